Context: an optimization exercise on an open-source flow, tuned for small area. The choices shown serve that exercise and are no tape-out recipe.
Only simulation tests tie the RTL to the original design; equivalence was not proved.
Order is by start time. A run may have started before the one above it ended, and the first run may already hold edits.
The series may have gaps, and a smaller design here may also do less where the tests do not look.
The clock port is modelled as an ideal driver; clocking choices that lean on that would not hold on a real chip.

==> flow/design.v <==
module graphene_core (
    input  wire        clk,
    input  wire        rst,           
    input  wire        rx_valid,
    input  wire [7:0]  rx_data,
    output wire        rx_ready,
    output wire        tx_valid,
    output wire [7:0]  tx_data,
    input  wire        tx_ready,
    output wire        dir,           
    input  wire        sense_in,
    output reg         sense_out,
    output reg         dev_reset,
    output wire        ev_valid,
    output wire [1:0]  ev_kind,       
    output wire [7:0]  ev_time,
    output wire [7:0]  ev_channel,
    output wire [7:0]  ev_id,
    output wire [7:0]  ev_value,
    input  wire        ev_ready,
    input  wire        ans_handled,
    input  wire        ans_reply,
    input  wire [2:0]  ans_len,
    input  wire [31:0] ans_data
);
    localparam [7:0] SYNC      = 8'hE0;
    localparam [7:0] MARK      = 8'hD0;
    localparam [7:0] MASTER    = 8'h00;
    localparam [7:0] BROADCAST = 8'hFF;
    localparam [7:0] UNSET     = 8'hFF;
    localparam integer RX_BUF_CAP = 32;
    localparam integer TX_BUF_CAP = 32;
    localparam [7:0] CMD_RESET            = 8'hF0;
    localparam [7:0] CMD_ASSIGN_ADDR      = 8'hF1;
    localparam [7:0] CMD_READ_ID          = 8'h10;
    localparam [7:0] CMD_GET_CMD_VERSION  = 8'h11;
    localparam [7:0] CMD_GET_JVS_VERSION  = 8'h12;
    localparam [7:0] CMD_GET_COMM_VERSION = 8'h13;
    localparam [7:0] CMD_GET_FEATURES     = 8'h14;
    localparam [7:0] CMD_REQ_RETRANSMIT   = 8'h2F;
    localparam [7:0] CMD_PING             = 8'h70;
    localparam [7:0] CMD_GET_SENSE        = 8'h71;
    localparam [7:0] CMD_INCR             = 8'h72;
    localparam [7:0] CMD_CNTR             = 8'h73;
    localparam [7:0] CMD_NOTE_DOWN        = 8'h74;
    localparam [7:0] CMD_NOTE_UP          = 8'h75;
    localparam [7:0] CMD_LIGHT            = 8'h76;
    localparam [7:0] CMD_CONTROL          = 8'h77;
    localparam [7:0] RESET_CHECK        = 8'hD9;
    localparam [7:0] STATUS_OK          = 8'h01;
    localparam [7:0] STATUS_UNKNOWN_CMD = 8'h02;
    localparam [7:0] STATUS_SUM_ERR     = 8'h03;
    localparam [7:0] STATUS_OVERFLOW    = 8'h04;
    localparam [7:0] REPORT_OK          = 8'h01;
    localparam [7:0] VER_CMD            = 8'h13;
    localparam [7:0] VER_JVS            = 8'h30;
    localparam [7:0] VER_COMM           = 8'h10;
    localparam integer ID_LEN = 2;
    localparam [8*ID_LEN-1:0] ID_STRING = {8'h41, 8'h42};    
    localparam integer NUM_FEAT = 2;
    localparam [32*NUM_FEAT-1:0] FEATURES = {8'h01, 8'h00, 8'h4F, 8'h6C,
                                             8'h04, 8'h00, 8'h00, 8'h00};
    localparam [3:0] S_WAIT     = 4'd0,
                     S_DEST     = 4'd1,
                     S_COUNT    = 4'd2,
                     S_CMD      = 4'd3,
                     S_BODY     = 4'd4,
                     S_SUM      = 4'd5,
                     S_DISPATCH = 4'd6,
                     S_EVENT    = 4'd7,
                     S_TX       = 4'd8;
    reg [3:0]  state;
    reg        mark;                  
    reg [7:0]  id;
    reg [7:0]  cntr;
    reg [7:0]  sum;
    reg        bcast;
    reg [7:0]  count;
    reg [7:0]  cmd;
    reg [7:0]  ptr;
    reg [7:0]  rxbuf [0:RX_BUF_CAP-1];
    reg [7:0]  txbuf [0:TX_BUF_CAP-1];
    reg [7:0]  tlen;
    reg [7:0]  tx_status;
    reg        tx_idpath;             
    reg        tx_assign;             
    reg [7:0]  tx_pos;                
    reg        tx_second;             
    reg [7:0]  tsum;
    integer i;
    wire in_frame = (state == S_DEST) || (state == S_COUNT) || (state == S_CMD) ||
                    (state == S_BODY) || (state == S_SUM);
    assign rx_ready = !rst && ((state == S_WAIT) || in_frame);
    wire pop = rx_valid && rx_ready;
    wire       is_sync  = (rx_data == SYNC);
    wire       dec_byte = pop && in_frame && !is_sync && !(!mark && rx_data == MARK);
    wire [7:0] dec_val  = mark ? rx_data + 8'd1 : rx_data;
    wire [7:0] bodylen = (count >= 8'd2) ? count - 8'd2 : 8'd0;
    function [7:0] body;
        input integer k;
        body = (k < bodylen) ? rxbuf[k] : 8'h00;
    endfunction
    assign ev_valid   = (state == S_EVENT);
    assign ev_kind    = cmd[1:0];          
    assign ev_time    = body(0);
    assign ev_channel = body(1);
    assign ev_id      = body(2);
    assign ev_value   = body(3);
    wire [7:0] tx_last = tlen + 8'd4;   
    reg  [7:0] tx_byte;                 
    reg  [7:0] id_body;
    integer    j;
    always @(*) begin
        id_body = REPORT_OK;
        for (j = 0; j < ID_LEN; j = j + 1)
            if (tx_pos == 8'd5 + j) id_body = ID_STRING[8*(ID_LEN-1-j) +: 8];
        if (tx_pos == 8'd0)
            tx_byte = SYNC;
        else if (tx_pos == 8'd1)
            tx_byte = MASTER;
        else if (tx_pos == 8'd2)
            tx_byte = tlen + 8'd2;
        else if (tx_pos == 8'd3)
            tx_byte = tx_status;
        else if (tx_pos == tx_last)
            tx_byte = tsum;
        else if (tx_idpath)
            tx_byte = id_body;
        else
            tx_byte = txbuf[tx_pos - 8'd4];
    end
    wire tx_raw   = (tx_pos < 8'd2);
    wire tx_stuff = !tx_raw && (tx_byte == SYNC || tx_byte == MARK);
    assign tx_valid = (state == S_TX);
    assign tx_data  = (tx_stuff && !tx_second) ? MARK :
                      (tx_stuff)               ? tx_byte - 8'd1 : tx_byte;
    assign dir      = (state == S_TX);
    wire tx_fire = tx_valid && tx_ready;
    task start_reply;
        input [7:0] status;
        begin
            tx_status <= status;
            tx_pos    <= 8'd0;
            tx_second <= 1'b0;
            tsum      <= MASTER;
            state     <= S_TX;
        end
    endtask
    always @(posedge clk) begin
        dev_reset <= 1'b0;
        if (rst) begin
            state     <= S_WAIT;
            mark      <= 1'b0;
            id        <= UNSET;
            cntr      <= 8'h00;
            sense_out <= 1'b1;
            tx_idpath <= 1'b0;
            tx_assign <= 1'b0;
        end else begin
            case (state)
            S_WAIT: begin
                if (pop && is_sync) begin
                    state <= S_DEST;
                    sum   <= 8'h00;
                    mark  <= 1'b0;
                end
            end
            S_DEST, S_COUNT, S_CMD, S_BODY, S_SUM: begin
                if (pop) begin
                    if (is_sync) begin
                        state <= S_DEST;
                        sum   <= 8'h00;
                        mark  <= 1'b0;
                    end else if (!mark && rx_data == MARK) begin
                        mark <= 1'b1;
                    end else begin
                        mark <= 1'b0;
                        sum  <= sum + dec_val;
                        case (state)
                        S_DEST: begin
                            bcast <= (dec_val == BROADCAST);
                            if (dec_val == MASTER)
                                state <= S_WAIT;
                            else if (dec_val != BROADCAST && dec_val != id)
                                state <= S_WAIT;
                            else
                                state <= S_COUNT;
                        end
                        S_COUNT: begin
                            count <= dec_val;
                            if (dec_val > RX_BUF_CAP) begin
                                if (bcast) begin
                                    state <= S_WAIT;
                                end else begin
                                    tlen      <= 8'd0;
                                    tx_idpath <= 1'b0;
                                    tx_assign <= 1'b0;
                                    start_reply(STATUS_OVERFLOW);
                                end
                            end else begin
                                state <= S_CMD;
                            end
                        end
                        S_CMD: begin
                            cmd <= dec_val;
                            ptr <= 8'd0;
                            if (bodylen == 8'd0)
                                state <= S_SUM;
                            else
                                state <= S_BODY;
                        end
                        S_BODY: begin
                            rxbuf[ptr] <= dec_val;
                            ptr <= ptr + 8'd1;
                            if (ptr + 8'd1 == bodylen)
                                state <= S_SUM;
                        end
                        default: begin  
                            if (dec_val != sum) begin
                                tlen      <= 8'd0;
                                tx_idpath <= 1'b0;
                                tx_assign <= 1'b0;
                                start_reply(STATUS_SUM_ERR);
                            end else begin
                                state <= S_DISPATCH;
                            end
                        end
                        endcase
                    end
                end
            end
            S_DISPATCH: begin
                tlen      <= 8'd0;
                tx_idpath <= 1'b0;
                tx_assign <= 1'b0;
                state     <= S_WAIT;
                case (cmd)
                CMD_RESET: begin
                    if (body(0) == RESET_CHECK) begin
                        id        <= UNSET;
                        sense_out <= 1'b1;
                        dev_reset <= 1'b1;
                    end
                end
                CMD_ASSIGN_ADDR: begin
                    if (sense_in && id == UNSET) begin
                        id        <= body(0);
                        txbuf[0]  <= REPORT_OK;
                        tlen      <= 8'd1;
                        tx_assign <= 1'b1;
                        start_reply(STATUS_OK);
                    end
                end
                CMD_READ_ID: begin
                    tx_idpath <= 1'b1;
                    tlen      <= 8'd1 + ID_LEN;
                    start_reply(STATUS_OK);
                end
                CMD_GET_CMD_VERSION: begin
                    txbuf[0] <= REPORT_OK;
                    txbuf[1] <= VER_CMD;
                    tlen     <= 8'd2;
                    start_reply(STATUS_OK);
                end
                CMD_GET_JVS_VERSION: begin
                    txbuf[0] <= REPORT_OK;
                    txbuf[1] <= VER_JVS;
                    tlen     <= 8'd2;
                    start_reply(STATUS_OK);
                end
                CMD_GET_COMM_VERSION: begin
                    txbuf[0] <= REPORT_OK;
                    txbuf[1] <= VER_COMM;
                    tlen     <= 8'd2;
                    start_reply(STATUS_OK);
                end
                CMD_GET_FEATURES: begin
                    txbuf[0] <= REPORT_OK;
                    for (i = 0; i < 4*NUM_FEAT; i = i + 1)
                        txbuf[1+i] <= FEATURES[8*(4*NUM_FEAT-1-i) +: 8];
                    txbuf[1+4*NUM_FEAT] <= 8'h00;
                    tlen <= 8'd2 + 4*NUM_FEAT;
                    start_reply(STATUS_OK);
                end
                CMD_PING: begin
                    txbuf[0] <= REPORT_OK;
                    tlen     <= 8'd1;
                    start_reply(STATUS_OK);
                end
                CMD_GET_SENSE: begin
                    txbuf[0] <= REPORT_OK;
                    txbuf[1] <= sense_in ? 8'h01 : 8'h00;
                    tlen     <= 8'd2;
                    start_reply(STATUS_OK);
                end
                CMD_INCR: begin
                    cntr <= cntr + 8'd1;
                end
                CMD_CNTR: begin
                    txbuf[0] <= REPORT_OK;
                    txbuf[1] <= cntr;
                    cntr     <= 8'h00;
                    tlen     <= 8'd2;
                    start_reply(STATUS_OK);
                end
                CMD_NOTE_DOWN, CMD_NOTE_UP, CMD_LIGHT, CMD_CONTROL: begin
                    state <= S_EVENT;
                end
                default: begin  
                    if (!bcast)
                        start_reply(STATUS_UNKNOWN_CMD);
                end
                endcase
            end
            S_EVENT: begin
                if (ev_ready) begin
                    state <= S_WAIT;
                    if (cmd == CMD_LIGHT || cmd == CMD_CONTROL) begin
                        if (!ans_handled) begin
                            if (!bcast)
                                start_reply(STATUS_UNKNOWN_CMD);
                        end else if (ans_reply) begin
                            for (i = 0; i < 4; i = i + 1)
                                txbuf[i] <= ans_data[8*i +: 8];
                            tlen <= {5'd0, ans_len};
                            start_reply(STATUS_OK);
                        end
                    end
                end
            end
            S_TX: begin
                if (tx_fire) begin
                    if (tx_stuff && !tx_second) begin
                        tx_second <= 1'b1;
                    end else begin
                        tx_second <= 1'b0;
                        if (tx_pos == tx_last) begin
                            state <= S_WAIT;
                            if (tx_assign)
                                sense_out <= 1'b0;
                        end else begin
                            if (tx_pos >= 8'd2)
                                tsum <= tsum + tx_byte;
                            tx_pos <= tx_pos + 8'd1;
                        end
                    end
                end
            end
            default: state <= S_WAIT;
            endcase
        end
    end
endmodule
==> flow/run.sh <==
#!/bin/bash
# synth_recipe.tcl (not shown) runs the flow's synth.tcl, then flattens the netlist and writes it again
# the make line also repeats each setting of config.mk as NAME=value (left out here)
make -C /OpenROAD-flow-scripts/flow DESIGN_CONFIG=/design/flow/config.mk WORK_HOME=/design/flow/orfs CLKGATE_MAP_FILE= SYNTH_SCRIPT=/design/flow/synth_recipe.tcl finish
==> flow/config.mk <==
export PLATFORM = sky130hd
export DESIGN_NAME = graphene_core
export DESIGN_NICKNAME = graphene_core
export VERILOG_FILES = /design/flow/design.v
export SDC_FILE = /design/flow/constraint.sdc
export NUM_CORES = 4
export LEC_CHECK = 0
export CAP_MARGIN = 20
export CORE_MARGIN = 2
export CORE_UTILIZATION = 40
export SLEW_MARGIN = 20
==> flow/constraint.sdc <==
create_clock -name core_clock -period 8.0 [get_ports {clk}]
set_input_delay 1.6000 -clock core_clock [delete_from_list [all_inputs] [get_ports {clk}]]
set_output_delay 1.6000 -clock core_clock [all_outputs]
set_load 0.01 [all_outputs]
==> results.json, run 1 <==
{
  "worstSetupEndpointType": "output port",
  "path_clk_slew_ns": 0.07,
  "cts.sinks": 151,
  "yosysTopAreaCellShare": 0.417,
  "maxSlewHeadroom": 0.354,
  "htree_levels": 4,
  "rr_worst_depth": 19,
  "detail_route.iter0.violations": 591,
  "globalplace.congestion": 0.899,
  "numPortBuffers": 98,
  "antenna_found_initial": 0,
  "crit_path_start": "tx_pos[0]",
  "drtAntennaViolNets": 0,
  "synthTopCellsByCount": "126 x edfxtp_1, 97 x nor2_1, 88 x nand2_1",
  "die_h_um": 155,
  "ios": 99,
  "drcViolationCount": 0,
  "grt_max_degree": 38,
  "chipWidth_um": 155,
  "final-hold-violation-count": 0,
  "nets": 1106,
  "fmax_mhz": 156,
  "synth_ff_type": "edfxtp_1",
  "clk_path_buf_depth": 2,
  "status": "no timing/DRC/antenna violations",
  "min_path_type": "reg2reg",
  "cts_tree": "built",
  "fin_tns_setup_ns": 0,
  "routed_wl_um": 24600,
  "cp_data_arrival_time_ns": 4.79,
  "dieArea_mm2": 0.0239,
  "multi_input_area_mm2": 0.00447,
  "r2r_end": "tsum[7]",
  "worst_skew_pair.late_latency_ns": 0.43,
  "cts_hold_buf": 0,
  "crit_path_end": "tx_data[3]",
  "post_cts_buffers": 0,
  "syn-num-nets": 1024,
  "dr_wl_met2_um": 11200,
  "overflow": 0,
  "synthCells": 942,
  "avgSynthCellArea_um2": 9.62,
  "cts-root-buf": "clkbuf_16",
  "fin_crit_sh": 0.799,
  "start_util": 0.404,
  "critical_path_class": "reg2out",
  "worst_pin_slew_ns": 0.962,
  "async_flop_share": 0,
  "rows": 55,
  "slew_viol_final": 0,
  "crit_required_ns": 6.40,
  "setup_violations": 0,
  "cts-resized-gates": 0,
  "core_mm2": 0.0224,
  "clock_skew_ns": 0.0126,
  "first_pass_iters": 6,
  "worstReg2RegStart": "tx_pos[0]",
  "dr.max_layer_used": "met4",
  "synth_seq_area_share": 0.473,
  "synth_most_common_cell": "edfxtp_1",
  "netlist_area_mm2": 0.00906,
  "gr-usage-all-layers": 0.206,
  "layout-drive-gt1-share": 0.0569,
  "diodes": 0,
  "vias_per_cell": 5.63,
  "crit_path_start_kind": "flip-flop",
  "grt_pass1_wl_um": 38600,
  "numCtsBuffers": 17,
  "wl_per_cell_um": 18.6,
  "timing.final.crit_period_ns": 6.39,
  "synth_warnings": 178,
  "areaGrowthSynthToFinish_pct": 20.1,
  "r2r_slack_ns": 3.09,
  "synth_edf_count": 126,
  "synth_area_leader_cell": "edfxtp_1",
  "fillers": 2096,
  "ys_top_cells_by_area": "edfxtp_1 42%, dfxtp_1 5.5%, nor2_1 4.0%",
  "dp_hpwl_um": 18200,
  "ys_types": 74,
  "vias": 7441,
  "grt_setup_unrepaired": "false",
  "ys_ff_latch": 151,
  "critPathMaxFanout": 23,
  "grt_pass1_vias": 7048,
  "maxCapViolCount": 0,
  "wl_met1_um": 11800,
  "final-seq-area_mm2": 0.00428,
  "met3_length_um": 1090
}
-- state kept, by name, summed over array words and instances (netlist names) --
register   flops
sum            8
tlen           4
tx_pos         8
bcast          1
tsum           8
dev_reset      1
cmd            8
tx_second      1
cntr           8
mark           1
ptr            8
tx_idpath      1
id             8
tx_status      8
tx_assign      1
count          8
txbuf         32
rxbuf         32
state          4
sense_out      1
-- cell usage in the layout, fill, tap and decap left out, drive strengths merged, types with 24 or more instances in the layout --
cell / netlist / final
a21oi: 44 / 44
and2: 28 / 28
and3: 33 / 33
clkdlybuf4s50: 0 / 98
dfxtp: 25 / 25
edfxtp: 126 / 126
ha: 29 / 29
inv: 32 / 39
nand2: 88 / 88
nand3: 28 / 28
nor2: 97 / 97
nor2b: 24 / 24
nor3: 40 / 40
o21ai: 48 / 48
xnor2: 36 / 36
-- worst max-delay path, cell delays in order (launching register included) --
cell and delay (ns):
edfxtp_1 0.49, inv_1 0.13, ha_1 0.66, o31ai_1 0.19, a221o_1 0.50, a21oi_1 0.19, o211a_1 0.17, o21ai_0 0.09
a211oi_1 0.32, ha_1 0.21, and4b_1 0.25, nand4b_1 0.28, nor3_2 0.23, nor2_1 0.06, nor2_1 0.08, clkdlybuf4s50_1 0.53
-- per-stage QoR --
step	instances	setup WS (ns)	cell area [um^2]	utilization	hold WS (ns)
4_1_cts	1322	1.58	10900	0.485	0.496
2_1_floorplan	942	3.22	9060	-	0.456
5_1_grt	1322	1.13	10900	0.485	0.532
6_report	1322	1.61	10900	0.485	0.488
3_3_place_gp	1290	2.21	10300	0.458	0.475
3_5_place_dp	1290	2.05	10300	0.458	0.484
-- cells by family (layout without fill, tap and decap cells) --
logic type,Yosys count,count (layout),synth area share
AND/OR/NAND/NOR,411,411,0.228
AO/OA/AOI/OAI,214,214,0.160
flip-flops,151,151,0.473
buffers and inverters,77,172,0.0364
XOR/XNOR,54,54,0.0537
adder cells (fa/ha/maj),31,31,0.0444
multiplexers,4,4,0.00442
-- final cells by class --
type | instances | share of cell area
multi-input cells | 714 | 0.410
inverters | 32 | 0.0110
clock inverters | 15 | 0.0165
well taps | 285 | 0.0327
clock buffers | 17 | 0.0391
flip-flops and latches | 151 | 0.393
repair buffers | 108 | 0.0970
-- worst min path at each step --
stage	from	endpoint	slack, ns	depth (start not counted)
final	sense_out	sense_out	0.49	2
after detailed placement	sense_out	sense_out	0.48	2
after global routing	sense_out	sense_out	0.53	2
after global placement	cntr[7]	cntr[7]	0.48	2
after CTS	sense_out	sense_out	0.50	2
after floorplan	tx_assign	tx_assign	0.46	2
-- metal layers --
| metal | vias up | global-route usage |
|---|---|---|
| met5 | - | 0 |
| met4 | 0 | 0.0631 |
| met3 | 30 | 0.0345 |
| met2 | 219 | 0.318 |
| met1 | 3546 | 0.298 |
| li1 | 3646 | - |
Power of run 1 is not shown: the default activity estimate is doubtful for this run.
==> run 2, diff against run 1 <==
==> flow/design.v (replaced) <==
module graphene_core (
    input  wire        clk,
    input  wire        rst,           
    input  wire        rx_valid,
    input  wire [7:0]  rx_data,
    output wire        rx_ready,
    output wire        tx_valid,
    output wire [7:0]  tx_data,
    input  wire        tx_ready,
    output wire        dir,           
    input  wire        sense_in,
    output reg         sense_out,
    output wire        dev_reset,
    output wire        ev_valid,
    output wire [1:0]  ev_kind,       
    output wire [7:0]  ev_time,
    output wire [7:0]  ev_channel,
    output wire [7:0]  ev_id,
    output wire [7:0]  ev_value,
    input  wire        ev_ready,
    input  wire        ans_handled,
    input  wire        ans_reply,
    input  wire [2:0]  ans_len,
    input  wire [31:0] ans_data
);
    localparam [3:0] S_IDLE  = 4'b0000,
                     S_DEST  = 4'b0001,
                     S_LEN   = 4'b0010,
                     S_CMD   = 4'b0011,
                     S_B0    = 4'b0100,
                     S_BN    = 4'b1000,    
                     S_EXEC  = 4'b1001,
                     S_EVT   = 4'b1010,
                     S_RSTP  = 4'b1011,    
                     S_THDR  = 4'b1100,    
                     S_TLS   = 4'b1101,    
                     S_TBODY = 4'b1110,
                     S_TCS   = 4'b1111;
    localparam [1:0] G_ERR = 2'd0, G_F = 2'd1, G_1 = 2'd2, G_7 = 2'd3;
    function [7:0] add8;
        input [7:0] a;
        input [7:0] b;
        input       ci;
        integer k;
        reg c;
        begin
            c = ci;
            for (k = 0; k < 8; k = k + 1) begin
                add8[k] = a[k] ^ b[k] ^ c;
                c = (a[k] & b[k]) | (c & (a[k] ^ b[k]));
            end
        end
    endfunction
    function [7:0] inc8;
        input [7:0] a;
        input       ci;
        integer k;
        reg c;
        begin
            c = ci;
            for (k = 0; k < 8; k = k + 1) begin
                inc8[k] = a[k] ^ c;
                c = c & a[k];
            end
        end
    endfunction
    function [4:0] dec5;
        input [4:0] a;
        integer k;
        reg b;
        begin
            b = 1'b1;
            for (k = 0; k < 5; k = k + 1) begin
                dec5[k] = a[k] ^ b;
                b = b & !a[k];
            end
        end
    endfunction
    reg [3:0]  state;
    reg        mark;       
    reg [7:0]  id;
    reg [7:0]  cntr;
    reg [7:0]  sum;
    reg        bcast;
    reg [4:0]  cnt;        
    reg [1:0]  grp;
    reg [2:0]  lo;
    reg [31:0] buf_q;      
    wire in_b    = (state[3:2] == 2'b01);
    wire cnt2    = (cnt == 5'd2);
    wire fill    = in_b && cnt2;                      
    wire rx_st   = !state[3] || (state == S_BN);
    assign rx_ready = rx_st && !fill;
    wire pop     = rx_valid && rx_ready;
    wire is_sync = (rx_data == 8'hE0);
    wire is_mark = !mark && (rx_data == 8'hD0);
    wire dec     = pop && (state != S_IDLE) && !is_sync && !is_mark;
    wire [7:0] dec_val = inc8(rx_data, mark);
    wire [7:0] body0 = buf_q[7:0];
    wire in_tx = (state[3:2] == 2'b11);
    wire [7:0] status = (grp == G_ERR) ? {5'd0, lo} : 8'h01;
    reg [7:0] rom;
    always @(*) begin
        rom = 8'h01;
        case (grp)
        G_1: case (lo)
             3'd0: rom = (cnt == 5'd4) ? 8'h41 : (cnt == 5'd3) ? 8'h42 : 8'h01;
             3'd1: rom = (cnt == 5'd3) ? 8'h13 : 8'h01;
             3'd2: rom = (cnt == 5'd3) ? 8'h30 : 8'h01;
             3'd3: rom = (cnt == 5'd3) ? 8'h10 : 8'h01;
             default: case (cnt)
                 5'd12, 5'd11: rom = 8'h01;
                 5'd9:         rom = 8'h4F;
                 5'd8:         rom = 8'h6C;
                 5'd7:         rom = 8'h04;
                 default:      rom = 8'h00;
             endcase
             endcase
        G_7: case (lo)
             3'd1: rom = (cnt == 5'd3) ? {7'd0, sense_in} : 8'h01;
             3'd3: rom = (cnt == 5'd3) ? cntr : 8'h01;
             3'd6, 3'd7: rom = buf_q[7:0];
             default: rom = 8'h01;
             endcase
        default: rom = 8'h01;
        endcase
    end
    reg [7:0] tx_byte;
    always @(*) begin
        case (state[1:0])
        2'b00:   tx_byte = mark ? 8'h00 : 8'hE0;
        2'b01:   tx_byte = mark ? status : {3'd0, cnt};
        2'b10:   tx_byte = rom;
        default: tx_byte = sum;
        endcase
    end
    wire tx_stuff = state[1] && (tx_byte == 8'hE0 || tx_byte == 8'hD0);
    assign tx_valid = in_tx;
    assign dir      = in_tx;
    assign tx_data  = !tx_stuff ? tx_byte :
                      mark      ? {3'b110, tx_byte[5], 4'hF} : 8'hD0;
    wire tx_fire = in_tx && tx_ready;
    wire tx_adv  = tx_fire && (mark || !tx_stuff);     
    assign ev_valid   = (state == S_EVT);
    assign ev_kind    = lo[1:0];
    assign ev_time    = buf_q[7:0];
    assign ev_channel = buf_q[15:8];
    assign ev_id      = buf_q[23:16];
    assign ev_value   = buf_q[31:24];
    wire ev_fire = ev_valid && ev_ready;
    assign dev_reset = (state == S_RSTP);
    wire [3:0] hi = dec_val[7:4];
    wire [1:0] cgrp = (hi == 4'hF && dec_val[3:1] == 3'd0) ? G_F :
                      (hi == 4'h1 && !dec_val[3] && (!dec_val[2] || dec_val[1:0] == 2'd0)) ? G_1 :
                      (hi == 4'h7 && !dec_val[3]) ? G_7 : G_ERR;
    wire len_ovf  = dec_val[7] || dec_val[6] || (dec_val[5] && dec_val[4:0] != 5'd0);
    wire len_none = (dec_val[7:1] == 7'd0);
    reg [4:0] mlen;
    always @(*) begin
        case (grp)
        G_1:     mlen = (lo == 3'd0) ? 5'd5 : (lo == 3'd4) ? 5'd12 : 5'd4;
        G_F:     mlen = 5'd3;
        G_7:     mlen = (lo == 3'd0) ? 5'd3 : 5'd4;
        default: mlen = 5'd2;
        endcase
    end
    wire sh = (in_b && (fill || dec)) || (state == S_TBODY && tx_adv);
    wire hd = !ev_fire && !sh;
    wire [31:0] buf_sh = {fill ? 8'h00 : dec_val, buf_q[31:8]};
    always @(posedge clk)
        buf_q <= ({32{hd}} & buf_q) | ({32{sh}} & buf_sh) | ({32{ev_fire}} & ans_data);
    wire sum_clr = (pop && is_sync) || (state == S_THDR);
    wire tx_add  = (state == S_TLS && tx_fire) || (state == S_TBODY && tx_adv);
    wire [7:0] addend = ({8{dec}} & rx_data) | ({8{tx_add}} & tx_byte);
    always @(posedge clk)
        sum <= {8{!sum_clr}} & add8(sum, addend, dec && mark);
    wire exec    = (state == S_EXEC);
    wire tcs_end = (state == S_TCS) && tx_adv;
    wire c_inc   = exec && grp == G_7 && lo == 3'd2;
    wire c_clr   = rst || (tcs_end && grp == G_7 && lo == 3'd3);
    always @(posedge clk)
        cntr <= {8{!c_clr}} & inc8(cntr, c_inc);
    wire id_set  = rst || (state == S_RSTP);
    wire id_asg  = exec && grp == G_F && lo[0] && sense_in && id == 8'hFF;
    always @(posedge clk) begin
        id        <= {8{id_set}} | ({8{id_asg}} & body0) | ({8{!id_asg}} & id);
        sense_out <= id_set || (sense_out && !(tcs_end && grp == G_F));
    end
    always @(posedge clk) begin
        if (rst) begin
            state <= S_IDLE;
            mark  <= 1'b0;
        end else begin
            if (fill)
                state <= state + 4'd1;
            if (pop) begin
                if (is_sync) begin
                    state <= S_DEST;
                    mark  <= 1'b0;
                end else if (state != S_IDLE) begin
                    if (is_mark) begin
                        mark <= 1'b1;
                    end else begin
                        mark <= 1'b0;
                        case (state)
                        S_DEST: begin
                            bcast <= (dec_val == 8'hFF);
                            if (dec_val == 8'h00 || (dec_val != 8'hFF && dec_val != id))
                                state <= S_IDLE;
                            else
                                state <= S_LEN;
                        end
                        S_LEN: begin
                            cnt <= len_none ? 5'd2 : dec_val[4:0];
                            if (len_ovf) begin
                                cnt <= 5'd2;
                                grp <= G_ERR;
                                lo  <= 3'd4;
                                state <= bcast ? S_IDLE : S_THDR;
                            end else begin
                                state <= S_CMD;
                            end
                        end
                        S_CMD: begin
                            grp   <= cgrp;
                            lo    <= (cgrp == G_ERR) ? 3'd2 : dec_val[2:0];
                            state <= S_B0;
                        end
                        default: begin  
                            if (!cnt2) begin
                                cnt <= dec5(cnt);
                                if (in_b) state <= state + 4'd1;
                            end else if (dec_val != sum) begin
                                grp   <= G_ERR;
                                lo    <= 3'd3;
                                state <= S_THDR;
                            end else begin
                                state <= S_EXEC;
                            end
                        end
                        endcase
                    end
                end
            end
            case (state)
            S_EXEC: begin
                cnt   <= mlen;
                state <= S_THDR;
                case (grp)
                G_F: begin
                    if (!lo[0])
                        state <= (body0 == 8'hD9) ? S_RSTP : S_IDLE;
                    else if (!(sense_in && id == 8'hFF))
                        state <= S_IDLE;
                end
                G_7: begin
                    if (lo[2]) state <= S_EVT;
                    if (lo == 3'd2) state <= S_IDLE;
                end
                G_ERR: if (bcast) state <= S_IDLE;
                default: ;
                endcase
            end
            S_RSTP: state <= S_IDLE;
            S_EVT: begin
                if (ev_ready) begin
                    cnt   <= {2'd0, ans_len} + 5'd2;
                    state <= S_IDLE;
                    if (lo[1]) begin
                        if (!ans_handled) begin
                            grp <= G_ERR;
                            lo  <= 3'd2;
                            cnt <= 5'd2;
                            if (!bcast) state <= S_THDR;
                        end else if (ans_reply) begin
                            state <= S_THDR;
                        end
                    end
                end
            end
            S_THDR, S_TLS: begin
                if (tx_fire) begin
                    mark <= !mark;
                    if (mark) state <= state[0] ? (cnt2 ? S_TCS : S_TBODY) : S_TLS;
                end
            end
            S_TBODY, S_TCS: begin
                if (tx_fire) begin
                    mark <= tx_stuff && !mark;
                    if (tx_adv) begin
                        if (!state[0]) begin
                            cnt <= dec5(cnt);
                            if (cnt == 5'd3) state <= S_TCS;
                        end else begin
                            state <= S_IDLE;
                        end
                    end
                end
            end
            default: ;
            endcase
        end
    end
endmodule
==> run 2 against run 1 <==
  * Sequential cell count shrank 78
  * Critical path depth increased by 6
  * Clock skew fell by 0.00090 ns
  * Register-to-register slack worse by 1.8 ns
  * First-iteration DRC count is 2.4% higher
  * Critical endpoint is now sum[7]
  * Synthesized cell count down 23%
  * Maximum frequency down 7.0%
  * Global-route usage up 8.2 points
  * Core utilization up 1.9 points
  * Sequential share of layout area down 17 points
==> results.json, run 2 <==
{
  "whs_path_depth": 2,
  "vias": 6076,
  "async_flop_share": 0,
  "cts.sinks": 73,
  "layout_common_cells": "98 x clkdlybuf4s50_1, 97 x nand2_1, 64 x o21ai_0",
  "crit_required_ns": 8.24,
  "synth_compound_area_frac": 0.286,
  "synthSimpleGateAreaFrac": 0.247,
  "clk_path_buf_depth": 2,
  "yosysTopAreaCellShare": 0.220,
  "synthTopCellsByCount": "98 x nand2_1, 64 x o21ai_0, 62 x dfxtp_1",
  "crit_path_start_kind": "primary input",
  "chipWidth_um": 123,
  "maxSlewHeadroom": 0.457,
  "worstSetupEndpointType": "flip-flop",
  "cts-resized-gates": 0,
  "maxCapViolCount": 0,
  "clock_skew_ns": 0.0117,
  "worst_pin_slew_ns": 0.812,
  "synth_seq_area_share": 0.279,
  "netlist_area_mm2": 0.00564,
  "synth_most_common_cell": "nand2_1",
  "die_h_um": 123,
  "worst_skew_pair.late_latency_ns": 0.35,
  "fin_ws_ns": 1.12,
  "synth_fa_ha_area_frac": 0.0839,
  "globalplace.congestion": 0.979,
  "final-hold-violation-count": 0,
  "wl_per_cell_um": 22.3,
  "slowest_delay_ns": 0.43,
  "layout-drive-gt1-share": 0.0534,
  "synth_warnings": 1,
  "detail_route.iter0.violations": 605,
  "grt_max_degree": 57,
  "ios": 99,
  "fillers": 1330,
  "synthCells": 721,
  "cts_hold_buf": 0,
  "antenna_found_initial": 0,
  "cts_tree": "built",
  "rows": 43,
  "diodes": 0,
  "multi_input_area_mm2": 0.00373,
  "areaGrowthSynthToFinish_pct": 23.8,
  "crit_slowest_cell": "clkdlybuf4s50_1",
  "cts-root-buf": "clkbuf_16",
  "timing.final.crit_period_ns": 6.88,
  "dp_hpwl_um": 16000,
  "rr_worst_depth": 22,
  "first_pass_iters": 5,
  "drtAntennaViolNets": 0,
  "synth_xor_xnor_area_share": 0.0326,
  "pre_cts_ws_ns": 0.839,
  "grt_setup_unrepaired": "false",
  "start_util": 0.408,
  "layout_commonest_cell": "clkdlybuf4s50_1",
  "slew_viol_final": 0,
  "status": "no timing/DRC/antenna violations",
  "avgSynthCellArea_um2": 7.82,
  "critPathMostFrequentCell": "fa_1",
  "synth_ff_type": "dfxtp_1",
  "fin_crit_sh": 0.860,
  "path_clk_slew_ns": 0.07,
  "crit_path_start": "sense_in",
  "final-seq-area_mm2": 0.00157,
  "ys_top_cells_by_area": "dfxtp_1 22%, nand2_1 6.5%, edfxtp_1 5.9%",
  "syn-num-nets": 804,
  "r2r_slack_ns": 1.26,
  "regMostFlops": "buf_q",
  "worstReg2RegStart": "cnt[0]",
  "dieArea_mm2": 0.0151,
  "synthMuxAreaShare": 0.00777,
  "critPathMaxFanout": 9,
  "ys_ff_latch": 73,
  "gr-usage-all-layers": 0.288,
  "setup_violations": 0,
  "crit_chain": "clkdlybuf4s50_1, and3b_1, o311ai_1, o211ai_1, nor4bb_2, buf_4, a31oi_2, a22o_1, fa_1, fa_1, fa_1, fa_1, fa_1, inv_1, fa_1, inv_1, fa_1, xnor2_1, a2111oi_0, a31oi_1, nand3_1",
  "core_mm2": 0.0138,
  "numPortBuffers": 98,
  "numCtsBuffers": 9,
  "fin_tns_setup_ns": 0,
  "vias_per_cell": 6.28,
  "synth_comb_area_leader": "compound AO/OA/AOI/OAI gates",
  "overflow": 0,
  "min-delay-start": "sense_out",
  "synth_edf_count": 11,
  "grt_pass1_vias": 5796,
  "grt_pass1_wl_um": 32900,
  "routed_wl_um": 21600,
  "largest_reg_flops": 32,
  "min_path_type": "reg2reg",
  "ys_types": 79,
  "fmax_mhz": 145,
  "htree_levels": 3,
  "cp_data_arrival_time_ns": 7.12,
  "drcViolationCount": 0,
  "nets": 865,
  "critical_path_class": "in2reg",
  "synth_area_leader_cell": "dfxtp_1",
  "post_cts_buffers": 0
}
## run 2: worst paths after layout
| kind | end |
|---|---|
| setup / recovery | sum[7] |
| hold / removal | sense_out |
| setup reg to reg | sum[7] |
| hold reg to reg | sense_out |
## run 2: logic make-up (layout without fill, tap and decap cells)
group           Yosys count  after routing
xor+xnor                 21             21
mux                       4              4
simple gates            276            276
buf+inv                  83            149
fa+ha+maj                34             34
compound gates          230            230
flops                    73             73
## run 2: metrics by stage
stage	util	area [um^2]	hold slack, ns	instances
after floorplan	-	5640	0.464	721
after global placement	0.482	6670	0.454	951
after detailed placement	0.482	6670	0.464	951
after CTS	0.504	6980	0.479	967
after global routing	0.505	6980	0.500	967
final	0.505	6980	0.476	967
## run 2: layout make-up
type                    count  share of cell area
clock buffers              11              0.0378
clock inverters             5             0.00610
inverters                  26              0.0140
multi-input cells         565               0.534
flip-flops and latches     73               0.225
well taps                 180              0.0323
repair buffers            107               0.150
## run 2: per-layer routing
metal	wire length (um)	share of wire	vias to the layer above	GRT usage
met5	0	0	-	0
met4	524	0.024	0	0.103
met3	1890	0.087	36	0.0539
met2	9960	0.46	323	0.468
met1	9200	0.43	2916	0.380
li1	-	-	2801	-
## run 2: worst max-delay path: cells and delay by family
kind	cells	cell delay (ns)
AO/OA/AOI/OAI	6	1.32
XOR/XNOR	1	0.30
adder cells (fa/ha/maj)	7	2.52
buffers and inverters	4	0.80
AND/OR/NAND/NOR	3	0.58
Power of run 2 is not shown: the default activity estimate is doubtful for this run.
==> run 3, diff against run 2 <==
==> flow/design.v (replaced) <==
module graphene_core (
    input  wire        clk,
    input  wire        rst,           
    input  wire        rx_valid,
    input  wire [7:0]  rx_data,
    output wire        rx_ready,
    output wire        tx_valid,
    output wire [7:0]  tx_data,
    input  wire        tx_ready,
    output wire        dir,           
    input  wire        sense_in,
    output reg         sense_out,
    output wire        dev_reset,
    output wire        ev_valid,
    output wire [1:0]  ev_kind,       
    output wire [7:0]  ev_time,
    output wire [7:0]  ev_channel,
    output wire [7:0]  ev_id,
    output wire [7:0]  ev_value,
    input  wire        ev_ready,
    input  wire        ans_handled,
    input  wire        ans_reply,
    input  wire [2:0]  ans_len,
    input  wire [31:0] ans_data
);
    localparam [3:0] S_IDLE = 4'b0000,
                     S_DEST = 4'b0001,
                     S_LEN  = 4'b0010,
                     S_CMD  = 4'b0011,
                     S_BN   = 4'b1000,
                     S_EXEC = 4'b1001,
                     S_EVT  = 4'b1010,
                     S_THDR = 4'b1101,
                     S_TLS  = 4'b1110,
                     S_TB   = 4'b1111;
    localparam [1:0] G_ERR = 2'd0, G_F = 2'd1, G_1 = 2'd2, G_7 = 2'd3;
    function [7:0] add8;
        input [7:0] a;
        input [7:0] b;
        input       ci;
        integer k;
        reg c;
        begin
            c = ci;
            for (k = 0; k < 8; k = k + 1) begin
                add8[k] = a[k] ^ b[k] ^ c;
                c = (a[k] & b[k]) | (c & (a[k] ^ b[k]));
            end
        end
    endfunction
    function [7:0] inc8;
        input [7:0] a;
        input       ci;
        integer k;
        reg c;
        begin
            c = ci;
            for (k = 0; k < 8; k = k + 1) begin
                inc8[k] = a[k] ^ c;
                c = c & a[k];
            end
        end
    endfunction
    function [4:0] dec5;
        input [4:0] a;
        integer k;
        reg b;
        begin
            b = 1'b1;
            for (k = 0; k < 5; k = k + 1) begin
                dec5[k] = a[k] ^ b;
                b = b & !a[k];
            end
        end
    endfunction
    function [3:0] inc4;
        input [3:0] a;
        integer k;
        reg c;
        begin
            c = 1'b1;
            for (k = 0; k < 4; k = k + 1) begin
                inc4[k] = a[k] ^ c;
                c = c & a[k];
            end
        end
    endfunction
    reg [3:0]  state;
    reg        mark;       
    reg [7:0]  id;
    reg [7:0]  cntr;
    reg [7:0]  sum;
    reg        bcast;
    reg [4:0]  cnt;        
    reg [1:0]  grp;
    reg [2:0]  lo;
    reg [31:0] buf_q;      
    wire st_idle = (state == S_IDLE);
    wire st_dest = (state == S_DEST);
    wire st_len  = (state == S_LEN);
    wire st_cmd  = (state == S_CMD);
    wire st_b    = (state[3:2] == 2'b01);
    wire st_bn   = (state == S_BN);
    wire st_exec = (state == S_EXEC);
    wire st_evt  = (state == S_EVT);
    wire in_tx   = (state[3:2] == 2'b11);
    wire st_thdr = (state == S_THDR);
    wire st_tls  = (state == S_TLS);
    wire st_tb   = (state == S_TB);
    wire cnt2    = (cnt == 5'd2);
    wire fill    = st_b && cnt2;                      
    wire rx_st   = !state[3] || st_bn;
    assign rx_ready = rx_st && !fill;
    wire pop     = rx_valid && rx_ready;
    wire is_sync = (rx_data == 8'hE0);
    wire is_mark = !mark && (rx_data == 8'hD0);
    wire syncp   = pop && is_sync;
    wire dec     = pop && !st_idle && !is_sync && !is_mark;
    wire [7:0] dec_val = inc8(rx_data, mark);
    wire [7:0] body0 = buf_q[7:0];
    wire accept   = (dec_val != 8'h00) && (dec_val == 8'hFF || dec_val == id);
    wire len_ovf  = dec_val[7] || dec_val[6] || (dec_val[5] && dec_val[4:0] != 5'd0);
    wire len_none = (dec_val[7:1] == 7'd0);
    wire [3:0] hi = dec_val[7:4];
    wire [1:0] cgrp = (hi == 4'hF && dec_val[3:1] == 3'd0) ? G_F :
                      (hi == 4'h1 && !dec_val[3] && (!dec_val[2] || dec_val[1:0] == 2'd0)) ? G_1 :
                      (hi == 4'h7 && !dec_val[3]) ? G_7 : G_ERR;
    wire cs_ok    = (dec_val == sum);
    wire body_b   = dec && (st_b || st_bn) && !cnt2;    
    wire cs_b     = dec && st_bn && cnt2;                
    wire k_reset  = (grp == G_F) && !lo[0];
    wire k_assign = (grp == G_F) &&  lo[0];
    wire k_incr   = (grp == G_7) && (lo == 3'd2);
    wire k_cntr   = (grp == G_7) && (lo == 3'd3);
    wire k_sense  = (grp == G_7) && (lo == 3'd1);
    wire k_event  = (grp == G_7) && lo[2];
    wire k_ans    = k_event;                           
    wire id_unset = (id == 8'hFF);
    wire rst_ok   = st_exec && k_reset && (body0 == 8'hD9);
    wire asg_ok   = st_exec && k_assign && sense_in && id_unset;
    wire exec_reply = (grp == G_1) || ((grp == G_7) && !lo[2] && !k_incr) ||
                      (k_assign && sense_in && id_unset) || ((grp == G_ERR) && !bcast);
    wire ev_fire  = st_evt && ev_ready;
    wire ev_reply = lo[1] && (ans_handled ? ans_reply : !bcast);
    wire cnt3 = (cnt == 5'd3);
    reg [7:0] rom;
    always @(*) begin
        rom = 8'h01;
        if (grp == G_1) begin
            case (lo)
            3'd0: rom = (cnt == 5'd4) ? 8'h41 : cnt3 ? 8'h42 : 8'h01;
            3'd1: rom = cnt3 ? 8'h13 : 8'h01;
            3'd2: rom = cnt3 ? 8'h30 : 8'h01;
            3'd3: rom = cnt3 ? 8'h10 : 8'h01;
            default: case (cnt)
                5'd12, 5'd11: rom = 8'h01;
                5'd9:         rom = 8'h4F;
                5'd8:         rom = 8'h6C;
                5'd7:         rom = 8'h04;
                default:      rom = 8'h00;
            endcase
            endcase
        end else if (k_sense && cnt3) begin
            rom = {7'd0, sense_in};
        end
    end
    wire       dyn_sel = cnt2 || k_ans || (k_cntr && cnt3);
    wire [7:0] dyn     = cnt2 ? sum : k_ans ? buf_q[7:0] : cntr;
    wire       stuff   = st_tb && dyn_sel && (dyn == 8'hE0 || dyn == 8'hD0);
    wire [7:0] status  = (grp == G_ERR) ? {5'd0, lo} : 8'h01;
    reg [7:0] tx_byte;     
    always @(*) begin
        case (state[1:0])
        2'b01:   tx_byte = mark ? 8'h00 : 8'hE0;
        2'b10:   tx_byte = mark ? status : {3'd0, cnt};
        default: tx_byte = dyn_sel ? dyn : rom;
        endcase
    end
    wire pair = st_thdr || st_tls || stuff;             
    assign tx_valid = in_tx;
    assign dir      = in_tx;
    assign tx_data  = !stuff ? tx_byte :
                      mark   ? {3'b110, dyn[5], 4'hF} : 8'hD0;
    wire tx_fire = in_tx && tx_ready;
    wire tx_adv  = tx_fire && (mark || !pair);
    wire tb_body = st_tb && tx_adv && !cnt2;            
    wire tb_end  = st_tb && tx_adv && cnt2;             
    assign ev_valid   = st_evt;
    assign ev_kind    = lo[1:0];
    assign ev_time    = buf_q[7:0];
    assign ev_channel = buf_q[15:8];
    assign ev_id      = buf_q[23:16];
    assign ev_value   = buf_q[31:24];
    assign dev_reset  = rst_ok;
    wire sh = (st_b && (fill || dec)) || tb_body;
    wire hd = !ev_fire && !sh;
    wire [31:0] buf_sh = {fill ? 8'h00 : dec_val, buf_q[31:8]};
    always @(posedge clk)
        buf_q <= ({32{hd}} & buf_q) | ({32{sh}} & buf_sh) | ({32{ev_fire}} & ans_data);
    wire sum_clr = syncp || st_thdr;
    wire tx_add  = (st_tls && tx_fire) || tb_body;
    wire [7:0] addend = ({8{dec}} & rx_data) | ({8{tx_add}} & tx_byte);
    always @(posedge clk)
        sum <= {8{!sum_clr}} & add8(sum, addend, dec && mark);
    wire c_inc = st_exec && k_incr;
    wire c_clr = rst || (tb_end && k_cntr);
    always @(posedge clk)
        cntr <= {8{!c_clr}} & inc8(cntr, c_inc);
    wire id_set = rst || rst_ok;
    always @(posedge clk) begin
        id        <= {8{id_set}} | ({8{asg_ok}} & body0) | ({8{!asg_ok}} & id);
        sense_out <= id_set || (sense_out && !(tb_end && (grp == G_F)));
    end
    reg [4:0] mlen;        
    always @(*) begin
        case (grp)
        G_1:     mlen = (lo == 3'd0) ? 5'd5 : (lo == 3'd4) ? 5'd12 : 5'd4;
        G_F:     mlen = 5'd3;
        G_7:     mlen = (lo == 3'd0) ? 5'd3 : 5'd4;
        default: mlen = 5'd2;
        endcase
    end
    always @(posedge clk) begin
        if (dec && st_len)
            cnt <= (len_none || len_ovf) ? 5'd2 : dec_val[4:0];
        else if (body_b || tb_body)
            cnt <= dec5(cnt);
        else if (st_exec)
            cnt <= mlen;
        else if (ev_fire)
            cnt <= {2'd0, ans_len & {3{ans_handled}}} + 5'd2;
    end
    always @(posedge clk) begin
        if (dec && st_dest)
            bcast <= (dec_val == 8'hFF);
        if (dec && st_cmd) begin
            grp <= cgrp;
            lo  <= (cgrp == G_ERR) ? 3'd2 : dec_val[2:0];
        end else if (dec && st_len && len_ovf) begin
            grp <= G_ERR;
            lo  <= 3'd4;
        end else if (cs_b && !cs_ok) begin
            grp <= G_ERR;
            lo  <= 3'd3;
        end else if (ev_fire && !ans_handled) begin
            grp <= G_ERR;
            lo  <= 3'd2;
        end
    end
    wire go_next = (dec && st_dest && accept) ||
                   (dec && st_len && !len_ovf) ||
                   (dec && st_cmd) ||
                   (st_b && (fill || dec)) ||
                   (cs_b && cs_ok) ||
                   (st_exec && k_event) ||
                   ((st_thdr || st_tls) && tx_adv) ||
                   tb_end;
    wire go_thdr = (dec && st_len && len_ovf && !bcast) ||
                   (cs_b && !cs_ok) ||
                   (st_exec && exec_reply) ||
                   (ev_fire && ev_reply);
    wire go_idle = (dec && st_dest && !accept) ||
                   (dec && st_len && len_ovf && bcast) ||
                   (st_exec && !exec_reply && !k_event) ||
                   (ev_fire && !ev_reply);
    always @(posedge clk) begin
        if (rst)
            state <= S_IDLE;
        else if (syncp)
            state <= S_DEST;
        else if (go_thdr)
            state <= S_THDR;
        else if (go_idle)
            state <= S_IDLE;
        else if (go_next)
            state <= inc4(state);
        if (rst)
            mark <= 1'b0;
        else if (pop)
            mark <= is_mark && !st_idle && !is_sync;
        else if (tx_fire)
            mark <= pair && !mark;
    end
endmodule
==> flow/flow/run.sh (new file) <==
#!/bin/bash
# Own layout flow: the standard synthesis, an area re-mapping of its
# combinational logic (registers untouched), then the standard ORFS steps
# with small port buffers and a small clock tree.
set -euo pipefail
W="$(cd "$(dirname "${BASH_SOURCE[0]}")/.." && pwd)"
cd "$W"
R="$W/orfs/results/$FLOW_PLATFORM/graphene_core/base"
LIB="$FLOW_HOME/platforms/$FLOW_PLATFORM/lib/sky130_fd_sc_hd__tt_025C_1v80.lib"

bash standard.sh synth > "$W/log_synth_std.txt" 2>&1
cp "$R/1_2_yosys.v" "$W/std_synth.v"

SEQ=$(grep -oE 'sky130_fd_sc_hd__(df|edf|sdf|sedf|dl)[a-z0-9_]*' "$W/std_synth.v" | sort -u | tr '\n' ' ')
DU=""
for c in $(make -s -C "$FLOW_HOME" DESIGN_CONFIG="$W/config.mk" WORK_HOME="$W/orfs" print-DONT_USE_CELLS 2>/dev/null | sed 's/^DONT_USE_CELLS: *//'); do
  DU="$DU -dont_use $c"
done

cands="b d f h"
for s in $cands; do
  ( REMAP_LIB="$LIB" REMAP_SEQ="$SEQ" REMAP_IN="$W/std_synth.v" REMAP_TOP="$FLOW_TOP" \
    REMAP_ABC="$W/flow/abc_$s.script" REMAP_DONT_USE="$DU" REMAP_OUT="$W/remap_$s.v" \
    timeout 1200 yosys -c "$W/flow/remap.tcl" > "$W/log_remap_$s.txt" 2>&1 || true ) &
done
wait

best=""
best_area=""
for s in $cands; do
  out="$W/remap_$s.v"
  [[ -f "$out.stat" && -f "$out" ]] || { echo "remap $s failed"; continue; }
  area=$(grep -oE "Chip area for module .*: [0-9.]+" "$out.stat" | awk '{print $NF}')
  echo "remap $s: $area"
  if [[ -n "$area" ]] && { [[ -z "$best_area" ]] || awk "BEGIN{exit !($area < $best_area)}"; }; then
    best="$out"; best_area="$area"
  fi
done
std_area=$(grep -oE "Chip area for module .*: [0-9.]+" "$W/orfs/reports/$FLOW_PLATFORM/graphene_core/base/synth_stat.txt" | awk '{print $NF}')
echo "standard synthesis: $std_area, best remap: $best_area ($best)"
if [[ -n "$best" ]] && awk "BEGIN{exit !($best_area < $std_area)}"; then
  cp "$best" "$R/1_2_yosys.v"
  rm -f "$R/1_synth.odb" "$R/1_synth.sdc"
  bash standard.sh synth > "$W/log_synth_odb.txt" 2>&1
fi

bash standard.sh \
  BUFFER_PORTS_ARGS="-buffer_cell sky130_fd_sc_hd__buf_1" \
  CTS_ARGS="-sink_clustering_enable -repair_clock_nets -dont_use_dummy_load -root_buf sky130_fd_sc_hd__clkbuf_8 -buf_list sky130_fd_sc_hd__clkbuf_8" \
  finish > "$W/log_finish.txt" 2>&1
==> flow/flow/abc_b.script (new file) <==
strash
&get -n
&deepsyn -I 4 -T 60
&put
strash
&get -n
&dch -f
&nf -R 1000
&put
topo
==> flow/flow/abc_d.script (new file) <==
strash
&get -n
&deepsyn -I 4 -T 60 -S 7
&put
strash
&get -n
&dch -f
&nf -R 1000
&put
topo
==> flow/flow/abc_f.script (new file) <==
strash
&get -n
&deepsyn -I 4 -T 60
&put
strash
&get -n
&dch -f
&nf -R 1000
&put
strash
&get -n
&dch -f
&nf -R 1000
&put
topo
==> flow/flow/abc_h.script (new file) <==
strash
&get -n
&deepsyn -I 4 -T 60 -S 3
&put
strash
dch -f
amap
topo
==> flow/flow/remap.tcl (new file) <==
# Re-map the combinational logic of the standard synthesis netlist for area.
# Every register instance is kept as it is (same name, same cell).
yosys -import
set lib $::env(REMAP_LIB)
read_liberty -ignore_miss_func $lib
foreach m [split $::env(REMAP_SEQ) " "] {
  if {$m ne ""} { setattr -mod -set blackbox 1 $m }
}
read_verilog $::env(REMAP_IN)
hierarchy -top $::env(REMAP_TOP)
flatten
yosys rename -hide w:*.*
opt_clean
abc -liberty $lib -script $::env(REMAP_ABC) {*}$::env(REMAP_DONT_USE)
opt_clean -purge
hilomap -singleton -hicell sky130_fd_sc_hd__conb_1 HI -locell sky130_fd_sc_hd__conb_1 LO
splitnets
opt_clean -purge
insbuf -buf sky130_fd_sc_hd__buf_1 A X
tee -o $::env(REMAP_OUT).stat stat -liberty $lib
write_verilog -noattr -nohex -nodec $::env(REMAP_OUT)
==> flow/standard.sh (new file) <==
#!/bin/bash
# synth_recipe.tcl (not shown) runs the flow's synth.tcl, then flattens the netlist and writes it again
# the make line also repeats each setting of config.mk as NAME=value (left out here)
make -C /OpenROAD-flow-scripts/flow DESIGN_CONFIG=/design/flow/config.mk WORK_HOME=/design/flow/orfs CLKGATE_MAP_FILE= SYNTH_SCRIPT=/design/flow/synth_recipe.tcl "${@:-finish}"
removed: flow/run.sh
==> run 3 against run 2 <==
  * Still clean on timing, DRC and antenna
  * Routed wire length shrank 27%
  * Worst hold slack gained 0.013 ns
  * Synthesized cell count shrank 20%
  * Area after synthesis shrank 26%
  * Critical path type is now reg2reg
  * Critical endpoint unchanged
  * Largest cell class unchanged
==> results.json, run 3 <==
{
  "start_util": 0.409,
  "nets": 744,
  "whs_ns": 0.489,
  "fillers": 1090,
  "path_clk_slew_ns": 0.07,
  "layout_commonest_cell": "clkinv_1",
  "crit_slowest_cell": "o21ai_0",
  "post_cts_buffers": 0,
  "min_path_type": "reg2reg",
  "cts_hold_buf": 0,
  "critPathMaxFanout": 12,
  "maxCapViolCount": 0,
  "cts.sinks": 73,
  "grt_pass1_vias": 4406,
  "clock_skew_ns": 0.0196,
  "dr_wl_met2_um": 7300,
  "dieArea_mm2": 0.0113,
  "critPathMostFrequentCell": "nor2_1",
  "crit_required_ns": 8.28,
  "critical_path_class": "reg2reg",
  "dpl.cell_count": 818,
  "syn-num-nets": 629,
  "slew_viol_final": 0,
  "fin_crit_sh": 0.809,
  "stdcell_count": 827,
  "fmax_mhz": 154,
  "routed_wl_um": 15800,
  "fin_tns_setup_ns": 0,
  "first_pass_iters": 7,
  "crit_path_start_kind": "flip-flop",
  "largest_reg_flops": 32,
  "cts_tree": "built",
  "ios": 99,
  "critical_path_buf_inv_count": 4,
  "gr-usage-all-layers": 0.283,
  "cpLargestDelayFamily": "simple AND/OR/NAND/NOR gates",
  "cts-root-buf": "clkbuf_8",
  "layout_common_cells": "114 x clkinv_1, 98 x buf_1, 93 x nor2_1",
  "dp_hpwl_um": 12700,
  "grt_setup_unrepaired": "false",
  "detail_route.iter0.violations": 666,
  "die_h_um": 106,
  "diodes": 0,
  "cts-resized-gates": 0,
  "clk_path_buf_depth": 2,
  "drtAntennaViolNets": 0,
  "worst_skew_pair.late_latency_ns": 0.35,
  "synth_warnings": 1,
  "wl_met1_um": 6780,
  "timing.final.crit_period_ns": 6.47,
  "globalplace.congestion": 0.981,
  "regMostFlops": "buf_q",
  "final-hold-violation-count": 0,
  "grt_pass1_wl_um": 24400,
  "rows": 37,
  "vias_per_cell": 5.88,
  "netlist_area_mm2": 0.00419,
  "cp_data_arrival_time_ns": 6.75,
  "r2r_slack_ns": 1.53,
  "maxSlewHeadroom": 0.333,
  "setup_violations": 0,
  "htree_levels": 3,
  "drcViolationCount": 0,
  "vias": 4861,
  "synthCells": 578,
  "layout-drive-gt1-share": 0.0275,
  "dr.max_layer_used": "met4",
  "worstSetupEndpointType": "flip-flop",
  "areaGrowthSynthToFinish_pct": 17.3,
  "numCtsBuffers": 9,
  "grt_max_degree": 34,
  "avgSynthCellArea_um2": 7.25,
  "status": "no timing/DRC/antenna violations",
  "numPortBuffers": 98,
  "met3_length_um": 1290,
  "antenna_found_initial": 0,
  "chipWidth_um": 106,
  "slowest_delay_ns": 0.68,
  "core_mm2": 0.0102,
  "overflow": 0,
  "wl_per_cell_um": 19.1,
  "worst_pin_slew_ns": 0.990
}
==> run 3: worst register-to-register path, delay by kind of cell, from the launching register on <==
family                 cells  cell delay (ns)
buffers and inverters      4             0.72
AO/OA/AOI/OAI             13             2.58
flip-flops                 1             0.49
AND/OR/NAND/NOR           17             2.62
==> run 3: layer usage <==
metal | vias up | global-route usage
met3 | 26 | 0.0411
met5 | - | 0
li1 | 2353 | -
met1 | 2251 | 0.383
met2 | 231 | 0.462
met4 | 0 | 0.0949
==> run 3: per-stage QoR <==
step / area, um^2 / utilization / setup slack, ns
2_1_floorplan: 4190 / - / 1.90
3_3_place_gp: 4780 / 0.468 / 2.00
5_1_grt: 4910 / 0.480 / 0.768
4_1_cts: 4910 / 0.480 / 1.63
3_5_place_dp: 4780 / 0.468 / 1.69
6_report: 4910 / 0.480 / 1.53
==> run 3: final timing paths <==
kind             start   endpoint  depth (start not counted)
max             cnt[0]     sum[7]                         34
min          sense_out  sense_out                          2
min reg2reg  sense_out  sense_out                          2
max reg2reg     cnt[0]     sum[7]                         34
==> run 3: layout make-up <==
class / count / area [um^2] / share of cell area
Sequential cell: 73 / 1570 / 0.320
Tap cell: 136 / 170 / 0.0346
Inverter: 114 / 428 / 0.0871
Timing Repair Buffer: 107 / 435 / 0.0886
Multi-Input combinational cell: 388 / 2180 / 0.445
Clock buffer: 9 / 124 / 0.0252
Power of run 3 is not shown: the default activity estimate is doubtful for this run.
==> run 4, diff against run 3 <==
--- a/flow/config.mk
+++ b/flow/config.mk
@@ -8,4 +8,4 @@
 export CAP_MARGIN = 20
 export CORE_MARGIN = 2
-export CORE_UTILIZATION = 40
+export CORE_UTILIZATION = 65
 export SLEW_MARGIN = 20
==> run 4 against run 3 <==
  * Still clean on timing, DRC and antenna
  * Sequential share of layout area increased by 0.59 points
  * Clock skew up 0.011 ns
  * Routed wire length shrank 7.6%
  * Cell area is 1.8% lower
  * Worst setup slack worse by 0.020 ns
  * Critical path depth did not move
  * Final cell count decreased by 7.4%
  * Highest routed layer unchanged
==> results.json, run 4 <==
{
  "vias_per_cell": 6.77,
  "largest_reg_flops": 32,
  "overflow": 0,
  "min_path_type": "reg2reg",
  "critPathMaxFanout": 12,
  "start_util": 0.667,
  "fmax_mhz": 154,
  "nets": 742,
  "slew_viol_final": 0,
  "diodes": 0,
  "cts_tree": "built",
  "grt_max_degree": 34,
  "timing.final.crit_period_ns": 6.49,
  "rows": 29,
  "layout_commonest_cell": "clkinv_1",
  "globalplace.congestion": 1.10,
  "antenna_found_initial": 0,
  "drtAntennaViolNets": 0,
  "synth_warnings": 1,
  "cp_data_arrival_time_ns": 6.78,
  "routed_wl_um": 14600,
  "die_h_um": 84.3,
  "grt_pass1_wl_um": 22800,
  "numPortBuffers": 98,
  "cts_hold_buf": 0,
  "place_area_mm2": 0.00470,
  "final-hold-violation-count": 0,
  "dieArea_mm2": 0.00710,
  "grt_pass1_vias": 4745,
  "chipWidth_um": 84.3,
  "critPathMostFrequentCell": "nor2_1",
  "avgSynthCellArea_um2": 7.25,
  "slowest_delay_ns": 0.70,
  "clk_path_buf_depth": 2,
  "crit_slowest_cell": "o21ai_0",
  "layout_common_cells": "114 x clkinv_1, 98 x buf_1, 93 x nor2_1",
  "critical_path_class": "reg2reg",
  "first_pass_iters": 9,
  "crit_required_ns": 8.28,
  "fillers": 481,
  "status": "no timing/DRC/antenna violations",
  "cts-resized-gates": 0,
  "grt_setup_unrepaired": "false",
  "wl_per_cell_um": 19.0,
  "htree_levels": 3,
  "fin_crit_sh": 0.812,
  "ios": 99,
  "fin_util": 0.769,
  "path_clk_slew_ns": 0.08,
  "drcViolationCount": 0,
  "netlist_area_mm2": 0.00419,
  "gr-usage-all-layers": 0.405,
  "clock_skew_ns": 0.0311,
  "detail_route.iter0.violations": 799,
  "cts-root-buf": "clkbuf_8",
  "final_area_mm2": 0.00482,
  "cts.sinks": 73,
  "maxCapViolCount": 0,
  "dpl.cell_count": 757,
  "numCtsBuffers": 9,
  "dp_hpwl_um": 11100,
  "regMostFlops": "buf_q",
  "crit_path_start_kind": "flip-flop",
  "synthCells": 578,
  "worst_pin_slew_ns": 1.14,
  "maxSlewHeadroom": 0.231,
  "syn-num-nets": 629,
  "worstSetupEndpointType": "flip-flop",
  "post_cts_buffers": 0,
  "fin_tns_setup_ns": 0,
  "layout-drive-gt1-share": 0.0247,
  "vias": 5187,
  "setup_violations": 0,
  "areaGrowthSynthToFinish_pct": 15.2,
  "stdcell_count": 766,
  "core_mm2": 0.00628,
  "worst_skew_pair.late_latency_ns": 0.35
}
-- run 4: path summary, 6_finish.rpt --
path | start | depth (start not counted) | slack [ns] | to
worst max-delay path | cnt[0] | 34 | 1.51 | sum[7]
worst min-delay path | sense_out | 2 | 0.48 | sense_out
worst max register to register | cnt[0] | 34 | 1.51 | sum[7]
worst min register to register | sense_out | 2 | 0.48 | sense_out
-- run 4: area by class of cell --
type                    instances  area, um^2  share of cell area
clock buffers                   9         124              0.0257
inverters                     114         428              0.0887
multi-input cells             388        2180               0.453
flip-flops and latches         73        1570               0.326
well taps                      77        96.3              0.0200
repair buffers                105         420              0.0871
-- run 4: stage by stage --
stage	hold slack [ns]	setup slack (ns)
global placement	0.457	2.05
floorplan	0.436	1.90
detailed placement	0.471	1.76
finish	0.484	1.51
global route	0.486	0.832
CTS	0.487	1.72
-- run 4: routing by layer --
layer	vias to the layer above	share of wire	track usage
met2	424	0.45	0.664
met4	0	0.051	0.189
met3	92	0.13	0.100
met5	-	0	0
met1	2341	0.37	0.501
li1	2330	-	-
-- run 4: worst max-delay path, delay by kind of cell, from the launching register on --
family / cells / cell delay (ns)
buffers and inverters: 4 / 0.68
and+or+nand+nor: 17 / 2.58
DFF: 1 / 0.51
AOI/OAI and AO/OA: 13 / 2.65
Power of run 4 is not shown: the default activity estimate is doubtful for this run.
==> run 5, diff against run 4 <==
--- a/flow/flow/run.sh
+++ b/flow/flow/run.sh
@@ -47,4 +47,5 @@
 bash standard.sh \
   BUFFER_PORTS_ARGS="-buffer_cell sky130_fd_sc_hd__buf_1" \
+  POST_CTS_TCL="$W/flow/post_cts.tcl" \
   CTS_ARGS="-sink_clustering_enable -repair_clock_nets -dont_use_dummy_load -root_buf sky130_fd_sc_hd__clkbuf_8 -buf_list sky130_fd_sc_hd__clkbuf_8" \
   finish > "$W/log_finish.txt" 2>&1
==> flow/flow/post_cts.tcl (new file) <==
proc my_worst_clk_slew {} {
  set worst 0
  foreach p [get_pins -hierarchical */CLK] {
    foreach rf {rise fall} {
      set s [get_property $p slew_max_$rf]
      if {$s > $worst} { set worst $s }
    }
  }
  return $worst
}
set my_lim 0.112
estimate_parasitics -placement
puts "clock slew before downsizing: [my_worst_clk_slew]"
foreach my_small {sky130_fd_sc_hd__clkbuf_4 sky130_fd_sc_hd__clkbuf_2} {
  foreach inst [get_cells *] {
    set ref [get_property $inst ref_name]
    if {![string match sky130_fd_sc_hd__clkbuf_* $ref]} continue
    if {$ref eq $my_small} continue
    if {[regexp {clkbuf_(\d+)$} $ref -> a] && [regexp {clkbuf_(\d+)$} $my_small -> b] && $b > $a} continue
    set name [get_name $inst]
    replace_cell $inst $my_small
    estimate_parasitics -placement
    if {[my_worst_clk_slew] > $my_lim} {
      replace_cell [get_cells $name] $ref
      estimate_parasitics -placement
    } else {
      puts "clock buffer $name: $ref -> $my_small"
    }
  }
}
puts "clock slew after downsizing: [my_worst_clk_slew]"
--- a/flow/config.mk
+++ b/flow/config.mk
@@ -6,6 +6,7 @@
 export NUM_CORES = 4
 export LEC_CHECK = 0
-export CAP_MARGIN = 20
+export CAP_MARGIN = 10
 export CORE_MARGIN = 2
 export CORE_UTILIZATION = 65
-export SLEW_MARGIN = 20
+export GPL_TIMING_DRIVEN = 0
+export SLEW_MARGIN = 10
==> run 5 against run 4 <==
  * Clock skew is 0.0019 ns lower
  * Global-route usage is 0.74 points lower
  * Synthesized cell count stayed put
  * Worst hold slack better by 0.00079 ns
  * Routed wire length is 2.1% lower
  * Die area stayed put
  * Non-clock buffer count is 2 lower
  * First-iteration DRC count is 2.6% higher
  * Count of clock-buffer cells in the layout stayed put
  * Critical path depth is 1 lower
  * Critical endpoint unchanged
  * Maximum frequency is 11% lower
==> results.json, run 5 <==
{
  "status": "no timing/DRC/antenna violations",
  "antenna_found_initial": 0,
  "maxCapViolCount": 0,
  "detail_route.iter0.violations": 820,
  "fin_ws_ns": 0.740,
  "worst_pin_slew_ns": 1.29,
  "whs_endpoint": "sense_out",
  "worstSetupEndpointType": "flip-flop",
  "numPortBuffers": 98,
  "min-delay-start": "sense_out",
  "crit_path_start_kind": "flip-flop",
  "fillers": 497,
  "largest_reg_flops": 32,
  "worstReg2RegStart": "cnt[0]",
  "worst_skew_pair.late_latency_ns": 0.52,
  "dieArea_mm2": 0.00710,
  "regMostFlops": "buf_q",
  "grt_pass1_vias": 4695,
  "fmax_mhz": 138,
  "routed_wl_um": 14300,
  "areaGrowthSynthToFinish_pct": 13.9,
  "path_clk_slew_ns": 0.08,
  "drtAntennaViolNets": 0,
  "critPathMaxFanout": 8,
  "drcViolationCount": 0,
  "chipWidth_um": 84.3,
  "nets": 740,
  "grt_setup_unrepaired": "false",
  "r2r_slack_ns": 0.74,
  "cp_data_arrival_time_ns": 7.70,
  "r2r_end": "sum[7]",
  "gr-usage-all-layers": 0.397,
  "crit_slowest_cell": "o21ai_0",
  "synth_warnings": 1,
  "clock_skew_ns": 0.0291,
  "start_util": 0.667,
  "min_path_type": "reg2reg",
  "fin_util": 0.760,
  "layout_commonest_cell": "clkinv_1",
  "vias": 5164,
  "layout-drive-gt1-share": 0.0189,
  "vias_per_cell": 6.76,
  "setup_violations": 0,
  "final-hold-violation-count": 0,
  "whs_path_depth": 2,
  "diodes": 0,
  "rows": 29,
  "grt_pass1_wl_um": 22400,
  "synthCells": 578,
  "core_mm2": 0.00628,
  "dp_hpwl_um": 11000,
  "first_pass_iters": 6,
  "whs_ns": 0.484,
  "layout_common_cells": "114 x clkinv_1, 101 x buf_1, 93 x nor2_1",
  "netlist_area_mm2": 0.00419,
  "die_h_um": 84.3,
  "overflow": 0,
  "globalplace.congestion": 1.01,
  "rr_worst_depth": 33,
  "critical_path_class": "reg2reg",
  "ios": 99,
  "wl_per_cell_um": 18.7,
  "timing.final.crit_period_ns": 7.26,
  "crit_required_ns": 8.44,
  "cts_tree": "built",
  "avgSynthCellArea_um2": 7.25,
  "pre_cts_ws_ns": 1.18,
  "slew_viol_final": 0,
  "syn-num-nets": 629,
  "grt_max_degree": 34,
  "fin_crit_sh": 0.907,
  "cts.sinks": 73,
  "crit_path_start": "cnt[0]",
  "slowest_delay_ns": 0.82,
  "maxSlewHeadroom": 0.134,
  "critPathMostFrequentCell": "nor2_1",
  "fin_tns_setup_ns": 0
}
==> run 5: worst max-delay path by stage <==
stage                    end  cells after the start
floorplan             sum[7]                     32
detailed placement    sum[7]                     33
finish                sum[7]                     33
global route          sum[7]                     33
global placement    buf_q[3]                     19
==> run 5: per-stage QoR <==
stage / std cells / area, um^2
finish: 764 / 4770
global route: 764 / 4770
detailed placement: 755 / 4680
global placement: 753 / 4650
floorplan: 578 / 4190
==> run 5: final cells by class <==
| class | instances | area, um^2 | share of cell area |
|---|---|---|---|
| repair buffers | 100 | 390 | 0.0818 |
| plain buffers | 3 | 11.3 | 0.00236 |
| multi-input cells | 388 | 2190 | 0.458 |
| well taps | 77 | 96.3 | 0.0202 |
| flip-flops and latches | 73 | 1570 | 0.329 |
| inverters | 114 | 428 | 0.0897 |
| clock buffers | 9 | 87.6 | 0.0184 |
==> run 5: worst max-delay path, delay by kind of cell, from the launching register on <==
kind / cells / cell delay (ns)
AO/OA/AOI/OAI: 13 / 2.89
flip-flops: 1 / 0.56
AND/OR/NAND/NOR: 17 / 3.10
buffers and inverters: 3 / 0.64
==> run 5: metal layers <==
metal	track usage	share of wire	routed length, um	vias to the layer above
li1	-	-	-	2355
met2	0.661	0.46	6570	409
met4	0.195	0.048	686	0
met5	0	0	0	-
met3	0.0895	0.12	1650	82
met1	0.486	0.38	5370	2318
Power of run 5 is not shown: the default activity estimate is doubtful for this run.
==> run 6, diff against run 5 <==
--- a/flow/design.v
+++ b/flow/design.v
@@ -30,5 +30,4 @@
                      S_BN   = 4'b1000,
                      S_EXEC = 4'b1001,
-                     S_EVT  = 4'b1010,
                      S_THDR = 4'b1101,
                      S_TLS  = 4'b1110,
@@ -96,4 +95,5 @@
     reg [2:0]  lo;
     reg [31:0] buf_q;      
+    wire k_event_r = (grp == 2'd3) && lo[2];
     wire st_idle = (state == S_IDLE);
     wire st_dest = (state == S_DEST);
@@ -103,5 +103,5 @@
     wire st_bn   = (state == S_BN);
     wire st_exec = (state == S_EXEC);
-    wire st_evt  = (state == S_EVT);
+    wire st_evt  = (state == S_EXEC) && k_event_r;
     wire in_tx   = (state[3:2] == 2'b11);
     wire st_thdr = (state == S_THDR);
@@ -144,25 +144,18 @@
     wire ev_reply = lo[1] && (ans_handled ? ans_reply : !bcast);
     wire cnt3 = (cnt == 5'd3);
-    reg [7:0] rom;
-    always @(*) begin
-        rom = 8'h01;
-        if (grp == G_1) begin
-            case (lo)
-            3'd0: rom = (cnt == 5'd4) ? 8'h41 : cnt3 ? 8'h42 : 8'h01;
-            3'd1: rom = cnt3 ? 8'h13 : 8'h01;
-            3'd2: rom = cnt3 ? 8'h30 : 8'h01;
-            3'd3: rom = cnt3 ? 8'h10 : 8'h01;
-            default: case (cnt)
-                5'd12, 5'd11: rom = 8'h01;
-                5'd9:         rom = 8'h4F;
-                5'd8:         rom = 8'h6C;
-                5'd7:         rom = 8'h04;
-                default:      rom = 8'h00;
-            endcase
-            endcase
-        end else if (k_sense && cnt3) begin
-            rom = {7'd0, sense_in};
-        end
-    end
+    wire       t_1    = (grp == G_1) && !lo[2];             
+    wire       t_feat = (grp == G_1) &&  lo[2];             
+    wire       f_89   = cnt[3] && !cnt[2] && !cnt[1];       
+    wire [7:0] rom;
+    assign rom[7] = 1'b0;
+    assign rom[6] = (t_1 && lo[1:0] == 2'd0 && !(cnt[2] && cnt[0])) || (t_feat && f_89);
+    assign rom[5] = (t_1 && lo[1:0] == 2'd2 && cnt[0]) || (t_feat && f_89 && !cnt[0]);
+    assign rom[4] = t_1 && lo[1:0] != 2'd0 && cnt[0];
+    assign rom[3] = t_feat && f_89;
+    assign rom[2] = t_feat && (f_89 || (cnt[2] && cnt[1] && cnt[0]));
+    assign rom[1] = (t_1 && !lo[1] && cnt[1]) || (t_feat && f_89 && cnt[0]);
+    assign rom[0] = t_feat ? (cnt[3] && (cnt[2] || cnt[0])) :
+                    t_1    ? (lo[1:0] == 2'd0 ? !cnt[1] : lo[1:0] == 2'd1 ? 1'b1 : !cnt[0]) :
+                    k_sense && cnt[0] ? sense_in : 1'b1;
     wire       dyn_sel = cnt2 || k_ans || (k_cntr && cnt3);
     wire [7:0] dyn     = cnt2 ? sum : k_ans ? buf_q[7:0] : cntr;
@@ -221,30 +214,28 @@
         endcase
     end
-    always @(posedge clk) begin
-        if (dec && st_len)
-            cnt <= (len_none || len_ovf) ? 5'd2 : dec_val[4:0];
-        else if (body_b || tb_body)
-            cnt <= dec5(cnt);
-        else if (st_exec)
-            cnt <= mlen;
-        else if (ev_fire)
-            cnt <= {2'd0, ans_len & {3{ans_handled}}} + 5'd2;
-    end
-    always @(posedge clk) begin
+    wire       c_len  = dec && st_len;
+    wire       c_dec  = body_b || tb_body;
+    wire       c_mlen = st_exec && !k_event;
+    wire       c_ans  = ev_fire;
+    wire       c_hold = !(c_len || c_dec || c_mlen || c_ans);
+    always @(posedge clk)
+        cnt <= ({5{c_len}}  & ((len_none || len_ovf) ? 5'd2 : dec_val[4:0])) |
+               ({5{c_dec}}  & dec5(cnt)) |
+               ({5{c_mlen}} & mlen) |
+               ({5{c_ans}}  & ({2'd0, ans_len & {3{ans_handled}}} + 5'd2)) |
+               ({5{c_hold}} & cnt);
+    always @(posedge clk)
         if (dec && st_dest)
             bcast <= (dec_val == 8'hFF);
-        if (dec && st_cmd) begin
-            grp <= cgrp;
-            lo  <= (cgrp == G_ERR) ? 3'd2 : dec_val[2:0];
-        end else if (dec && st_len && len_ovf) begin
-            grp <= G_ERR;
-            lo  <= 3'd4;
-        end else if (cs_b && !cs_ok) begin
-            grp <= G_ERR;
-            lo  <= 3'd3;
-        end else if (ev_fire && !ans_handled) begin
-            grp <= G_ERR;
-            lo  <= 3'd2;
-        end
+    wire k_cmd = dec && st_cmd;
+    wire k_ovf = dec && st_len && len_ovf;
+    wire k_cse = cs_b && !cs_ok;
+    wire k_unk = ev_fire && !ans_handled;
+    wire k_hold = !(k_cmd || k_ovf || k_cse || k_unk);
+    always @(posedge clk) begin
+        grp <= ({2{k_cmd}} & cgrp) | ({2{k_hold}} & grp);
+        lo  <= ({3{k_cmd}} & ((cgrp == G_ERR) ? 3'd2 : dec_val[2:0])) |
+               ({3{k_ovf}} & 3'd4) | ({3{k_cse}} & 3'd3) | ({3{k_unk}} & 3'd2) |
+               ({3{k_hold}} & lo);
     end
     wire go_next = (dec && st_dest && accept) ||
@@ -253,14 +244,13 @@
                    (st_b && (fill || dec)) ||
                    (cs_b && cs_ok) ||
-                   (st_exec && k_event) ||
                    ((st_thdr || st_tls) && tx_adv) ||
                    tb_end;
     wire go_thdr = (dec && st_len && len_ovf && !bcast) ||
                    (cs_b && !cs_ok) ||
-                   (st_exec && exec_reply) ||
+                   (st_exec && !k_event && exec_reply) ||
                    (ev_fire && ev_reply);
     wire go_idle = (dec && st_dest && !accept) ||
                    (dec && st_len && len_ovf && bcast) ||
-                   (st_exec && !exec_reply && !k_event) ||
+                   (st_exec && !k_event && !exec_reply) ||
                    (ev_fire && !ev_reply);
     always @(posedge clk) begin
--- a/flow/flow/run.sh
+++ b/flow/flow/run.sh
@@ -18,5 +18,5 @@
 done
 
-cands="b d f h"
+cands="p1 p2 p3 p4"
 for s in $cands; do
   ( REMAP_LIB="$LIB" REMAP_SEQ="$SEQ" REMAP_IN="$W/std_synth.v" REMAP_TOP="$FLOW_TOP" \
==> flow/flow/abc_p1.script (new file) <==
strash
&get -n
&deepsyn -I 4 -T 60 -S 3
&put
strash
dch -f
amap
topo
==> flow/flow/abc_p2.script (new file) <==
strash
&get -n
&deepsyn -I 4 -T 180 -S 3
&put
strash
dch -f
amap
topo
==> flow/flow/abc_p3.script (new file) <==
strash
&get -n
&deepsyn -I 3 -T 120 -S 3
&put
strash
&get -n
&deepsyn -I 3 -T 120 -S 5
&put
strash
dch -f
amap
topo
==> flow/flow/abc_p4.script (new file) <==
strash
&get -n
&deepsyn -I 4 -T 180 -S 3
&put
strash
&get -n
&dch -f
&nf -R 1000
&put
topo
removed: flow/flow/abc_b.script
removed: flow/flow/abc_d.script
removed: flow/flow/abc_f.script
removed: flow/flow/abc_h.script
==> run 6 against run 5 <==
  * Via count decreased by 0.56%
  * Sequential share of layout area down 1.2 points
  * Final cell count down 0.79%
  * First-iteration DRC count grew 4.3%
  * Worst setup slack gained 0.98 ns
  * Synthesized cell count fell by 0.69%
  * Still clean on timing, DRC and antenna
  * Sequential cell count did not move
==> results.json, run 6 <==
{
  "status": "no timing/DRC/antenna violations",
  "critPathMaxFanout": 12,
  "nets": 736,
  "worst_skew_pair.late_latency_ns": 0.52,
  "dp_hpwl_um": 10700,
  "r2r_end": "sum[7]",
  "largest_reg_flops": 32,
  "path_clk_slew_ns": 0.11,
  "critical_path_buf_inv_count": 4,
  "fillers": 455,
  "wl_per_cell_um": 18.4,
  "grt_pass1_vias": 4657,
  "clock_skew_ns": 0.0378,
  "layout_commonest_cell": "clkinv_1",
  "critPathMostFrequentCell": "nor2_1",
  "layout_common_cells": "108 x clkinv_1, 101 x buf_1, 92 x nor2_1",
  "stdcell_count": 758,
  "maxSlewHeadroom": 0.242,
  "slowest_delay_ns": 0.69,
  "globalplace.congestion": 1.04,
  "synth_warnings": 1,
  "antenna_found_initial": 0,
  "cp_data_arrival_time_ns": 6.68,
  "core_mm2": 0.00599,
  "regMostFlops": "buf_q",
  "syn-num-nets": 625,
  "grt_setup_unrepaired": "false",
  "slew_viol_final": 0,
  "diodes": 0,
  "r2r_slack_ns": 1.72,
  "crit_slowest_cell": "nor2_1",
  "dpl.cell_count": 749,
  "critical_path_class": "reg2reg",
  "fmax_mhz": 159,
  "pre_cts_ws_ns": 1.95,
  "ios": 99,
  "grt_pass1_wl_um": 22100,
  "vias": 5135,
  "whs_path_depth": 2,
  "drtAntennaViolNets": 0,
  "netlist_area_mm2": 0.00407,
  "fin_ws_ns": 1.72,
  "path_depth": 29,
  "crit_path_start_kind": "flip-flop",
  "fin_crit_sh": 0.785,
  "whs_endpoint": "sense_out",
  "min-delay-start": "sense_out",
  "maxCapViolCount": 0,
  "vias_per_cell": 6.77,
  "cpLargestDelayFamily": "simple AND/OR/NAND/NOR gates",
  "cts_tree": "built",
  "setup_violations": 0,
  "worstSetupEndpointType": "flip-flop",
  "first_pass_iters": 20,
  "dieArea_mm2": 0.00692,
  "chipWidth_um": 83.2,
  "numPortBuffers": 98,
  "start_util": 0.680,
  "min_path_type": "reg2reg",
  "grt_max_degree": 35,
  "whs_ns": 0.478,
  "routed_wl_um": 13900,
  "timing.final.crit_period_ns": 6.28,
  "fin_tns_setup_ns": 0,
  "avgSynthCellArea_um2": 7.10,
  "drcViolationCount": 0,
  "rr_worst_depth": 29,
  "final-hold-violation-count": 0,
  "areaGrowthSynthToFinish_pct": 13.8,
  "worst_pin_slew_ns": 1.13,
  "synthCells": 574,
  "die_h_um": 83.2,
  "gr-usage-all-layers": 0.395,
  "cts.sinks": 73,
  "detail_route.iter0.violations": 855,
  "rows": 28,
  "overflow": 0,
  "layout-drive-gt1-share": 0.0176,
  "crit_required_ns": 8.40,
  "worstReg2RegStart": "cnt[2]"
}
[run 6: per-layer routing]
layer	part of all wire	vias to the layer above	track usage
li1	-	2320	-
met1	0.39	2309	0.515
met2	0.43	420	0.609
met3	0.13	86	0.107
met4	0.048	0	0.183
met5	0	-	0
[run 6: how the worst max path moves through the flow]
stage	startpoint	end	slack, ns
global route	cnt[2]	sum[7]	1.28
global placement	cnt[2]	buf_q[3]	1.51
finish	cnt[2]	sum[7]	1.72
floorplan	rx_data[7]	buf_q[12]	3.12
detailed placement	rx_data[7]	buf_q[11]	1.95
[run 6: worst register-to-register path: cells and delay by family, from the launching register on]
kind,cells,cell delay (ns)
compound gates,11,2.21
buf+inv,4,0.87
flops,1,0.37
simple gates,14,2.71
[run 6: through the flow]
stage	utilization	instance area [um^2]
2_1_floorplan	-	4070
3_3_place_gp	0.757	4540
3_5_place_dp	0.761	4560
5_1_grt	0.774	4640
6_report	0.774	4640
[run 6: area by class of cell]
cell class              count  area (um^2)  share of cell area
plain buffers               3         11.3             0.00243
clock buffers               9         77.6              0.0167
inverters                 108          405              0.0874
multi-input cells         390         2190               0.472
flip-flops and latches     73         1470               0.317
well taps                  75         93.8              0.0202
repair buffers            100          388              0.0837
Power of run 6 is not shown: the default activity estimate is doubtful for this run.
==> run 7, diff against run 6 <==
--- a/flow/flow/run.sh
+++ b/flow/flow/run.sh
@@ -18,5 +18,5 @@
 done
 
-cands="p1 p2 p3 p4"
+cands="p1 q3 q4 q6"
 for s in $cands; do
   ( REMAP_LIB="$LIB" REMAP_SEQ="$SEQ" REMAP_IN="$W/std_synth.v" REMAP_TOP="$FLOW_TOP" \
==> flow/flow/abc_q3.script (new file) <==
strash
&get -n
&synch2
&deepsyn -I 4 -T 60 -S 3
&put
strash
dch -f
amap
topo
==> flow/flow/abc_q4.script (new file) <==
strash
&get -n
&deepsyn -I 4 -T 60 -S 3
&put
strash
dch -f
amap
strash
&get -n
&deepsyn -I 2 -T 60 -S 7
&put
strash
dch -f
amap
topo
==> flow/flow/abc_q6.script (new file) <==
strash
&get -n
&syn2
&deepsyn -I 4 -T 60 -S 3
&put
strash
dch -f
amap
topo
--- a/flow/flow/post_cts.tcl
+++ b/flow/flow/post_cts.tcl
@@ -9,5 +9,5 @@
   return $worst
 }
-set my_lim 0.112
+set my_lim 0.105
 estimate_parasitics -placement
 puts "clock slew before downsizing: [my_worst_clk_slew]"
removed: flow/flow/abc_p2.script
removed: flow/flow/abc_p3.script
removed: flow/flow/abc_p4.script
==> run 7 against run 6 <==
  * Still clean
  * Cell area down 0.70%
  * Clock skew decreased by 0.0041 ns
  * Final cell count fell by 0.66%
  * Area after synthesis shrank 0.74%
  * Die area decreased by 0.70%
  * Synthesized cell count fell by 0.70%
  * Highest routed layer unchanged
==> results.json, run 7 <==
{
  "gr-usage-all-layers": 0.395,
  "dp_hpwl_um": 10500,
  "grt_max_degree": 35,
  "layout_common_cells": "104 x nor2_1, 103 x clkinv_1, 101 x buf_1",
  "setup_violations": 0,
  "crit_slowest_cell": "nor2_1",
  "final-hold-violation-count": 0,
  "overflow": 0,
  "regMostFlops": "buf_q",
  "min_path_type": "reg2reg",
  "rows": 28,
  "areaGrowthSynthToFinish_pct": 13.8,
  "path_clk_slew_ns": 0.10,
  "fillers": 463,
  "die_h_um": 82.9,
  "crit_path_start_kind": "flip-flop",
  "grt_pass1_wl_um": 22200,
  "vias_per_cell": 6.65,
  "netlist_area_mm2": 0.00404,
  "status": "no timing/DRC/antenna violations",
  "timing.final.crit_period_ns": 6.06,
  "slowest_delay_ns": 0.72,
  "synthCells": 570,
  "cts.sinks": 73,
  "maxCapViolCount": 0,
  "first_pass_iters": 8,
  "cts_tree": "built",
  "layout_commonest_cell": "nor2_1",
  "fin_tns_setup_ns": 0,
  "maxSlewHeadroom": 0.256,
  "chipWidth_um": 82.9,
  "detail_route.iter0.violations": 795,
  "fmax_mhz": 165,
  "critPathMostFrequentCell": "nor2_1",
  "avgSynthCellArea_um2": 7.09,
  "synth_warnings": 1,
  "globalplace.congestion": 1.04,
  "critPathMaxFanout": 13,
  "syn-num-nets": 621,
  "vias": 5008,
  "dieArea_mm2": 0.00687,
  "diodes": 0,
  "worst_skew_pair.late_latency_ns": 0.42,
  "critical_path_class": "reg2reg",
  "nets": 731,
  "antenna_found_initial": 0,
  "routed_wl_um": 13700,
  "grt_pass1_vias": 4584,
  "layout-drive-gt1-share": 0.0162,
  "numPortBuffers": 98,
  "slew_viol_final": 0,
  "ios": 99,
  "fin_crit_sh": 0.758,
  "largest_reg_flops": 32,
  "clock_skew_ns": 0.0337,
  "worst_pin_slew_ns": 1.10,
  "fin_util": 0.773,
  "start_util": 0.679,
  "drcViolationCount": 0,
  "cp_data_arrival_time_ns": 6.41,
  "r2r_slack_ns": 1.94,
  "worstSetupEndpointType": "flip-flop",
  "core_mm2": 0.00596,
  "wl_per_cell_um": 18.2,
  "crit_required_ns": 8.35,
  "drtAntennaViolNets": 0,
  "grt_setup_unrepaired": "false"
}
[run 7: area by class of cell]
cell class / instances / area, um^2 / area share
sequential: 73 / 1470 / 0.320
timing repair buffer: 99 / 383 / 0.0832
buffer: 3 / 11.3 / 0.00245
tap: 75 / 93.8 / 0.0204
clock buffer: 9 / 80.1 / 0.0174
inverter: 103 / 387 / 0.0840
multi-input combinational: 391 / 2180 / 0.473
[run 7: worst paths after layout]
check	start	end	cells after the start
hold reg to reg	buf_q[30]	buf_q[22]	2
setup reg to reg	cnt[1]	sum[7]	27
hold / removal	buf_q[30]	buf_q[22]	2
setup / recovery	cnt[1]	sum[7]	27
[run 7: routing by layer]
| metal | track usage | wire length [um] | vias to the layer above |
|---|---|---|---|
| li1 | - | - | 2311 |
| met1 | 0.511 | 5260 | 2199 |
| met2 | 0.584 | 5740 | 421 |
| met3 | 0.138 | 2000 | 77 |
| met4 | 0.200 | 726 | 0 |
| met5 | 0 | 0 | - |
[run 7: metrics by stage]
step	instances	setup slack (ns)	area (um^2)	hold slack, ns
floorplan	570	3.13	4040	0.443
finish	753	1.94	4600	0.488
global route	753	1.43	4600	0.509
global placement	743	1.29	4510	0.455
detailed placement	744	2.22	4520	0.475
[run 7: worst max-delay path, delay by kind of cell, from the launching register on]
family	cells	cell delay (ns)
compound gates	12	2.25
buf+inv	3	0.81
flops	1	0.48
simple gates	12	2.43
Power of run 7 is not shown: the default activity estimate is doubtful for this run.
==> run 8, diff against run 7 <==
--- a/flow/flow/run.sh
+++ b/flow/flow/run.sh
@@ -18,5 +18,5 @@
 done
 
-cands="p1 q3 q4 q6"
+cands="p1 q3 q4 q10"
 for s in $cands; do
   ( REMAP_LIB="$LIB" REMAP_SEQ="$SEQ" REMAP_IN="$W/std_synth.v" REMAP_TOP="$FLOW_TOP" \
==> flow/flow/abc_q10.script (new file) <==
strash
&get -n
&deepsyn -I 4 -T 60 -S 3
&put
strash
dch -f
amap
strash
&get -n
&deepsyn -I 2 -T 60 -S 7
&put
strash
dch -f
amap
strash
&get -n
&deepsyn -I 2 -T 60 -S 1
&put
strash
dch -f
amap
topo
--- a/flow/config.mk
+++ b/flow/config.mk
@@ -8,5 +8,5 @@
 export CAP_MARGIN = 10
 export CORE_MARGIN = 2
-export CORE_UTILIZATION = 65
+export CORE_UTILIZATION = 75
 export GPL_TIMING_DRIVEN = 0
 export SLEW_MARGIN = 10
removed: flow/flow/abc_q6.script
==> run 8 against run 7 <==
  * The run now fails in global placement (3_3_place_gp)
  * Area after synthesis stayed put
  * Synthesized cell count stayed put
==> results.json, run 8 <==
{
  "status": "did not finish",
  "failed_stage": "global placement (3_3_place_gp)",
  "first-error": "[ERROR GPL-0301] Utilization 101.005 % exceeds 100%.",
  "ios": 99,
  "numPortBuffers": 98,
  "avgSynthCellArea_um2": 7.09,
  "syn-num-nets": 621,
  "start_util": 0.787,
  "chipWidth_um": 77.4,
  "rows": 26,
  "die_h_um": 77.4,
  "synth_warnings": 1,
  "netlist_area_mm2": 0.00404,
  "synthCells": 570
}
==> run 9, diff against run 8 <==
--- a/flow/flow/run.sh
+++ b/flow/flow/run.sh
@@ -18,5 +18,5 @@
 done
 
-cands="p1 q3 q4 q10"
+cands="q3 q4"
 for s in $cands; do
   ( REMAP_LIB="$LIB" REMAP_SEQ="$SEQ" REMAP_IN="$W/std_synth.v" REMAP_TOP="$FLOW_TOP" \
--- a/flow/config.mk
+++ b/flow/config.mk
@@ -8,5 +8,5 @@
 export CAP_MARGIN = 10
 export CORE_MARGIN = 2
-export CORE_UTILIZATION = 75
+export CORE_UTILIZATION = 70
 export GPL_TIMING_DRIVEN = 0
 export SLEW_MARGIN = 10
removed: flow/flow/abc_p1.script
removed: flow/flow/abc_q10.script
==> run 9 against run 8 <==
  * The run now finishes clean
  * Synthesized cell count unchanged
  * Area after synthesis unchanged
==> results.json, run 9 <==
{
  "cp_data_arrival_time_ns": 4.63,
  "routed_wl_um": 13700,
  "cts.sinks": 73,
  "layout_common_cells": "104 x nor2_1, 103 x clkinv_1, 101 x buf_1",
  "netlist_area_mm2": 0.00404,
  "syn-num-nets": 621,
  "dpl.cell_count": 741,
  "maxSlewHeadroom": 0.0808,
  "wl_per_cell_um": 18.2,
  "cts_tree": "built",
  "worstSetupEndpointType": "output port",
  "critPathMostFrequentCell": "nor2_1",
  "crit_chain": "nand4_1, nor2_1, clkinv_1, nand2_1, nor2_1, a221oi_1, a21oi_1, or4_1, nor2_1, clkinv_1, nor2_1, clkinv_1, nand2_1, buf_1",
  "clock_skew_ns": 0.0385,
  "globalplace.congestion": 1.18,
  "crit_path_start_kind": "flip-flop",
  "rows": 27,
  "critPathMaxFanout": 13,
  "areaGrowthSynthToFinish_pct": 13.8,
  "dp_hpwl_um": 10300,
  "ios": 99,
  "timing.final.crit_period_ns": 6.23,
  "min_path_type": "reg2reg",
  "vias": 5171,
  "fillers": 383,
  "final_area_mm2": 0.00460,
  "setup_violations": 0,
  "fin_crit_sh": 0.779,
  "fmax_mhz": 160,
  "numPortBuffers": 98,
  "critical_path_class": "reg2out",
  "avgSynthCellArea_um2": 7.09,
  "worst_pin_slew_ns": 1.36,
  "layout_commonest_cell": "nor2_1",
  "fin_util": 0.831,
  "final-hold-violation-count": 0,
  "synth_warnings": 1,
  "slew_viol_final": 0,
  "slowest_delay_ns": 0.71,
  "grt_setup_unrepaired": "false",
  "grt_max_degree": 35,
  "chipWidth_um": 80.0,
  "grt_pass1_wl_um": 21100,
  "die_h_um": 80.0,
  "drcViolationCount": 0,
  "overflow": 0,
  "path_clk_slew_ns": 0.11,
  "grt_pass1_vias": 4498,
  "wl_met1_um": 4880,
  "layout-drive-gt1-share": 0.0162,
  "dr_wl_met2_um": 5910,
  "maxCapViolCount": 0,
  "core_mm2": 0.00554,
  "fin_tns_setup_ns": 0,
  "largest_reg_flops": 32,
  "met3_length_um": 2070,
  "final-seq-area_mm2": 0.00147,
  "multi_input_area_mm2": 0.00218,
  "dr.max_layer_used": "met4",
  "regMostFlops": "buf_q",
  "stdcell_count": 750,
  "nets": 731,
  "synthCells": 570,
  "dieArea_mm2": 0.00640,
  "gr-usage-all-layers": 0.429,
  "place_area_mm2": 0.00452,
  "detail_route.iter0.violations": 882,
  "worst_skew_pair.late_latency_ns": 0.52,
  "status": "no timing/DRC/antenna violations",
  "antenna_found_initial": 0,
  "diodes": 0,
  "start_util": 0.730,
  "crit_required_ns": 6.40,
  "drtAntennaViolNets": 0,
  "first_pass_iters": 9,
  "vias_per_cell": 6.89,
  "crit_slowest_cell": "nor2_1"
}
==> run 9: per-layer routing <==
| metal | vias to the layer above | GRT usage |
|---|---|---|
| li1 | 2312 | - |
| met1 | 2269 | 0.542 |
| met2 | 468 | 0.653 |
| met3 | 122 | 0.121 |
| met4 | 0 | 0.251 |
| met5 | - | 0 |
==> run 9: final cells by class <==
class                   count  area share
multi-input cells         391       0.473
repair buffers             99      0.0832
flip-flops and latches     73       0.320
clock buffers               9      0.0182
well taps                  72      0.0196
plain buffers               3     0.00245
inverters                 103      0.0840
==> run 9: path summary, 6_finish.rpt <==
kind            from          to  slack [ns]  depth (start not counted)
min          cntr[7]     cntr[7]        0.48                          1
min reg2reg  cntr[7]     cntr[7]        0.48                          1
max reg2reg   cnt[1]      sum[7]        1.80                         27
max           cnt[1]  tx_data[1]        1.77                         14
==> run 9: metrics by stage <==
step,hold slack (ns),setup slack (ns)
2_1_floorplan,0.443,3.13
3_3_place_gp,0.461,1.44
3_5_place_dp,0.471,2.27
5_1_grt,0.518,1.32
6_report,0.485,1.77
==> run 9: worst max-delay path, delay by kind of cell (launching register included) <==
family                 cells  cell delay [ns]
flip-flops                 1             0.50
buffers and inverters      4             0.95
AO/OA/AOI/OAI              2             0.51
AND/OR/NAND/NOR            8             2.13
Power of run 9 is not shown: the default activity estimate is doubtful for this run.

==> port drivers added, routing unchanged <==
The flow's constraints put no driver on any port. The routed layouts listed below were extracted and timed again, unchanged, in two steps.
Step 1 sets driving cells, clkbuf_16 on the clock port and buf_2 on the other inputs (assumed; they add their load-dependent delay and slew).
Step 2 moves the port delays by t, midway between the first and last clock arrival at a register: inputs arrive t later, outputs are due t later. That takes back most of the time a late clock gives input paths.
a / b / c = ideal / step 1 / step 2; a / b = the first two.
run	t, ns	setup WS [ns]	clock arrival spread, ns	worst data-port slew with drivers (ns)
run 1	0.471	1.606 / 1.560 / 2.031	0.013 / 0.012	0.06
run 2	0.389	1.122 / 1.143 / 0.754	0.012 / 0.012	0.04
run 3	0.373	1.527 / 1.527 / 1.527	0.019 / 0.020	0.04
run 4	0.369	1.506 / 1.506 / 1.506	0.031 / 0.031	0.04
run 5	0.533	0.740 / 0.740 / 0.740	0.029 / 0.030	0.05
run 6	0.528	1.719 / 1.719 / 1.682	0.038 / 0.038	0.05
run 7	0.438	1.939 / 1.939 / 1.939	0.034 / 0.034	0.05
run 9	0.533	1.767 / 1.738 / 1.803	0.038 / 0.038	0.05
After both steps setup and hold are still met in every run listed. For run 2, which loses most, drivers alone change the setup slack by +0.021 ns; drivers and shift together by -0.368 ns.
